What follows belongs to an exercise in optimizing a design on an open flow for small area, a short achievable clock period and few clock cycles per item; a production flow would make more cautious choices. In this exercise RTL edits were held to simulation tests only and were not proved equivalent to the original. Runs are listed by start time; runs that overlapped did not see each other's results, and the first one shown may already differ from the original design. Some runs may be left out. An edit can pass the tests and still lose a function that they never use.

==> flow/run.sh <==
#!/bin/bash
# synth_recipe.tcl (not shown) runs the flow's synth.tcl, then flattens the netlist and writes it again
# the make line also repeats each setting of config.mk as NAME=value (left out here)
make -C /OpenROAD-flow-scripts/flow DESIGN_CONFIG=/design/flow/config.mk WORK_HOME=/design/flow/orfs CLKGATE_MAP_FILE= SYNTH_SCRIPT=/design/flow/synth_recipe.tcl finish
==> flow/config.mk <==
export PLATFORM = sky130hd
export DESIGN_NAME = piff_voice
export DESIGN_NICKNAME = piff_voice
export VERILOG_FILES = /design/flow/design.v
export SDC_FILE = /design/flow/constraint.sdc
export NUM_CORES = 4
export LEC_CHECK = 0
export CAP_MARGIN = 20
export CORE_MARGIN = 2
export CORE_UTILIZATION = 40
export SLEW_MARGIN = 20
export SYNTH_MEMORY_MAX_BITS = 16384
==> flow/constraint.sdc <==
create_clock -name core_clock -period 20.0 [get_ports {clk}]
set_input_delay 4.0000 -clock core_clock [delete_from_list [all_inputs] [get_ports {clk}]]
set_output_delay 4.0000 -clock core_clock [all_outputs]
set_load 0.01 [all_outputs]
==> flow/design.v <==
module piff_sine_lut (
  input  wire [9:0]         idx,
  output wire signed [17:0] val
);
  wire [1:0] quad = idx[9:8];
  wire [7:0] q8   = idx[7:0];
  wire [8:0] qi   = quad[0] ? (9'd256 - {1'b0, q8}) : {1'b0, q8};
  reg  [16:0] q;
  always @* begin
    case (qi)
      9'd0: q = 17'd0;
      9'd1: q = 17'd402;
      9'd2: q = 17'd804;
      9'd3: q = 17'd1206;
      9'd4: q = 17'd1608;
      9'd5: q = 17'd2010;
      9'd6: q = 17'd2412;
      9'd7: q = 17'd2814;
      9'd8: q = 17'd3216;
      9'd9: q = 17'd3617;
      9'd10: q = 17'd4019;
      9'd11: q = 17'd4420;
      9'd12: q = 17'd4821;
      9'd13: q = 17'd5222;
      9'd14: q = 17'd5623;
      9'd15: q = 17'd6023;
      9'd16: q = 17'd6424;
      9'd17: q = 17'd6824;
      9'd18: q = 17'd7224;
      9'd19: q = 17'd7623;
      9'd20: q = 17'd8022;
      9'd21: q = 17'd8421;
      9'd22: q = 17'd8820;
      9'd23: q = 17'd9218;
      9'd24: q = 17'd9616;
      9'd25: q = 17'd10014;
      9'd26: q = 17'd10411;
      9'd27: q = 17'd10808;
      9'd28: q = 17'd11204;
      9'd29: q = 17'd11600;
      9'd30: q = 17'd11996;
      9'd31: q = 17'd12391;
      9'd32: q = 17'd12785;
      9'd33: q = 17'd13180;
      9'd34: q = 17'd13573;
      9'd35: q = 17'd13966;
      9'd36: q = 17'd14359;
      9'd37: q = 17'd14751;
      9'd38: q = 17'd15143;
      9'd39: q = 17'd15534;
      9'd40: q = 17'd15924;
      9'd41: q = 17'd16314;
      9'd42: q = 17'd16703;
      9'd43: q = 17'd17091;
      9'd44: q = 17'd17479;
      9'd45: q = 17'd17867;
      9'd46: q = 17'd18253;
      9'd47: q = 17'd18639;
      9'd48: q = 17'd19024;
      9'd49: q = 17'd19409;
      9'd50: q = 17'd19792;
      9'd51: q = 17'd20175;
      9'd52: q = 17'd20557;
      9'd53: q = 17'd20939;
      9'd54: q = 17'd21320;
      9'd55: q = 17'd21699;
      9'd56: q = 17'd22078;
      9'd57: q = 17'd22457;
      9'd58: q = 17'd22834;
      9'd59: q = 17'd23210;
      9'd60: q = 17'd23586;
      9'd61: q = 17'd23961;
      9'd62: q = 17'd24335;
      9'd63: q = 17'd24708;
      9'd64: q = 17'd25080;
      9'd65: q = 17'd25451;
      9'd66: q = 17'd25821;
      9'd67: q = 17'd26190;
      9'd68: q = 17'd26558;
      9'd69: q = 17'd26925;
      9'd70: q = 17'd27291;
      9'd71: q = 17'd27656;
      9'd72: q = 17'd28020;
      9'd73: q = 17'd28383;
      9'd74: q = 17'd28745;
      9'd75: q = 17'd29106;
      9'd76: q = 17'd29466;
      9'd77: q = 17'd29824;
      9'd78: q = 17'd30182;
      9'd79: q = 17'd30538;
      9'd80: q = 17'd30893;
      9'd81: q = 17'd31248;
      9'd82: q = 17'd31600;
      9'd83: q = 17'd31952;
      9'd84: q = 17'd32303;
      9'd85: q = 17'd32652;
      9'd86: q = 17'd33000;
      9'd87: q = 17'd33347;
      9'd88: q = 17'd33692;
      9'd89: q = 17'd34037;
      9'd90: q = 17'd34380;
      9'd91: q = 17'd34721;
      9'd92: q = 17'd35062;
      9'd93: q = 17'd35401;
      9'd94: q = 17'd35738;
      9'd95: q = 17'd36075;
      9'd96: q = 17'd36410;
      9'd97: q = 17'd36744;
      9'd98: q = 17'd37076;
      9'd99: q = 17'd37407;
      9'd100: q = 17'd37736;
      9'd101: q = 17'd38064;
      9'd102: q = 17'd38391;
      9'd103: q = 17'd38716;
      9'd104: q = 17'd39040;
      9'd105: q = 17'd39362;
      9'd106: q = 17'd39683;
      9'd107: q = 17'd40002;
      9'd108: q = 17'd40320;
      9'd109: q = 17'd40636;
      9'd110: q = 17'd40951;
      9'd111: q = 17'd41264;
      9'd112: q = 17'd41576;
      9'd113: q = 17'd41886;
      9'd114: q = 17'd42194;
      9'd115: q = 17'd42501;
      9'd116: q = 17'd42806;
      9'd117: q = 17'd43110;
      9'd118: q = 17'd43412;
      9'd119: q = 17'd43713;
      9'd120: q = 17'd44011;
      9'd121: q = 17'd44308;
      9'd122: q = 17'd44604;
      9'd123: q = 17'd44898;
      9'd124: q = 17'd45190;
      9'd125: q = 17'd45480;
      9'd126: q = 17'd45769;
      9'd127: q = 17'd46056;
      9'd128: q = 17'd46341;
      9'd129: q = 17'd46624;
      9'd130: q = 17'd46906;
      9'd131: q = 17'd47186;
      9'd132: q = 17'd47464;
      9'd133: q = 17'd47741;
      9'd134: q = 17'd48015;
      9'd135: q = 17'd48288;
      9'd136: q = 17'd48559;
      9'd137: q = 17'd48828;
      9'd138: q = 17'd49095;
      9'd139: q = 17'd49361;
      9'd140: q = 17'd49624;
      9'd141: q = 17'd49886;
      9'd142: q = 17'd50146;
      9'd143: q = 17'd50404;
      9'd144: q = 17'd50660;
      9'd145: q = 17'd50914;
      9'd146: q = 17'd51166;
      9'd147: q = 17'd51417;
      9'd148: q = 17'd51665;
      9'd149: q = 17'd51911;
      9'd150: q = 17'd52156;
      9'd151: q = 17'd52398;
      9'd152: q = 17'd52639;
      9'd153: q = 17'd52878;
      9'd154: q = 17'd53114;
      9'd155: q = 17'd53349;
      9'd156: q = 17'd53581;
      9'd157: q = 17'd53812;
      9'd158: q = 17'd54040;
      9'd159: q = 17'd54267;
      9'd160: q = 17'd54491;
      9'd161: q = 17'd54714;
      9'd162: q = 17'd54934;
      9'd163: q = 17'd55152;
      9'd164: q = 17'd55368;
      9'd165: q = 17'd55582;
      9'd166: q = 17'd55794;
      9'd167: q = 17'd56004;
      9'd168: q = 17'd56212;
      9'd169: q = 17'd56418;
      9'd170: q = 17'd56621;
      9'd171: q = 17'd56823;
      9'd172: q = 17'd57022;
      9'd173: q = 17'd57219;
      9'd174: q = 17'd57414;
      9'd175: q = 17'd57607;
      9'd176: q = 17'd57798;
      9'd177: q = 17'd57986;
      9'd178: q = 17'd58172;
      9'd179: q = 17'd58356;
      9'd180: q = 17'd58538;
      9'd181: q = 17'd58718;
      9'd182: q = 17'd58896;
      9'd183: q = 17'd59071;
      9'd184: q = 17'd59244;
      9'd185: q = 17'd59415;
      9'd186: q = 17'd59583;
      9'd187: q = 17'd59750;
      9'd188: q = 17'd59914;
      9'd189: q = 17'd60075;
      9'd190: q = 17'd60235;
      9'd191: q = 17'd60392;
      9'd192: q = 17'd60547;
      9'd193: q = 17'd60700;
      9'd194: q = 17'd60851;
      9'd195: q = 17'd60999;
      9'd196: q = 17'd61145;
      9'd197: q = 17'd61288;
      9'd198: q = 17'd61429;
      9'd199: q = 17'd61568;
      9'd200: q = 17'd61705;
      9'd201: q = 17'd61839;
      9'd202: q = 17'd61971;
      9'd203: q = 17'd62101;
      9'd204: q = 17'd62228;
      9'd205: q = 17'd62353;
      9'd206: q = 17'd62476;
      9'd207: q = 17'd62596;
      9'd208: q = 17'd62714;
      9'd209: q = 17'd62830;
      9'd210: q = 17'd62943;
      9'd211: q = 17'd63054;
      9'd212: q = 17'd63162;
      9'd213: q = 17'd63268;
      9'd214: q = 17'd63372;
      9'd215: q = 17'd63473;
      9'd216: q = 17'd63572;
      9'd217: q = 17'd63668;
      9'd218: q = 17'd63763;
      9'd219: q = 17'd63854;
      9'd220: q = 17'd63944;
      9'd221: q = 17'd64031;
      9'd222: q = 17'd64115;
      9'd223: q = 17'd64197;
      9'd224: q = 17'd64277;
      9'd225: q = 17'd64354;
      9'd226: q = 17'd64429;
      9'd227: q = 17'd64501;
      9'd228: q = 17'd64571;
      9'd229: q = 17'd64639;
      9'd230: q = 17'd64704;
      9'd231: q = 17'd64766;
      9'd232: q = 17'd64827;
      9'd233: q = 17'd64884;
      9'd234: q = 17'd64940;
      9'd235: q = 17'd64993;
      9'd236: q = 17'd65043;
      9'd237: q = 17'd65091;
      9'd238: q = 17'd65137;
      9'd239: q = 17'd65180;
      9'd240: q = 17'd65220;
      9'd241: q = 17'd65259;
      9'd242: q = 17'd65294;
      9'd243: q = 17'd65328;
      9'd244: q = 17'd65358;
      9'd245: q = 17'd65387;
      9'd246: q = 17'd65413;
      9'd247: q = 17'd65436;
      9'd248: q = 17'd65457;
      9'd249: q = 17'd65476;
      9'd250: q = 17'd65492;
      9'd251: q = 17'd65505;
      9'd252: q = 17'd65516;
      9'd253: q = 17'd65525;
      9'd254: q = 17'd65531;
      9'd255: q = 17'd65535;
      9'd256: q = 17'd65536;
      default: q = 17'd0;
    endcase
  end
  assign val = quad[1] ? -$signed({1'b0, q}) : $signed({1'b0, q});
endmodule
module piff_pitch_lut (
  input  wire [3:0]  cls,
  output reg  [39:0] k
);
  always @* begin
    case (cls)
      4'd0: k = 40'h0B29A61A76;
      4'd1: k = 40'h0BD392CFD8;
      4'd2: k = 40'h0C879A3508;
      4'd3: k = 40'h0D46561A00;
      4'd4: k = 40'h0E10697422;
      4'd5: k = 40'h0EE680E979;
      4'd6: k = 40'h0FC9536435;
      4'd7: k = 40'h10B9A2AEF4;
      4'd8: k = 40'h11B83C1A55;
      4'd9: k = 40'h12C5F92C60;
      4'd10: k = 40'h13E3C05A62;
      4'd11: k = 40'h151285CDD3;
      default: k = 40'd0;
    endcase
  end
endmodule
module piff_voice (
  input  wire        clk,
  input  wire        rst,
  input  wire        cmd_valid,
  output wire        cmd_ready,
  input  wire [31:0] cmd_data,
  input  wire        smp_req,
  output wire        smp_ready,
  output wire        smp_valid,
  output reg  [31:0] smp_data,
  output wire        dec_valid,
  output reg  [31:0] dec_data
);
  localparam POLY       = 4;
  localparam FIFO_DEPTH = 8;
  localparam [31:0] AMP_INIT   = 32'h2000_0000;    
  localparam [31:0] DECAY_MIN  = 32'hFD70_A3D8;
  localparam [31:0] DECAY_MAX  = 32'hFFFF_FFFF;
  localparam [31:0] DECAY_INIT = 32'hFFF0_0000;
  localparam [35:0] DIV10_M    = 36'd54975581389;
  reg [31:0] fifo_mem [0:FIFO_DEPTH-1];
  reg [2:0]  fifo_wp;
  reg [2:0]  fifo_rp;
  reg [3:0]  fifo_cnt;
  wire fifo_empty = (fifo_cnt == 4'd0);
  assign cmd_ready = (fifo_cnt != FIFO_DEPTH);
  wire fifo_push = cmd_valid && cmd_ready;
  wire fifo_pop;
  always @(posedge clk) begin
    if (fifo_push)
      fifo_mem[fifo_wp] <= cmd_data;
  end
  always @(posedge clk) begin
    if (rst) begin
      fifo_wp  <= 3'd0;
      fifo_rp  <= 3'd0;
      fifo_cnt <= 4'd0;
    end else begin
      if (fifo_push)
        fifo_wp <= fifo_wp + 3'd1;
      if (fifo_pop)
        fifo_rp <= fifo_rp + 3'd1;
      fifo_cnt <= fifo_cnt + {3'd0, fifo_push} - {3'd0, fifo_pop};
    end
  end
  localparam [2:0] S_IDLE  = 3'd0,
                   S_CMD   = 3'd1,
                   S_VOICE = 3'd2,
                   S_OUT   = 3'd3,
                   S_DIV   = 3'd4,
                   S_DONE  = 3'd5;
  reg [2:0]  state;
  reg [1:0]  vidx;            
  reg        have_cmd;        
  reg [31:0] cmd_w;           
  reg [31:0] vph  [0:POLY-1];
  reg [31:0] vinc [0:POLY-1];
  reg [31:0] vamp [0:POLY-1];
  reg [1:0]  wsel;            
  reg [15:0] wduty;
  reg [31:0] decay;
  reg [1:0]  cur;             
  reg signed [49:0] acc;      
  reg signed [35:0] dsum;     
  reg [3:0]         dcnt;
  reg signed [35:0] dwin;     
  reg               win;      
  assign smp_ready = (state == S_IDLE);
  assign smp_valid = (state == S_DONE);
  assign dec_valid = (state == S_DONE) && win;
  assign fifo_pop = (state == S_IDLE) && smp_req && !fifo_empty;
  wire [3:0]  c_op   = cmd_w[31:28];
  wire [3:0]  c_oct  = cmd_w[7:4];
  wire [3:0]  c_cls  = cmd_w[3:0];
  wire [1:0]  c_tag  = cmd_w[17:16];
  wire [15:0] c_lo   = cmd_w[15:0];
  wire is_trig  = (c_op == 4'h1) && (c_cls <= 4'd11);
  wire is_sine  = (c_op == 4'h2) && (c_tag == 2'd0);
  wire is_saw   = (c_op == 4'h2) && (c_tag == 2'd1);
  wire is_rect  = (c_op == 4'h2) && (c_tag == 2'd2) && (c_lo != 16'd0);
  wire is_drate = (c_op == 4'h3);
  wire [39:0] pitch_k;
  piff_pitch_lut u_pitch (.cls(c_cls), .k(pitch_k));
  wire [39:0] inc_full = pitch_k >> (4'd15 - c_oct);
  wire [31:0] trig_inc = inc_full[31:0];
  wire [32:0] dr_e   = 33'h1_0000_0000 - {1'b0, decay};
  wire [48:0] dr_p   = dr_e * c_lo;
  wire [40:0] dr_s   = dr_p[48:8];
  reg  [31:0] dr_new;
  always @* begin
    if (dr_s == 41'd0)
      dr_new = DECAY_MAX;
    else if (dr_s > {9'd0, (32'hFFFF_FFFF - DECAY_MIN + 32'd1)})
      dr_new = DECAY_MIN;
    else
      dr_new = 32'hFFFF_FFFF - dr_s[31:0] + 32'd1;
  end
  wire [31:0] ph_new = vph[vidx] + vinc[vidx];
  wire signed [17:0] sine_val;
  piff_sine_lut u_sine (.idx(ph_new[31:22]), .val(sine_val));
  wire signed [17:0] saw_val  = $signed({1'b0, ph_new[31:15]}) - 18'sd65536;
  wire signed [17:0] rect_val = (ph_new < {wduty, 16'd0}) ? 18'sd65536 : -18'sd65536;
  reg signed [17:0] wave;
  always @* begin
    case (wsel)
      2'd0:    wave = sine_val;
      2'd1:    wave = saw_val;
      default: wave = rect_val;
    endcase
  end
  wire signed [49:0] prod     = $signed({1'b0, vamp[vidx]}) * wave;
  wire [63:0]        amp_prod = vamp[vidx] * decay;
  wire [31:0]        amp_new  = amp_prod[63:32];
  wire signed [31:0] out_w   = acc[48:17];
  wire signed [35:0] dsum_nx = dsum + {{4{out_w[31]}}, out_w};
  wire        dw_neg = dwin[35];
  wire [35:0] dw_abs = dw_neg ? (36'd0 - dwin) : dwin;
  wire [35:0] dw_u   = dw_neg ? (dw_abs + 36'd9) : dw_abs;
  wire [71:0] dw_mul = dw_u * DIV10_M;
  wire [31:0] dw_q   = dw_mul[70:39];
  wire [31:0] mean   = dw_neg ? (32'd0 - dw_q) : dw_q;
  integer i;
  always @(posedge clk) begin
    if (rst) begin
      state    <= S_IDLE;
      vidx     <= 2'd0;
      have_cmd <= 1'b0;
      cmd_w    <= 32'd0;
      for (i = 0; i < POLY; i = i + 1) begin
        vph[i]  <= 32'd0;
        vinc[i] <= 32'd0;
        vamp[i] <= 32'd0;
      end
      wsel     <= 2'd0;
      wduty    <= 16'd0;
      decay    <= DECAY_INIT;
      cur      <= 2'd0;
      acc      <= 50'sd0;
      dsum     <= 36'sd0;
      dcnt     <= 4'd0;
      dwin     <= 36'sd0;
      win      <= 1'b0;
    end else begin
      case (state)
        S_IDLE: begin
          if (smp_req) begin
            have_cmd <= !fifo_empty;
            cmd_w    <= fifo_mem[fifo_rp];
            state    <= S_CMD;
          end
        end
        S_CMD: begin
          if (have_cmd) begin
            if (is_trig) begin
              vph[cur]  <= 32'd0;
              vinc[cur] <= trig_inc;
              vamp[cur] <= AMP_INIT;
              cur       <= cur + 2'd1;
            end
            if (is_sine) begin
              wsel  <= 2'd0;
              wduty <= 16'd0;
            end
            if (is_saw) begin
              wsel  <= 2'd1;
              wduty <= 16'd0;
            end
            if (is_rect) begin
              wsel  <= 2'd2;
              wduty <= c_lo;
            end
            if (is_drate)
              decay <= dr_new;
          end
          acc   <= 50'sd0;
          vidx  <= 2'd0;
          state <= S_VOICE;
        end
        S_VOICE: begin
          vph[vidx]  <= ph_new;
          vamp[vidx] <= amp_new;
          acc        <= acc + prod;
          vidx       <= vidx + 2'd1;
          if (vidx == 2'd3)
            state <= S_OUT;
        end
        S_OUT: begin
          smp_data <= out_w;
          if (dcnt == 4'd9) begin
            dwin <= dsum_nx;
            dsum <= 36'sd0;
            dcnt <= 4'd0;
            win  <= 1'b1;
          end else begin
            dsum <= dsum_nx;
            dcnt <= dcnt + 4'd1;
            win  <= 1'b0;
          end
          state <= S_DIV;
        end
        S_DIV: begin
          dec_data <= mean;
          state    <= S_DONE;
        end
        S_DONE: begin
          state <= S_IDLE;
        end
        default: state <= S_IDLE;
      endcase
    end
  end
endmodule
==> reports/metrics.csv, run 1 <==
stage;metric;value;unit
outcome;outcome;complete, no violations;
drt;drt_drc_violations_left;0;
cells_and_area;most_frequent_standard_cell_in_the_layout_excluding_fill_and_tap_cells;sky130_fd_sc_hd__inv_1;
die;placeableCoreArea;340000;µm²
synth;postSynthCellCount;14500;
drt;routed-via-count;101000;
critical_path;r2r-end;acc[48];
placed_design;place.port_buffers;93;
cells_and_area;layout_common_cells;2930 x sky130_fd_sc_hd__inv_1, 2397 x sky130_fd_sc_hd__fa_1, 2006 x sky130_fd_sc_hd__nand2_1;
cells_and_area;area.sequential;23200;µm²
critical_path;endpoint_kind;register;
min_path;hold_path_depth;2;
sta;worst-slew-pin-transition;1170;ps
synth;synth_async_sr_flop_share;0;%
placed_design;place.detailed.hpwl;318;mm
sta;setup_tns_final;0;ps
synth;ys_ff_latch;842;
die;ioPinCount;104;
drt;route.detailed.vias_per_inst;5.39;
synth;synth_edf_count;624;
sta;worst_hold_slack;459;ps
cells_and_area;final_net_count;17700;
critical_path;critical_path.startpoint_type;register;
grt;grt_start_max_net_pins;80;
die;area_of_the_die;346000;µm²
min_path;timing.hold.worst_endpoint;win;
cells_and_area;area_of_the_multi_input_gates;99300;µm²
critical_path;critical_path_class;reg2reg;
grt;grt_first_pass_wirelength;652;mm
clock_network;h_tree_depth;3;
sta;finalHoldViolCount;0;
drt;first_pass_iters;6;
min_path;hold_path_startpoint;win;
clock_network;tritoncts.num_buffers;102;
clock_network;post_cts_resized;0;
clock_network;holdBufCountCts;0;
die;die_height;588;µm
sta;grt_setup_unrepaired;no;
critical_path;cp.buffers_inverters;7;
critical_path;crit_required;20730;ps
grt;globalRoute.totalOverflow;0;
drt;postRouteAntennaNets;0;
placed_design;gp_congestion;1.01;
die;die_x_extent;588;µm
synth;netlist.area_leader.share;35.2;%
critical_path;worst_path_most_repeated_cell;sky130_fd_sc_hd__fa_1;
job;drv_cap;0;
synth;synth.yosys.warnings;3;
min_path;hp-class;reg2reg;
placed_design;total_placed_cells_including_tap_cells;18600;
cells_and_area;final_core_util;42.9;%
cells_and_area;syn_to_final_growth;6.83;%
critical_path;maximum_single_stage_delay_on_the_critical_path;980;ps
cells_and_area;number_of_filler_instances_in_the_final_layout;33300;
sta;final-max-slew-violation-count;0;
clock_network;clock_path_buffers;4;
critical_path;critPathMaxFanout;55;
sta;slew_headroom;21.4;%
sta;layout_worst_path_cycle_share;88.7;%
critical_path;worst_path_max_delay_cell;sky130_fd_sc_hd__dfxtp_4;
sta;number_of_endpoints_failing_setup_at_the_final_stage;0;
sta;post-route-min-period;17740;ps
clock_network;ctsRootBufferMaster;sky130_fd_sc_hd__clkbuf_16;
critical_path;arrival;18470;ps
grt;grt_antenna_before_repair;10;
synth;ys_dominant_reg_cell;sky130_fd_sc_hd__edfxtp_1;
synth;cell_area_after_synthesis;136000;µm²
cells_and_area;final_cell_count_no_fill;18800;
synth;synthDominantAreaCellType;sky130_fd_sc_hd__fa_1;
sta;achievable-frequency;56.4;MHz
cells_and_area;final_layout_size_suffix_gt1_share;6.08;%
clock_network;cts.sinks;842;
synth;seq_area_frac_synth;16.9;%
critical_path;ff2ff_setup_slack;2260;ps
clock_network;clk_pin_slew;60;ps
drt;routed_wl;418;mm
clock_network;cts_post_setup_buffers_inserted;0;
drt;drt_iter0_markers;8053;
synth;syn_area_per_cell;9.42;µm²
grt;groute.usage.overall;24.5;%
clock_network;worstSkewPairLatency;910;ps
critical_path;r2r.worst_path.cells;54;
die;rows;214;
critical_path;crit_family;compound AO/OA/AOI/OAI gates;
grt;via_count_of_the_first_global_routing_pass;107000;
die;floorplan.initialDensity;40.2;%
sta;clock-skew-final;136;ps
drt;detail_route.wl_per_cell;22.2;µm
clock_network;tritoncts;built;
synth;synth_cell_type_count;133;
synth;synthTopCellsByArea;sky130_fd_sc_hd__fa_1 35%, sky130_fd_sc_hd__edfxtp_1 14%, sky130_fd_sc_hd__ha_1 10%;
state kept, by name (all words and copies together) (netlist names), named ones only:
signal    cells
cur           2
vinc        128
wduty        16
win           1
dcnt          4
fifo_cnt      4
cmd_w        22
have_cmd      1
dec_data     32
fifo_rp       3
state         3
acc          49
dwin         36
vidx          2
vamp        128
vph         128
fifo_mem    176
fifo_wp       3
wsel          2
dsum         36
smp_data     32
decay        32
worst reg2reg max path: cells and delay by family, from the launching register on:
family                   cells  cell delay (ps)
flip-flops                   1              980
AND/OR/NAND/NOR             10             2470
multiplexers                 3              730
AO/OA/AOI/OAI               21             6150
XOR/XNOR                     2              490
buffers and inverters        7             1830
adder cells (fa/ha/maj)     11             4990
through the flow:
step / setup WS [ps] / cell area (µm²)
finish: 2260 / 146000
detailed placement: 2540 / 142000
CTS: 2530 / 146000
floorplan: 2820 / 136000
global placement: 2580 / 142000
global route: 1280 / 146000
worst max-delay path by stage:
stage               startpoint      end  slack, ps  depth (start not counted)
finish                register  acc[48]       2260                         54
global placement      register  acc[48]       2580                         58
detailed placement    register  acc[48]       2540                         57
CTS                   register  acc[48]       2530                         57
floorplan             register  acc[47]       2820                         71
global route          register  acc[48]       1280                         55
cells in the mapped netlist, types with 130 or more instances:
cell type and instances:
sky130_fd_sc_hd__a21oi_1 409, sky130_fd_sc_hd__and2_1 429, sky130_fd_sc_hd__clkbuf_1 602, sky130_fd_sc_hd__dfxtp_1 218, sky130_fd_sc_hd__edfxtp_1 624, sky130_fd_sc_hd__fa_1 2397, sky130_fd_sc_hd__ha_1 1096, sky130_fd_sc_hd__inv_1 2930
sky130_fd_sc_hd__mux4_2 140, sky130_fd_sc_hd__nand2_1 2006, sky130_fd_sc_hd__nand3_1 142, sky130_fd_sc_hd__nor2_1 905, sky130_fd_sc_hd__nor3_1 130, sky130_fd_sc_hd__o21ai_0 319, sky130_fd_sc_hd__xnor2_1 226, sky130_fd_sc_hd__xor2_1 143
area by class of cell:
cell class                 instances  area share, %
clock buffer                     132           1.89
multi-input combinational       9889           68.1
timing repair buffer             403           2.26
antenna                            4        0.00687
sequential                       842           15.9
tap                             4536           3.90
inverter                        2942           7.58
clock inverter                    49          0.332
routing by layer:
| layer | wire length, µm | GRT usage [%] | vias to the layer above |
|---|---|---|---|
| li1 | - | - | 44900 |
| met3 | 30900 | 3.90 | 761 |
| met4 | 15700 | 8.17 | 2 |
| met5 | 20 | 0 | - |
| met2 | 194000 | 39.9 | 3832 |
| met1 | 177000 | 33.1 | 51900 |
cell families (layout without fill, tap and decap cells):
group,Yosys count,in the layout,share of synthesized area (%)
buffers and inverters,3753,3526,10.6
xor gates and xnor gates,377,377,2.48
AOI/OAI and AO/OA,1643,1643,8.15
adders and majority gates,3493,3493,45.2
other,0,4,0
muxes,227,227,2.97
and+or+nand+nor,4149,4149,13.6
DFF,842,842,16.9
Testbench counts, summed over its fixed seeds: cycles 144,006, samples 16,000.
Power of run 1 is left out: the tool's default activity adds up to more than one toggle a clock period on the data nets, which glitch-free logic cannot reach.
## Run 2: large edit since run 1, in outline
flow/design.v: 506 -> 4919 lines; modules unchanged: 1
  piff_sine_mag: new, 270 lines
  piff_voice: edited, 212 -> 271 lines
  piff_wave: new, 19 lines
  piff_booth: new, 18 lines
  piff_pvmac: new, 1473 lines, shown in part
  piff_xsum: new, 769 lines, not shown
  piff_drmul: new, 772 lines, not shown
  piff_div10: new, 1305 lines, not shown
  removed: piff_sine_lut
==> module piff_sine_mag as of run 2 <==
module piff_sine_mag (
  input  wire [9:0]  idx,
  output reg  [16:0] q
);
  wire [1:0] quad = idx[9:8];
  wire [7:0] q8   = idx[7:0];
  wire [8:0] qi   = quad[0] ? (9'd256 - {1'b0, q8}) : {1'b0, q8};
  always @* begin
    case (qi)
      9'd0: q = 17'd0;
      9'd1: q = 17'd402;
      9'd2: q = 17'd804;
      9'd3: q = 17'd1206;
      9'd4: q = 17'd1608;
      9'd5: q = 17'd2010;
      9'd6: q = 17'd2412;
      9'd7: q = 17'd2814;
      9'd8: q = 17'd3216;
      9'd9: q = 17'd3617;
      9'd10: q = 17'd4019;
      9'd11: q = 17'd4420;
      9'd12: q = 17'd4821;
      9'd13: q = 17'd5222;
      9'd14: q = 17'd5623;
      9'd15: q = 17'd6023;
      9'd16: q = 17'd6424;
      9'd17: q = 17'd6824;
      9'd18: q = 17'd7224;
      9'd19: q = 17'd7623;
      9'd20: q = 17'd8022;
      9'd21: q = 17'd8421;
      9'd22: q = 17'd8820;
      9'd23: q = 17'd9218;
      9'd24: q = 17'd9616;
      9'd25: q = 17'd10014;
      9'd26: q = 17'd10411;
      9'd27: q = 17'd10808;
      9'd28: q = 17'd11204;
      9'd29: q = 17'd11600;
      9'd30: q = 17'd11996;
      9'd31: q = 17'd12391;
      9'd32: q = 17'd12785;
      9'd33: q = 17'd13180;
      9'd34: q = 17'd13573;
      9'd35: q = 17'd13966;
      9'd36: q = 17'd14359;
      9'd37: q = 17'd14751;
      9'd38: q = 17'd15143;
      9'd39: q = 17'd15534;
      9'd40: q = 17'd15924;
      9'd41: q = 17'd16314;
      9'd42: q = 17'd16703;
      9'd43: q = 17'd17091;
      9'd44: q = 17'd17479;
      9'd45: q = 17'd17867;
      9'd46: q = 17'd18253;
      9'd47: q = 17'd18639;
      9'd48: q = 17'd19024;
      9'd49: q = 17'd19409;
      9'd50: q = 17'd19792;
      9'd51: q = 17'd20175;
      9'd52: q = 17'd20557;
      9'd53: q = 17'd20939;
      9'd54: q = 17'd21320;
      9'd55: q = 17'd21699;
      9'd56: q = 17'd22078;
      9'd57: q = 17'd22457;
      9'd58: q = 17'd22834;
      9'd59: q = 17'd23210;
      9'd60: q = 17'd23586;
      9'd61: q = 17'd23961;
      9'd62: q = 17'd24335;
      9'd63: q = 17'd24708;
      9'd64: q = 17'd25080;
      9'd65: q = 17'd25451;
      9'd66: q = 17'd25821;
      9'd67: q = 17'd26190;
      9'd68: q = 17'd26558;
      9'd69: q = 17'd26925;
      9'd70: q = 17'd27291;
      9'd71: q = 17'd27656;
      9'd72: q = 17'd28020;
      9'd73: q = 17'd28383;
      9'd74: q = 17'd28745;
      9'd75: q = 17'd29106;
      9'd76: q = 17'd29466;
      9'd77: q = 17'd29824;
      9'd78: q = 17'd30182;
      9'd79: q = 17'd30538;
      9'd80: q = 17'd30893;
      9'd81: q = 17'd31248;
      9'd82: q = 17'd31600;
      9'd83: q = 17'd31952;
      9'd84: q = 17'd32303;
      9'd85: q = 17'd32652;
      9'd86: q = 17'd33000;
      9'd87: q = 17'd33347;
      9'd88: q = 17'd33692;
      9'd89: q = 17'd34037;
      9'd90: q = 17'd34380;
      9'd91: q = 17'd34721;
      9'd92: q = 17'd35062;
      9'd93: q = 17'd35401;
      9'd94: q = 17'd35738;
      9'd95: q = 17'd36075;
      9'd96: q = 17'd36410;
      9'd97: q = 17'd36744;
      9'd98: q = 17'd37076;
      9'd99: q = 17'd37407;
      9'd100: q = 17'd37736;
      9'd101: q = 17'd38064;
      9'd102: q = 17'd38391;
      9'd103: q = 17'd38716;
      9'd104: q = 17'd39040;
      9'd105: q = 17'd39362;
      9'd106: q = 17'd39683;
      9'd107: q = 17'd40002;
      9'd108: q = 17'd40320;
      9'd109: q = 17'd40636;
      9'd110: q = 17'd40951;
      9'd111: q = 17'd41264;
      9'd112: q = 17'd41576;
      9'd113: q = 17'd41886;
      9'd114: q = 17'd42194;
      9'd115: q = 17'd42501;
      9'd116: q = 17'd42806;
      9'd117: q = 17'd43110;
      9'd118: q = 17'd43412;
      9'd119: q = 17'd43713;
      9'd120: q = 17'd44011;
      9'd121: q = 17'd44308;
      9'd122: q = 17'd44604;
      9'd123: q = 17'd44898;
      9'd124: q = 17'd45190;
      9'd125: q = 17'd45480;
      9'd126: q = 17'd45769;
      9'd127: q = 17'd46056;
      9'd128: q = 17'd46341;
      9'd129: q = 17'd46624;
      9'd130: q = 17'd46906;
      9'd131: q = 17'd47186;
      9'd132: q = 17'd47464;
      9'd133: q = 17'd47741;
      9'd134: q = 17'd48015;
      9'd135: q = 17'd48288;
      9'd136: q = 17'd48559;
      9'd137: q = 17'd48828;
      9'd138: q = 17'd49095;
      9'd139: q = 17'd49361;
      9'd140: q = 17'd49624;
      9'd141: q = 17'd49886;
      9'd142: q = 17'd50146;
      9'd143: q = 17'd50404;
      9'd144: q = 17'd50660;
      9'd145: q = 17'd50914;
      9'd146: q = 17'd51166;
      9'd147: q = 17'd51417;
      9'd148: q = 17'd51665;
      9'd149: q = 17'd51911;
      9'd150: q = 17'd52156;
      9'd151: q = 17'd52398;
      9'd152: q = 17'd52639;
      9'd153: q = 17'd52878;
      9'd154: q = 17'd53114;
      9'd155: q = 17'd53349;
      9'd156: q = 17'd53581;
      9'd157: q = 17'd53812;
      9'd158: q = 17'd54040;
      9'd159: q = 17'd54267;
      9'd160: q = 17'd54491;
      9'd161: q = 17'd54714;
      9'd162: q = 17'd54934;
      9'd163: q = 17'd55152;
      9'd164: q = 17'd55368;
      9'd165: q = 17'd55582;
      9'd166: q = 17'd55794;
      9'd167: q = 17'd56004;
      9'd168: q = 17'd56212;
      9'd169: q = 17'd56418;
      9'd170: q = 17'd56621;
      9'd171: q = 17'd56823;
      9'd172: q = 17'd57022;
      9'd173: q = 17'd57219;
      9'd174: q = 17'd57414;
      9'd175: q = 17'd57607;
      9'd176: q = 17'd57798;
      9'd177: q = 17'd57986;
      9'd178: q = 17'd58172;
      9'd179: q = 17'd58356;
      9'd180: q = 17'd58538;
      9'd181: q = 17'd58718;
      9'd182: q = 17'd58896;
      9'd183: q = 17'd59071;
      9'd184: q = 17'd59244;
      9'd185: q = 17'd59415;
      9'd186: q = 17'd59583;
      9'd187: q = 17'd59750;
      9'd188: q = 17'd59914;
      9'd189: q = 17'd60075;
      9'd190: q = 17'd60235;
      9'd191: q = 17'd60392;
      9'd192: q = 17'd60547;
      9'd193: q = 17'd60700;
      9'd194: q = 17'd60851;
      9'd195: q = 17'd60999;
      9'd196: q = 17'd61145;
      9'd197: q = 17'd61288;
      9'd198: q = 17'd61429;
      9'd199: q = 17'd61568;
      9'd200: q = 17'd61705;
      9'd201: q = 17'd61839;
      9'd202: q = 17'd61971;
      9'd203: q = 17'd62101;
      9'd204: q = 17'd62228;
      9'd205: q = 17'd62353;
      9'd206: q = 17'd62476;
      9'd207: q = 17'd62596;
      9'd208: q = 17'd62714;
      9'd209: q = 17'd62830;
      9'd210: q = 17'd62943;
      9'd211: q = 17'd63054;
      9'd212: q = 17'd63162;
      9'd213: q = 17'd63268;
      9'd214: q = 17'd63372;
      9'd215: q = 17'd63473;
      9'd216: q = 17'd63572;
      9'd217: q = 17'd63668;
      9'd218: q = 17'd63763;
      9'd219: q = 17'd63854;
      9'd220: q = 17'd63944;
      9'd221: q = 17'd64031;
      9'd222: q = 17'd64115;
      9'd223: q = 17'd64197;
      9'd224: q = 17'd64277;
      9'd225: q = 17'd64354;
      9'd226: q = 17'd64429;
      9'd227: q = 17'd64501;
      9'd228: q = 17'd64571;
      9'd229: q = 17'd64639;
      9'd230: q = 17'd64704;
      9'd231: q = 17'd64766;
      9'd232: q = 17'd64827;
      9'd233: q = 17'd64884;
      9'd234: q = 17'd64940;
      9'd235: q = 17'd64993;
      9'd236: q = 17'd65043;
      9'd237: q = 17'd65091;
      9'd238: q = 17'd65137;
      9'd239: q = 17'd65180;
      9'd240: q = 17'd65220;
      9'd241: q = 17'd65259;
      9'd242: q = 17'd65294;
      9'd243: q = 17'd65328;
      9'd244: q = 17'd65358;
      9'd245: q = 17'd65387;
      9'd246: q = 17'd65413;
      9'd247: q = 17'd65436;
      9'd248: q = 17'd65457;
      9'd249: q = 17'd65476;
      9'd250: q = 17'd65492;
      9'd251: q = 17'd65505;
      9'd252: q = 17'd65516;
      9'd253: q = 17'd65525;
      9'd254: q = 17'd65531;
      9'd255: q = 17'd65535;
      9'd256: q = 17'd65536;
      default: q = 17'd0;
    endcase
  end
endmodule
==> module piff_voice as of run 2 <==
module piff_voice (
  input  wire        clk,
  input  wire        rst,
  input  wire        cmd_valid,
  output wire        cmd_ready,
  input  wire [31:0] cmd_data,
  input  wire        smp_req,
  output wire        smp_ready,
  output wire        smp_valid,
  output wire [31:0] smp_data,
  output wire        dec_valid,
  output reg  [31:0] dec_data
);
  localparam [1:0] K_NOP = 2'd0, K_TRIG = 2'd1, K_WAVE = 2'd2, K_DRATE = 2'd3;
  localparam [25:0] E_INIT = 26'h0100000;    
  localparam [25:0] E_MAX  = 26'h28F5C28;    
  localparam [29:0] AMP_INIT = 30'h2000_0000;
  localparam [35:0] DIV10_M = 36'd54975581389;
  wire [3:0]  in_op  = cmd_data[31:28];
  wire [1:0]  in_tag = cmd_data[17:16];
  wire [15:0] in_lo  = cmd_data[15:0];
  wire in_trig  = (in_op == 4'h1) && (in_lo[3:0] <= 4'd11);
  wire in_wave  = (in_op == 4'h2) &&
                  ((in_tag == 2'd0) || (in_tag == 2'd1) ||
                   ((in_tag == 2'd2) && (in_lo != 16'd0)));
  wire in_drate = (in_op == 4'h3);
  wire [1:0]  in_kind = in_trig ? K_TRIG : in_wave ? K_WAVE :
                        in_drate ? K_DRATE : K_NOP;
  wire [19:0] in_ent = {in_kind, in_tag, in_lo};
  reg  [19:0] fmem [0:7];
  reg  [2:0]  wp, rp;
  reg  [3:0]  bcnt;           
  reg         hv;             
  reg  [19:0] hd;             
  reg  [31:0] hd_inc;         
  reg s_idle;                 
  reg s_w;                    
  reg s_a2;                   
  reg s_dr;                   
  reg s_e;                    
  reg s_b;                    
  reg s_c;                    
  reg s_d;                    
  assign smp_ready = s_idle;
  assign cmd_ready = !(hv && bcnt[3]);
  wire accept  = smp_req && s_idle;
  wire push    = cmd_valid && cmd_ready;
  wire pop     = accept && hv;
  wire bnz     = (bcnt != 4'd0);
  wire h_in    = push && (!hv || (pop && !bnz));
  wire to_buf  = push && hv && !(pop && !bnz);
  wire h_buf   = pop && bnz;
  wire [19:0] h_src = h_in ? in_ent : fmem[rp];
  wire [39:0] pitch_k;
  piff_pitch_lut u_pitch (.cls(h_src[3:0]), .k(pitch_k));
  wire [39:0] inc_full = pitch_k >> (4'd15 - h_src[7:4]);
  always @(posedge clk) begin
    if (to_buf)
      fmem[wp] <= in_ent;
  end
  always @(posedge clk) begin
    if (rst) begin
      hv   <= 1'b0;
      bcnt <= 4'd0;
      wp   <= 3'd0;
      rp   <= 3'd0;
    end else begin
      if (h_in || h_buf) begin
        hd     <= h_src;
        hd_inc <= inc_full[31:0];
      end
      if (pop)
        hv <= bnz || push;
      else if (push)
        hv <= 1'b1;
      if (to_buf)
        wp <= wp + 3'd1;
      if (h_buf)
        rp <= rp + 3'd1;
      bcnt <= bcnt + {3'd0, to_buf} - {3'd0, h_buf};
    end
  end
  wire [1:0]  h_kind = hd[19:18];
  wire [1:0]  h_tag  = hd[17:16];
  wire [15:0] h_lo   = hd[15:0];
  wire h_trig  = hv && (h_kind == K_TRIG);
  wire c_trig  = s_idle && h_trig;
  wire c_wave  = hv && (h_kind == K_WAVE);
  wire c_drate = hv && (h_kind == K_DRATE);
  wire ld_e    = (accept && !c_wave && !c_drate) || s_a2;
  wire in_h_trig = hv ? (h_kind == K_TRIG) : (push && in_trig);
  wire [3:0] kill_b = {4{in_h_trig}} & (4'd1 << cur);
  wire zap     = h_in && in_trig && !(accept || s_b || s_w || s_a2 || s_e);
  reg  [31:0] ph   [0:3];     
  reg  [31:0] vinc [0:3];
  reg  [29:0] amp  [0:3];     
  reg  [41:0] dg   [0:3];     
  reg  [1:0]  wsel;
  reg  [15:0] wduty;
  reg  [25:0] ee;             
  reg  [15:0] drf;            
  reg  [1:0]  cur;
  reg  [35:0] dsum;
  reg  [3:0]  dcnt;
  reg  [48:0] acc_s, acc_c;   
  wire [1:0]  hw_sel  = h_tag;
  wire [15:0] hw_duty = (h_tag == 2'd2) ? h_lo : 16'd0;
  wire [13:0] e_dn, e_d1, e_d2;
  piff_booth #(.N(14)) u_ebooth (.pat({2'b00, ee}), .sneg(1'b1),
                                 .dn(e_dn), .d1(e_d1), .d2(e_d2));
  wire [41:0] e_dg = {e_dn, e_d1, e_d2};
  wire [61:0] ms [0:3];
  wire [61:0] mc [0:3];
  wire [31:0] ph_ev [0:3];
  wire [41:0] dg_ev [0:3];
  wire [17:0] pat0;
  wire        sn0;
  genvar gi;
  generate
    for (gi = 0; gi < 4; gi = gi + 1) begin : g_voice
      piff_pvmac u_mac (.x(amp[gi]), .dn(dg[gi][41:28]), .d1(dg[gi][27:14]),
                        .d2(dg[gi][13:0]), .ben(s_b),
                        .s(ms[gi]), .c(mc[gi]));
      assign ph_ev[gi] = ph[gi] + (vinc[gi] & {32{!s_w}});
      wire [17:0] pat;
      wire        sn;
      piff_wave u_wave (.ph(ph_ev[gi]), .ws(wsel), .du(wduty), .pat(pat), .sneg(sn));
      wire [8:0] bn, b1, b2;
      piff_booth #(.N(9)) u_booth (.pat(pat), .sneg(sn), .dn(bn), .d1(b1), .d2(b2));
      assign dg_ev[gi] = {5'd0, bn, 5'd0, b1, 5'd0, b2};
    end
  endgenerate
  piff_wave u_twave (.ph(hd_inc), .ws(wsel), .du(wduty), .pat(pat0), .sneg(sn0));
  wire [17:0] t_row = pat0 ^ {18{sn0}};
  wire [19:0] tr    = c_trig ? {t_row[17], t_row[17], t_row} : 20'd0;
  wire        tcin  = c_trig && sn0;
  wire [48:0] xs, xc;
  piff_xsum u_xsum (.s0(ms[0][48:0]), .c0(mc[0][48:0]), .s1(ms[1][48:0]), .c1(mc[1][48:0]),
                    .s2(ms[2][48:0]), .c2(mc[2][48:0]), .s3(ms[3][48:0]), .c3(mc[3][48:0]),
                    .tr(tr), .tcin(tcin), .s(xs), .c(xc));
  wire [48:0] acc = acc_s + acc_c;
  assign smp_data = acc[48:17];
  wire [8:0]  f_dn, f_d1, f_d2;
  piff_booth #(.N(9)) u_fbooth (.pat({2'b00, drf}), .sneg(1'b0),
                                .dn(f_dn), .d1(f_d1), .d2(f_d2));
  wire [41:0] dr_ps, dr_pc;
  piff_drmul u_drmul (.x(ee), .dn(f_dn), .d1(f_d1), .d2(f_d2), .s(dr_ps), .c(dr_pc));
  wire [41:0] dr_p  = dr_ps + dr_pc;
  reg  [33:0] dr_s;
  wire [25:0] e_new = (dr_s == 34'd0) ? 26'd1 :
                      (dr_s > {8'd0, E_MAX}) ? E_MAX : dr_s[25:0];
  wire [13:0] n_dn, n_d1, n_d2;
  piff_booth #(.N(14)) u_nbooth (.pat({2'b00, e_new}), .sneg(1'b1),
                                 .dn(n_dn), .d1(n_d1), .d2(n_d2));
  wire [29:0] amp_nx [0:3];
  generate
    for (gi = 0; gi < 4; gi = gi + 1) begin : g_amp
      wire [61:0] r = ms[gi] + mc[gi];
      assign amp_nx[gi] = r[61:32];
    end
  endgenerate
  wire [35:0] dsum_nx = dsum + {{4{smp_data[31]}}, smp_data};
  wire [35:0] dv_u    = {dsum[35:33] + 3'b101, dsum[32:0]};
  wire [70:0] dv_s, dv_c;
  piff_div10 u_div (.u(dv_u), .s(dv_s), .c(dv_c));
  wire [70:0] dv_p    = dv_s + dv_c;
  wire [31:0] mean    = dv_p[70:39];
  assign smp_valid = (s_b && (dcnt != 4'd9)) || s_d;
  assign dec_valid = s_d;
  integer i;
  always @(posedge clk) begin
    if (rst) begin
      s_idle <= 1'b1;
      s_w    <= 1'b0;
      s_a2   <= 1'b0;
      s_dr   <= 1'b0;
      s_e    <= 1'b0;
      s_b    <= 1'b0;
      s_c    <= 1'b0;
      s_d    <= 1'b0;
      for (i = 0; i < 4; i = i + 1) begin
        ph[i]   <= 32'd0;
        vinc[i] <= 32'd0;
        amp[i]  <= 30'd0;
        dg[i]   <= 42'd0;
      end
      wsel  <= 2'd0;
      wduty <= 16'd0;
      ee    <= E_INIT;
      cur   <= 2'd0;
      dsum  <= 36'd0;
      dcnt  <= 4'd0;
    end else begin
      if (accept) begin
        s_idle <= 1'b0;
        if (c_wave) begin
          wsel  <= hw_sel;
          wduty <= hw_duty;
          s_w   <= 1'b1;
        end else begin
          acc_s <= xs;
          acc_c <= xc;
          if (c_trig) begin
            ph[cur]   <= hd_inc;
            vinc[cur] <= hd_inc;
            amp[cur]  <= AMP_INIT;
            cur       <= cur + 2'd1;
          end
          drf  <= h_lo;
          s_dr <= c_drate;
          s_b  <= !c_drate;
        end
      end
      if (ld_e)
        for (i = 0; i < 4; i = i + 1)
          dg[i] <= e_dg;
      if (zap)
        dg[cur] <= 42'd0;
      if (s_w) begin
        for (i = 0; i < 4; i = i + 1)
          dg[i] <= dg_ev[i];
        s_w  <= 1'b0;
        s_a2 <= 1'b1;
      end
      if (s_a2) begin
        acc_s <= xs;
        acc_c <= xc;
        s_a2  <= 1'b0;
        s_b   <= 1'b1;
      end
      if (s_dr) begin
        dr_s <= dr_p[41:8];
        s_dr <= 1'b0;
        s_e  <= 1'b1;
      end
      if (s_e) begin
        ee <= e_new;
        for (i = 0; i < 4; i = i + 1)
          dg[i] <= {n_dn, n_d1, n_d2};
        s_e <= 1'b0;
        s_b <= 1'b1;
      end
      if (s_b) begin
        for (i = 0; i < 4; i = i + 1) begin
          amp[i] <= amp_nx[i];
          ph[i]  <= ph_ev[i];
          dg[i]  <= kill_b[i] ? 42'd0 : dg_ev[i];
        end
        dsum <= dsum_nx;
        s_b  <= 1'b0;
        if (dcnt == 4'd9) begin
          dcnt <= 4'd0;
          s_c  <= 1'b1;
        end else begin
          dcnt   <= dcnt + 4'd1;
          s_idle <= 1'b1;
        end
      end
      if (s_c) begin
        dec_data <= mean;
        dsum     <= 36'd0;
        s_c      <= 1'b0;
        s_d      <= 1'b1;
      end
      if (s_d) begin
        s_d    <= 1'b0;
        s_idle <= 1'b1;
      end
    end
  end
endmodule
==> module piff_wave as of run 2 <==
module piff_wave (
  input  wire [31:0] ph,
  input  wire [1:0]  ws,
  input  wire [15:0] du,
  output reg  [17:0] pat,
  output wire        sneg
);
  wire [16:0] mag;
  piff_sine_mag u_sin (.idx(ph[31:22]), .q(mag));
  wire lt = (ph[31:16] < du);
  always @* begin
    case (ws)
      2'd0:    pat = {1'b0, mag};
      2'd1:    pat = {~ph[31], ~ph[31], ph[30:15]};
      default: pat = lt ? 18'h10000 : 18'h30000;
    endcase
  end
  assign sneg = (ws == 2'd0) && ph[31];
endmodule
==> module piff_booth as of run 2 <==
module piff_booth #(parameter N = 9) (
  input  wire [2*N-1:0] pat,
  input  wire           sneg,
  output wire [N-1:0]   dn, d1, d2
);
  wire [2*N:0] b = {pat, 1'b0};
  genvar j;
  generate
    for (j = 0; j < N; j = j + 1) begin : g_d
      wire x0 = b[2*j];
      wire x1 = b[2*j+1];
      wire x2 = b[2*j+2];
      assign d1[j] = x1 ^ x0;
      assign d2[j] = (x2 & !x1 & !x0) | (!x2 & x1 & x0);
      assign dn[j] = (x2 & !(x1 & x0)) ^ (sneg & (d1[j] | d2[j]));
    end
  endgenerate
endmodule
==> module piff_pvmac as of run 2, first 34 of 1473 lines <==
module piff_pvmac (
  input  wire [29:0] x,
  input  wire [13:0] dn, d1, d2,
  input  wire        ben,
  output wire [61:0] s, c
);
  wire p0_0 = ((d1[0] & x[0]) | (d2[0] & 1'b0)) ^ dn[0];
  wire p0_1 = ((d1[0] & x[1]) | (d2[0] & x[0])) ^ dn[0];
  wire p0_2 = ((d1[0] & x[2]) | (d2[0] & x[1])) ^ dn[0];
  wire p0_3 = ((d1[0] & x[3]) | (d2[0] & x[2])) ^ dn[0];
  wire p0_4 = ((d1[0] & x[4]) | (d2[0] & x[3])) ^ dn[0];
  wire p0_5 = ((d1[0] & x[5]) | (d2[0] & x[4])) ^ dn[0];
  wire p0_6 = ((d1[0] & x[6]) | (d2[0] & x[5])) ^ dn[0];
  wire p0_7 = ((d1[0] & x[7]) | (d2[0] & x[6])) ^ dn[0];
  wire p0_8 = ((d1[0] & x[8]) | (d2[0] & x[7])) ^ dn[0];
  wire p0_9 = ((d1[0] & x[9]) | (d2[0] & x[8])) ^ dn[0];
  wire p0_10 = ((d1[0] & x[10]) | (d2[0] & x[9])) ^ dn[0];
  wire p0_11 = ((d1[0] & x[11]) | (d2[0] & x[10])) ^ dn[0];
  wire p0_12 = ((d1[0] & x[12]) | (d2[0] & x[11])) ^ dn[0];
  wire p0_13 = ((d1[0] & x[13]) | (d2[0] & x[12])) ^ dn[0];
  wire p0_14 = ((d1[0] & x[14]) | (d2[0] & x[13])) ^ dn[0];
  wire p0_15 = ((d1[0] & x[15]) | (d2[0] & x[14])) ^ dn[0];
  wire p0_16 = ((d1[0] & x[16]) | (d2[0] & x[15])) ^ dn[0];
  wire p0_17 = ((d1[0] & x[17]) | (d2[0] & x[16])) ^ dn[0];
  wire p0_18 = ((d1[0] & x[18]) | (d2[0] & x[17])) ^ dn[0];
  wire p0_19 = ((d1[0] & x[19]) | (d2[0] & x[18])) ^ dn[0];
  wire p0_20 = ((d1[0] & x[20]) | (d2[0] & x[19])) ^ dn[0];
  wire p0_21 = ((d1[0] & x[21]) | (d2[0] & x[20])) ^ dn[0];
  wire p0_22 = ((d1[0] & x[22]) | (d2[0] & x[21])) ^ dn[0];
  wire p0_23 = ((d1[0] & x[23]) | (d2[0] & x[22])) ^ dn[0];
  wire p0_24 = ((d1[0] & x[24]) | (d2[0] & x[23])) ^ dn[0];
  wire p0_25 = ((d1[0] & x[25]) | (d2[0] & x[24])) ^ dn[0];
  wire p0_26 = ((d1[0] & x[26]) | (d2[0] & x[25])) ^ dn[0];
  wire p0_27 = ((d1[0] & x[27]) | (d2[0] & x[26])) ^ dn[0];
==> reports/metrics.csv, run 2 <==
stage;metric;value;unit;change
outcome;outcome;complete, no violations;;
clock_network;post_cts_resized;0;;unchanged
synth;cell_area_after_synthesis;194000;µm²;+42%
synth;synthDominantAreaCellType;sky130_fd_sc_hd__fa_1;;
drt;routed_wl;833;mm;+99%
clock_network;cts_post_setup_buffers_inserted;0;;unchanged
critical_path;endpoint_kind;register;;
synth;synth_async_sr_flop_share;0;%;unchanged
sta;clock-skew-final;125;ps;-11.6 ps
synth;netlist.area_leader.share;25.1;%;-10 points
grt;globalRoute.totalOverflow;0;;unchanged
critical_path;worstReg2RegStart;s_w;;
sta;grt_setup_unrepaired;no;;
clock_network;cts.sinks;1036;;+23%
job;drv_cap;0;;unchanged
die;floorplan.initialDensity;40.2;%;about the same
synth;synth.top_cells.by_count;3394 x sky130_fd_sc_hd__inv_1, 2433 x sky130_fd_sc_hd__fa_1, 1753 x sky130_fd_sc_hd__a22oi_1, 1736 x sky130_fd_sc_hd__xnor2_1, 1384 x sky130_fd_sc_hd__clkbuf_1;;
cells_and_area;largest_registers;dg (160), fmem (160);;
drt;postRouteAntennaNets;0;;unchanged
synth;ys_ff_latch;1036;;+23%
drt;routed-via-count;176000;;+73%
drt;drt_iter0_markers;22400;;+180%
clock_network;tritoncts;built;;
clock_network;holdBufCountCts;0;;unchanged
sta;post-route-min-period;10860;ps;-6880 ps
clock_network;h_tree_depth;4;;+1
critical_path;crit_required;20530;ps;-200 ps
placed_design;gp_congestion;1.03;;+1.9%
synth;synth_cell_type_count;115;;-14%
die;area_of_the_die;490000;µm²;+42%
clock_network;clock_path_buffers;4;;unchanged
synth;seq_area_frac_synth;14.8;%;-2.1 points
grt;groute.usage.overall;33.1;%;+8.6 points
clock_network;worstSkewPairLatency;930;ps;+20 ps
critical_path;start_point_of_the_critical_path;s_w;;
grt;grt_antenna_before_repair;40;;+30
die;placeableCoreArea;482000;µm²;+42%
synth;syn_area_per_cell;8.65;µm²;-8.1%
synth;ys_dominant_reg_cell;sky130_fd_sc_hd__edfxtp_1;;
cells_and_area;area.sequential;28700;µm²;+24%
grt;grt_start_max_net_pins;96;;+20%
placed_design;placement.setup.worst_slack;9690;ps;+7150 ps
sta;number_of_endpoints_failing_setup_at_the_final_stage;0;;unchanged
critical_path;maximum_single_stage_delay_on_the_critical_path;840;ps;-140 ps
sta;worst-slew-pin-transition;1300;ps;+130 ps
placed_design;place.port_buffers;93;;unchanged
grt;grt_first_pass_wirelength;1210;mm;+86%
sta;achievable-frequency;92.1;MHz;+63%
sta;final-max-slew-violation-count;0;;unchanged
sta;final_critical_path_setup_slack;9140;ps;+6880 ps
drt;route.detailed.vias_per_inst;6.27;;+16%
cells_and_area;final_cell_count_no_fill;28000;;+49%
synth;synth_edf_count;795;;+27%
critical_path;worst_path_most_repeated_cell;sky130_fd_sc_hd__buf_4;;
placed_design;total_placed_cells_including_tap_cells;27800;;+49%
grt;via_count_of_the_first_global_routing_pass;174000;;+63%
synth;synth.yosys.warnings;4;;+1
drt;first_pass_iters;9;;+3
critical_path;critical_path_class;reg2reg;;
drt;drt_drc_violations_left;0;;unchanged
cells_and_area;final_net_count;25000;;+41%
clock_network;tritoncts.num_buffers;138;;+35%
cells_and_area;most_frequent_standard_cell_in_the_layout_excluding_fill_and_tap_cells;sky130_fd_sc_hd__inv_1;;
critical_path;worst_path_max_delay_cell;sky130_fd_sc_hd__a21oi_1;;
synth;yosys.cell_count.top_type;sky130_fd_sc_hd__inv_1;;
die;die_height;700;µm;+19%
min_path;hp-class;reg2reg;;
sta;layout_worst_path_cycle_share;54.3;%;-34 points
critical_path;critical_path.startpoint_type;register;;
cells_and_area;layout_common_cells;3389 x sky130_fd_sc_hd__inv_1, 2433 x sky130_fd_sc_hd__fa_1, 1753 x sky130_fd_sc_hd__a22oi_1;;
cells_and_area;syn_to_final_growth;6.57;%;
clock_network;clk_pin_slew;60;ps;about the same
die;die_x_extent;700;µm;+19%
sta;finalHoldViolCount;0;;unchanged
sta;slew_headroom;13.3;%;-8.2 points
cells_and_area;area_of_the_multi_input_gates;146000;µm²;+47%
drt;detail_route.wl_per_cell;29.7;µm;+34%
synth;synthTopCellsByArea;sky130_fd_sc_hd__fa_1 25%, sky130_fd_sc_hd__edfxtp_1 12%, sky130_fd_sc_hd__xnor2_1 7.8%;;
critical_path;critPathMaxFanout;44;;-20%
cells_and_area;number_of_filler_instances_in_the_final_layout;47900;;+44%
placed_design;place.detailed.hpwl;592;mm;+86%
synth;postSynthCellCount;22400;;+55%
clock_network;ctsRootBufferMaster;sky130_fd_sc_hd__clkbuf_16;;
die;ioPinCount;104;;unchanged
die;rows;255;;+19%
sta;worst_hold_slack;448;ps;-10.2 ps
sta;setup_tns_final;0;ps;unchanged
min_path;hold_path_startpoint;wduty[6];;
cells_and_area;final_layout_size_suffix_gt1_share;6.25;%;+0.16 points
critical_path;arrival;11390;ps;-7080 ps
[run 2: cell types whose count changed after synthesis, moves of 349 or more]
cell                       change
sky130_fd_sc_hd__a21oi_1     +653
sky130_fd_sc_hd__a22oi_1    +1652
sky130_fd_sc_hd__clkbuf_1    +782
sky130_fd_sc_hd__inv_1       +464
sky130_fd_sc_hd__nand2_1     -675
sky130_fd_sc_hd__o21ai_0     +652
sky130_fd_sc_hd__xnor2_1    +1510
sky130_fd_sc_hd__xor2_1      +349
[run 2: cell families (layout without fill, tap and decap cells)]
logic type      Yosys count  count (layout)  share of synthesized area [%]
compound gates         6004            6004                           21.3
xor+xnor               2236            2236                           10.1
fa+ha+maj              3473            3473                           31.8
buf+inv                5331            4509                           10.5
flops                  1036            1036                           14.8
mux                     259             259                           1.66
other cells               0              15                              0
simple gates           4065            4065                           9.78
[run 2: layer usage]
layer / vias up / global-route usage (%) / part of all wire [%]
li1: 74300 / - / -
met1: 87100 / 41.6 / 37
met2: 11400 / 50.6 / 43
met3: 2766 / 9.21 / 12
met4: 38 / 19.6 / 7.3
met5: - / 0.0882 / 0.038
[run 2: final timing paths]
| path | endpoint | slack, ps | depth (start not counted) |
|---|---|---|---|
| hold reg to reg | wduty[6] | 450 | 2 |
| setup / recovery | dg[3][3] | 9140 | 27 |
| hold / removal | wduty[6] | 450 | 2 |
| setup reg to reg | dg[3][3] | 9140 | 27 |
[run 2: critical path: cells and delay by family (launching register included)]
family / cells / cell delay, ps
fa+ha+maj: 3 / 1400
simple gates: 4 / 500
flops: 1 / 720
compound gates: 10 / 4140
buf+inv: 7 / 2810
mux: 2 / 630
xor+xnor: 1 / 160
[run 2: area by class of cell]
cell class / instances / share of cell area [%]
tap: 6425 / 3.89
antenna: 15 / 0.0182
sequential: 1036 / 13.9
timing repair buffer: 820 / 3.11
clock inverter: 71 / 0.480
inverter: 3442 / 6.25
multi-input combinational: 16000 / 70.5
clock buffer: 176 / 1.83
[run 2: through the flow]
stage | util [%] | area, µm²
3_5_place_dp | 41.8 | 202000
5_1_grt | 42.8 | 207000
2_1_floorplan | - | 194000
4_1_cts | 42.8 | 206000
3_3_place_gp | 41.8 | 202000
6_report | 42.8 | 207000
Testbench counts for the RTL of run 2, summed over its fixed seeds: cycles 38,048, samples 16,000.
Power of run 2 is left out for the same reason.
==> run 3: changes to the inputs <==
==> flow/flow/run.sh (new file) <==
#!/bin/bash
# Standard layout, with timing repair aiming 10 ns of setup slack beyond
# the clock (optimisation effort only; the SDC and clock are unchanged).
set -euo pipefail
bash standard.sh SETUP_SLACK_MARGIN=10 finish > standard_flow.log 2>&1
==> flow/standard.sh (new file) <==
#!/bin/bash
# synth_recipe.tcl (not shown) runs the flow's synth.tcl, then flattens the netlist and writes it again
# the make line also repeats each setting of config.mk as NAME=value (left out here)
make -C /OpenROAD-flow-scripts/flow DESIGN_CONFIG=/design/flow/config.mk WORK_HOME=/design/flow/orfs CLKGATE_MAP_FILE= SYNTH_SCRIPT=/design/flow/synth_recipe.tcl "${@:-finish}"
removed: flow/run.sh
==> reports/metrics.csv, run 3 <==
stage;metric;value;unit;change
outcome;outcome;complete, no violations;;
sta;final_critical_path_setup_slack;10080;ps;+939 ps
drt;postRouteAntennaNets;0;;unchanged
placed_design;place_area;202000;µm²;unchanged
clock_network;ctsRootBufferMaster;sky130_fd_sc_hd__clkbuf_16;;
synth;synth_async_sr_flop_share;0;%;unchanged
sta;worst-slew-pin-transition;1250;ps;-46.1 ps
cells_and_area;syn_to_final_growth;6.65;%;about the same
sta;number_of_endpoints_failing_setup_at_the_final_stage;0;;unchanged
sta;slew_headroom;16.1;%;+2.8 points
die;area_of_the_die;490000;µm²;unchanged
critical_path;cp.depth;15;;-44%
grt;globalRoute.totalOverflow;0;;unchanged
critical_path;cp.buffers_inverters;1;;-6
die;placeableCoreArea;482000;µm²;unchanged
synth;synthDominantAreaCellType;sky130_fd_sc_hd__fa_1;;
grt;grt_start_max_net_pins;96;;unchanged
synth;synth.yosys.warnings;4;;unchanged
drt;detail_route.wl_per_cell;29.7;µm;about the same
critical_path;cp_cell_sequence;ha_1 -> a31o_2 -> a21o_1 -> a21oi_1 -> o21ai_0 -> a22o_1 -> o21a_1 -> o21ai_2 -> a21oi_1 -> o21ai_2 -> a31oi_2 -> a211o_1 -> a31o_2 -> xor2_4 -> clkdlybuf4s50_1;;
critical_path;crit_family;compound AO/OA/AOI/OAI gates;;
synth;synth_edf_count;795;;unchanged
placed_design;place.detailed.hpwl;592;mm;unchanged
min_path;hold_path_depth;2;;unchanged
clock_network;clk_pin_slew;60;ps;about the same
critical_path;crit_required;16000;ps;-4530 ps
drt;route.detailed.vias_per_inst;6.27;;about the same
cells_and_area;number_of_filler_instances_in_the_final_layout;47900;;-0.042%
synth;synth.top_cells.by_count;3394 x sky130_fd_sc_hd__inv_1, 2433 x sky130_fd_sc_hd__fa_1, 1753 x sky130_fd_sc_hd__a22oi_1, 1736 x sky130_fd_sc_hd__xnor2_1, 1384 x sky130_fd_sc_hd__clkbuf_1;;
critical_path;r2r.worst_path.cells;30;;+11%
sta;final-max-slew-violation-count;0;;unchanged
clock_network;worstSkewPairLatency;930;ps;about the same
die;rows;255;;unchanged
cells_and_area;most_frequent_standard_cell_in_the_layout_excluding_fill_and_tap_cells;sky130_fd_sc_hd__inv_1;;
drt;first_pass_iters;9;;unchanged
sta;layout_worst_path_cycle_share;49.6;%;-4.7 points
drt;routed-via-count;176000;;+0.017%
placed_design;placement.setup.worst_slack;9690;ps;unchanged
sta;finalHoldViolCount;0;;unchanged
clock_network;tritoncts.num_buffers;138;;unchanged
drt;routed_wl;833;mm;about the same
critical_path;critical_path.startpoint_type;register;;
sta;post-route-min-period;9920;ps;-939 ps
die;die_height;700;µm;unchanged
grt;grt_antenna_before_repair;39;;-2.5%
min_path;hp-class;reg2reg;;
sta;achievable-frequency;101;MHz;+9.5%
synth;postSynthCellCount;22400;;unchanged
cells_and_area;area_of_the_multi_input_gates;146000;µm²;about the same
critical_path;critPathMaxFanout;6;;-86%
synth;ys_ff_latch;1036;;unchanged
clock_network;tritoncts;built;;
sta;setup_tns_final;0;ps;unchanged
critical_path;worst_path_max_delay_cell;sky130_fd_sc_hd__clkdlybuf4s50_1;;
placed_design;gp_congestion;1.03;;unchanged
grt;grt_first_pass_wirelength;1210;mm;about the same
critical_path;endpoint_kind;output pin;;
cells_and_area;area.sequential;28700;µm²;unchanged
sta;worst_hold_slack;450;ps;+1.19 ps
grt;via_count_of_the_first_global_routing_pass;174000;;-0.0012%
synth;ys_dominant_reg_cell;sky130_fd_sc_hd__edfxtp_1;;
die;ioPinCount;104;;unchanged
cells_and_area;layout_common_cells;3388 x sky130_fd_sc_hd__inv_1, 2433 x sky130_fd_sc_hd__fa_1, 1753 x sky130_fd_sc_hd__a22oi_1;;
die;die_x_extent;700;µm;unchanged
cells_and_area;final_net_count;25000;;+0.0080%
critical_path;maximum_single_stage_delay_on_the_critical_path;670;ps;-170 ps
synth;cell_area_after_synthesis;194000;µm²;unchanged
die;floorplan.initialDensity;40.2;%;unchanged
drt;drt_drc_violations_left;0;;unchanged
grt;groute.usage.overall;33.1;%;about the same
clock_network;cts.sinks;1036;;unchanged
clock_network;holdBufCountCts;0;;unchanged
synth;netlist.area_leader.share;25.1;%;unchanged
cells_and_area;final_layout_size_suffix_gt1_share;6.33;%;+0.083 points
synth;synthTopCellsByArea;sky130_fd_sc_hd__fa_1 25%, sky130_fd_sc_hd__edfxtp_1 12%, sky130_fd_sc_hd__xnor2_1 7.8%;;
placed_design;place.port_buffers;93;;unchanged
synth;yosys.cell_count.top_type;sky130_fd_sc_hd__inv_1;;
critical_path;arrival;5920;ps;-5470 ps
clock_network;h_tree_depth;4;;unchanged
cells_and_area;largest_registers;dg (160), fmem (160);;
sta;clock-skew-final;125;ps;+0.370 ps
critical_path;critical_path_class;reg2out;;
clock_network;clock_path_buffers;4;;unchanged
cells_and_area;final_design_area_excluding_fillers;207000;µm²;about the same
synth;synth_cell_type_count;115;;unchanged
synth;seq_area_frac_synth;14.8;%;unchanged
job;drv_cap;0;;unchanged
drt;drt_iter0_markers;22700;;+1.6%
synth;syn_area_per_cell;8.65;µm²;unchanged
sta;grt_setup_unrepaired;yes;;
-- run 3: cell families (layout without fill, tap and decap cells) --
| family | Yosys count | count (layout) | share of synthesized area (%) |
|---|---|---|---|
| buffers and inverters | 5331 | 4511 | 10.5 |
| adder cells (fa/ha/maj) | 3473 | 3473 | 31.8 |
| AND/OR/NAND/NOR | 4065 | 4065 | 9.78 |
| XOR/XNOR | 2236 | 2236 | 10.1 |
| flip-flops | 1036 | 1036 | 14.8 |
| other | 0 | 15 | 0 |
| multiplexers | 259 | 259 | 1.66 |
| AO/OA/AOI/OAI | 6004 | 6004 | 21.3 |
-- run 3: final timing paths --
path,slack (ps),end,startpoint
setup / recovery,10080,smp_data[30],acc_s[1]
hold / removal,450,wduty[6],wduty[6]
setup reg to reg,10170,dg[3][17],s_w
hold reg to reg,450,wduty[6],wduty[6]
-- run 3: worst min-delay path, cell delays in order, from the launching register on --
cell and delay, ps:
sky130_fd_sc_hd__dfxtp_1 310, sky130_fd_sc_hd__nand2_1 50, sky130_fd_sc_hd__a21oi_1 50
-- run 3: timing repair --
action                     CTS  global route
resized for setup           16            24
setup buffers                0             1
setup endpoints to repair   26            57
-- run 3: metrics by stage --
stage | util, % | cells
3_3_place_gp | 41.8 | 27800
3_5_place_dp | 41.8 | 27800
2_1_floorplan | - | 22400
5_1_grt | 42.9 | 28000
4_1_cts | 42.8 | 28000
6_report | 42.9 | 28000
-- run 3: routing by layer --
metal	global-route usage, %	share of wire, %
met2	50.6	43
met4	19.5	7.2
met1	41.5	37
met5	0.0882	0.041
met3	9.30	12
-- run 3: area by class of cell --
class / instances / share of cell area (%)
antenna: 15 / 0.0182
clock buffer: 176 / 1.83
clock inverter: 71 / 0.480
inverter: 3442 / 6.25
multi-input combinational: 16000 / 70.5
sequential: 1036 / 13.9
tap: 6425 / 3.89
timing repair buffer: 822 / 3.13
Power of run 3 is left out for the same reason.
==> run 4: changes to the inputs <==
--- a/flow/design.v
+++ b/flow/design.v
@@ -326,7 +326,8 @@
   reg  [19:0] hd;             
   reg  [31:0] hd_inc;         
   reg s_idle;                 
-  reg s_w;                    
+  reg s_w2;                   
+  reg s_w3;                   
   reg s_a2;                   
   reg s_dr;                   
   reg s_e;                    
@@ -382,11 +383,11 @@
   wire ld_e    = (accept && !c_wave && !c_drate) || s_a2;
   wire in_h_trig = hv ? (h_kind == K_TRIG) : (push && in_trig);
   wire [3:0] kill_b = {4{in_h_trig}} & (4'd1 << cur);
-  wire zap     = h_in && in_trig && !(accept || s_b || s_w || s_a2 || s_e);
+  wire zap     = h_in && in_trig && !(accept || s_b || s_w2 || s_w3 || s_a2 || s_e);
   reg  [31:0] ph   [0:3];     
   reg  [31:0] vinc [0:3];
   reg  [29:0] amp  [0:3];     
-  reg  [41:0] dg   [0:3];     
+  reg  [42:0] dg   [0:3];     
   reg  [1:0]  wsel;
   reg  [15:0] wduty;
   reg  [25:0] ee;             
@@ -394,32 +395,40 @@
   reg  [1:0]  cur;
   reg  [35:0] dsum;
   reg  [3:0]  dcnt;
-  reg  [48:0] acc_s, acc_c;   
+  reg  [31:0] acc_s, acc_c;   
+  reg         acc_c17;        
   wire [1:0]  hw_sel  = h_tag;
   wire [15:0] hw_duty = (h_tag == 2'd2) ? h_lo : 16'd0;
   wire [13:0] e_dn, e_d1, e_d2;
   piff_booth #(.N(14)) u_ebooth (.pat({2'b00, ee}), .sneg(1'b1),
                                  .dn(e_dn), .d1(e_d1), .d2(e_d2));
-  wire [41:0] e_dg = {e_dn, e_d1, e_d2};
+  wire [42:0] e_dg = {1'b1, e_dn, e_d1, e_d2};
   wire [61:0] ms [0:3];
   wire [61:0] mc [0:3];
   wire [31:0] ph_ev [0:3];
-  wire [41:0] dg_ev [0:3];
+  wire        w_back = s_idle && c_wave;
+  wire [42:0] dg_ev [0:1];
+  reg  [26:0] dgn [0:1];      
   wire [17:0] pat0;
   wire        sn0;
   genvar gi;
   generate
     for (gi = 0; gi < 4; gi = gi + 1) begin : g_voice
       piff_pvmac u_mac (.x(amp[gi]), .dn(dg[gi][41:28]), .d1(dg[gi][27:14]),
-                        .d2(dg[gi][13:0]), .ben(s_b),
+                        .d2(dg[gi][13:0]), .ben(dg[gi][42]),
                         .s(ms[gi]), .c(mc[gi]));
-      assign ph_ev[gi] = ph[gi] + (vinc[gi] & {32{!s_w}});
+      assign ph_ev[gi] = ph[gi] + (vinc[gi] ^ {32{w_back}}) + {31'd0, w_back};
+    end
+    for (gi = 0; gi < 2; gi = gi + 1) begin : g_unit
+      wire tk = c_trig && (cur == gi + 2);
+      wire [31:0] ph_u = (s_b || s_w2) ? ph[gi] :
+                         tk ? {hd_inc[30:0], 1'b0} : ph[gi + 2];
       wire [17:0] pat;
       wire        sn;
-      piff_wave u_wave (.ph(ph_ev[gi]), .ws(wsel), .du(wduty), .pat(pat), .sneg(sn));
+      piff_wave u_wave (.ph(ph_u), .ws(wsel), .du(wduty), .pat(pat), .sneg(sn));
       wire [8:0] bn, b1, b2;
       piff_booth #(.N(9)) u_booth (.pat(pat), .sneg(sn), .dn(bn), .d1(b1), .d2(b2));
-      assign dg_ev[gi] = {5'd0, bn, 5'd0, b1, 5'd0, b2};
+      assign dg_ev[gi] = {6'd0, bn, 5'd0, b1, 5'd0, b2};
     end
   endgenerate
   piff_wave u_twave (.ph(hd_inc), .ws(wsel), .du(wduty), .pat(pat0), .sneg(sn0));
@@ -430,8 +439,9 @@
   piff_xsum u_xsum (.s0(ms[0][48:0]), .c0(mc[0][48:0]), .s1(ms[1][48:0]), .c1(mc[1][48:0]),
                     .s2(ms[2][48:0]), .c2(mc[2][48:0]), .s3(ms[3][48:0]), .c3(mc[3][48:0]),
                     .tr(tr), .tcin(tcin), .s(xs), .c(xc));
-  wire [48:0] acc = acc_s + acc_c;
-  assign smp_data = acc[48:17];
+  wire [17:0] x17 = {1'b0, xs[16:0]} + {1'b0, xc[16:0]};
+  wire [32:0] smp_x = {acc_s, 1'b1} + {acc_c, acc_c17};
+  assign smp_data = smp_x[32:1];
   wire [8:0]  f_dn, f_d1, f_d2;
   piff_booth #(.N(9)) u_fbooth (.pat({2'b00, drf}), .sneg(1'b0),
                                 .dn(f_dn), .d1(f_d1), .d2(f_d2));
@@ -463,7 +473,8 @@
   always @(posedge clk) begin
     if (rst) begin
       s_idle <= 1'b1;
-      s_w    <= 1'b0;
+      s_w2   <= 1'b0;
+      s_w3   <= 1'b0;
       s_a2   <= 1'b0;
       s_dr   <= 1'b0;
       s_e    <= 1'b0;
@@ -474,7 +485,7 @@
         ph[i]   <= 32'd0;
         vinc[i] <= 32'd0;
         amp[i]  <= 30'd0;
-        dg[i]   <= 42'd0;
+        dg[i]   <= 43'd0;
       end
       wsel  <= 2'd0;
       wduty <= 16'd0;
@@ -488,12 +499,15 @@
         if (c_wave) begin
           wsel  <= hw_sel;
           wduty <= hw_duty;
-          s_w   <= 1'b1;
+          for (i = 0; i < 4; i = i + 1)
+            ph[i] <= ph_ev[i];
+          s_w2  <= 1'b1;
         end else begin
-          acc_s <= xs;
-          acc_c <= xc;
+          acc_s   <= xs[48:17];
+          acc_c   <= xc[48:17];
+          acc_c17 <= x17[17];
           if (c_trig) begin
-            ph[cur]   <= hd_inc;
+            ph[cur]   <= {hd_inc[30:0], 1'b0};
             vinc[cur] <= hd_inc;
             amp[cur]  <= AMP_INIT;
             cur       <= cur + 2'd1;
@@ -506,17 +520,29 @@
       if (ld_e)
         for (i = 0; i < 4; i = i + 1)
           dg[i] <= e_dg;
+      if ((accept && !c_wave) || s_a2)
+        for (i = 0; i < 2; i = i + 1)
+          dgn[i] <= {dg_ev[i][36:28], dg_ev[i][22:14], dg_ev[i][8:0]};
       if (zap)
-        dg[cur] <= 42'd0;
-      if (s_w) begin
-        for (i = 0; i < 4; i = i + 1)
+        dg[cur] <= 43'd0;
+      if (s_w2) begin
+        for (i = 0; i < 2; i = i + 1)
           dg[i] <= dg_ev[i];
-        s_w  <= 1'b0;
+        s_w2 <= 1'b0;
+        s_w3 <= 1'b1;
+      end
+      if (s_w3) begin
+        for (i = 0; i < 2; i = i + 1)
+          dg[i + 2] <= dg_ev[i];
+        for (i = 0; i < 4; i = i + 1)
+          ph[i] <= ph_ev[i];
+        s_w3 <= 1'b0;
         s_a2 <= 1'b1;
       end
       if (s_a2) begin
-        acc_s <= xs;
-        acc_c <= xc;
+        acc_s   <= xs[48:17];
+        acc_c   <= xc[48:17];
+        acc_c17 <= x17[17];
         s_a2  <= 1'b0;
         s_b   <= 1'b1;
       end
@@ -528,7 +554,7 @@
       if (s_e) begin
         ee <= e_new;
         for (i = 0; i < 4; i = i + 1)
-          dg[i] <= {n_dn, n_d1, n_d2};
+          dg[i] <= {1'b1, n_dn, n_d1, n_d2};
         s_e <= 1'b0;
         s_b <= 1'b1;
       end
@@ -536,7 +562,11 @@
         for (i = 0; i < 4; i = i + 1) begin
           amp[i] <= amp_nx[i];
           ph[i]  <= ph_ev[i];
-          dg[i]  <= kill_b[i] ? 42'd0 : dg_ev[i];
+        end
+        for (i = 0; i < 2; i = i + 1) begin
+          dg[i]     <= kill_b[i] ? 43'd0 : dg_ev[i];
+          dg[i + 2] <= kill_b[i + 2] ? 43'd0 :
+                       {6'd0, dgn[i][26:18], 5'd0, dgn[i][17:9], 5'd0, dgn[i][8:0]};
         end
         dsum <= dsum_nx;
         s_b  <= 1'b0;
==> flow/run.sh (new file) <==
#!/bin/bash
# synth_recipe.tcl (not shown) runs the flow's synth.tcl, then flattens the netlist and writes it again
# the make line also repeats each setting of config.mk as NAME=value (left out here)
make -C /OpenROAD-flow-scripts/flow DESIGN_CONFIG=/design/flow/config.mk WORK_HOME=/design/flow/orfs CLKGATE_MAP_FILE= SYNTH_SCRIPT=/design/flow/synth_recipe.tcl finish
removed: flow/flow/run.sh
removed: flow/standard.sh
==> reports/metrics.csv, run 4 <==
stage;metric;value;unit;change
placed_design;gp_congestion;1.01;;-1.7%
clock_network;tritoncts;built;;
outcome;outcome;complete, no violations;;
sta;final-max-slew-violation-count;0;;unchanged
grt;globalRoute.totalOverflow;0;;unchanged
cells_and_area;layout_common_cells;3127 x sky130_fd_sc_hd__inv_1, 2420 x sky130_fd_sc_hd__fa_1, 1888 x sky130_fd_sc_hd__xnor2_1;;
sta;number_of_endpoints_failing_setup_at_the_final_stage;0;;unchanged
placed_design;place.detailed.hpwl;515;mm;-13%
synth;synthDominantAreaCellType;sky130_fd_sc_hd__fa_1;;
synth;synth_compound_gate_area_share;18.2;%;-3.1 points
cells_and_area;number_of_filler_instances_in_the_final_layout;44200;;-7.6%
die;ioPinCount;104;;unchanged
clock_network;tritoncts.num_buffers;142;;+2.9%
drt;routed-via-count;153000;;-13%
die;rows;246;;-3.5%
cells_and_area;largest_registers;dg (164), fmem (160);;
synth;ys_ff_latch;1062;;+2.5%
sta;setup_tns_final;0;ps;unchanged
clock_network;holdBufCountCts;0;;unchanged
synth;synth_edf_count;803;;+1.0%
sta;final_critical_path_setup_slack;9750;ps;-323 ps
drt;route.detailed.vias_per_inst;6.05;;-3.5%
synth;yosys.area_share.adder;33.6;%;+1.7 points
cells_and_area;most_frequent_standard_cell_in_the_layout_excluding_fill_and_tap_cells;sky130_fd_sc_hd__inv_1;;
clock_network;cts_post_setup_buffers_inserted;0;;unchanged
critical_path;arrival;6250;ps;+330 ps
sta;layout_worst_path_cycle_share;51.2;%;+1.6 points
min_path;hp-class;reg2reg;;
clock_network;post_cts_resized;0;;-16
synth;seq_area_frac_synth;16.2;%;+1.4 points
die;placeableCoreArea;449000;µm²;-6.8%
synth;yosys.cell_count.top_type;sky130_fd_sc_hd__inv_1;;
grt;via_count_of_the_first_global_routing_pass;152000;;-13%
clock_network;clk_pin_slew;70;ps;about the same
cells_and_area;final_net_count;22600;;-9.4%
critical_path;critical_path_class;reg2out;;
synth;synth_async_sr_flop_share;0;%;unchanged
synth;synthTopCellsByArea;sky130_fd_sc_hd__fa_1 27%, sky130_fd_sc_hd__edfxtp_1 13%, sky130_fd_sc_hd__xnor2_1 9.2%;;
sta;worst-slew-pin-transition;1280;ps;+28.5 ps
drt;postRouteAntennaNets;0;;unchanged
placed_design;place.port_buffers;93;;unchanged
drt;drt_drc_violations_left;0;;unchanged
drt;drt_iter0_markers;19100;;-16%
grt;grt_first_pass_wirelength;1050;mm;-13%
cells_and_area;final_layout_size_suffix_gt1_share;6.04;%;-0.28 points
sta;post-route-min-period;10250;ps;+323 ps
clock_network;ctsRootBufferMaster;sky130_fd_sc_hd__clkbuf_16;;
die;area_of_the_die;457000;µm²;-6.8%
sta;slew_headroom;14.0;%;-2.1 points
grt;grt_start_max_net_pins;84;;-13%
cells_and_area;syn_to_final_growth;6.68;%;about the same
critical_path;critical_path.startpoint_type;register;;
synth;synth.top_cells.by_count;3130 x sky130_fd_sc_hd__inv_1, 2420 x sky130_fd_sc_hd__fa_1, 1899 x sky130_fd_sc_hd__xnor2_1, 1754 x sky130_fd_sc_hd__a22oi_1, 1152 x sky130_fd_sc_hd__clkbuf_1;;
drt;routed_wl;716;mm;-14%
synth;synth_cell_type_count;126;;+9.6%
grt;groute.usage.overall;30.8;%;-2.2 points
job;drv_cap;0;;unchanged
synth;synth.area.mux_share;1.98;%;+0.32 points
drt;first_pass_iters;7;;-2
cells_and_area;number_of_flip_flops_under_the_largest_register_name;164;;
sta;finalHoldViolCount;0;;unchanged
critical_path;endpoint_kind;output pin;;
sta;achievable-frequency;97.6;MHz;-3.2%
sta;clock-skew-final;110;ps;-15.1 ps
die;die_height;676;µm;-3.5%
placed_design;placement.setup.worst_slack;10300;ps;+602 ps
sta;grt_setup_unrepaired;no;;
clock_network;clock_path_buffers;4;;unchanged
synth;synth_simple_gate_area_share;8.54;%;-1.2 points
synth;synth.yosys.warnings;6;;+2
drt;detail_route.wl_per_cell;28.3;µm;-4.7%
synth;syn_area_per_cell;9.07;µm²;+4.9%
synth;combinational_family_with_the_most_area_after_synthesis;adder cells;;
synth;netlist.area_leader.share;26.8;%;+1.7 points
critical_path;crit_required;16000;ps;about the same
cells_and_area;regMostFlops;dg;;
critical_path;critPathMaxFanout;5;;-1
clock_network;h_tree_depth;4;;unchanged
synth;cell_area_after_synthesis;181000;µm²;-6.8%
synth;post_synth_xor_area_fraction;11.4;%;+1.3 points
clock_network;worstSkewPairLatency;930;ps;about the same
synth;postSynthCellCount;19900;;-11%
die;floorplan.initialDensity;40.2;%;about the same
die;die_x_extent;676;µm;-3.5%
synth;ys_dominant_reg_cell;sky130_fd_sc_hd__edfxtp_1;;
grt;grt_antenna_before_repair;32;;-18%
clock_network;cts.sinks;1062;;+2.5%
run 4: cell families after synthesis:
group	after synthesis
xor gates and xnor gates	2351
muxes	295
buffers and inverters	4743
adders and majority gates	3396
AOI/OAI and AO/OA	4757
other	1
DFF	1062
and+or+nand+nor	3303
run 4: area by class of cell:
type / instances / area (µm²) / area share (%)
Antenna cell: 9 / 22.5 / 0.0117
Inverter: 3192 / 12000 / 6.22
Clock buffer: 173 / 3750 / 1.95
Tap cell: 5952 / 7450 / 3.86
Clock inverter: 85 / 911 / 0.473
Timing Repair Buffer: 691 / 5440 / 2.82
Multi-Input combinational cell: 14100 / 134000 / 69.4
Sequential cell: 1062 / 29300 / 15.2
run 4: critical path: stages (launching register included):
cell	delay, ps
sky130_fd_sc_hd__edfxtp_1	420
sky130_fd_sc_hd__fa_1	470
sky130_fd_sc_hd__a21o_1	170
sky130_fd_sc_hd__a21oi_1	220
sky130_fd_sc_hd__o21bai_1	110
sky130_fd_sc_hd__a31o_2	310
sky130_fd_sc_hd__a2111oi_0	690
sky130_fd_sc_hd__o31ai_1	220
sky130_fd_sc_hd__o41ai_1	630
sky130_fd_sc_hd__o21ai_0	360
sky130_fd_sc_hd__o21ai_0	220
sky130_fd_sc_hd__nor2b_1	200
sky130_fd_sc_hd__o21ai_0	140
sky130_fd_sc_hd__a21oi_1	200
sky130_fd_sc_hd__xnor2_1	370
sky130_fd_sc_hd__clkdlybuf4s50_1	670
run 4: stage by stage:
stage | area [µm²] | cells | utilization, % | hold WS [ps]
after global routing | 193000 | 25300 | 42.9 | 465
after floorplan | 181000 | 19900 | - | 406
after detailed placement | 188000 | 25000 | 41.8 | 437
final | 193000 | 25300 | 42.9 | 452
after global placement | 188000 | 25000 | 41.8 | 430
after CTS | 193000 | 25300 | 42.9 | 449
run 4: layer usage:
layer	vias to the layer above	part of all wire [%]	GRT usage, %
met5	-	0.022	0
met4	22	7.6	19.0
met3	2153	11	7.99
met2	9212	43	46.6
met1	76100	38	39.5
li1	65300	-	-
run 4: final timing paths:
path,startpoint,to,slack [ps],depth (start not counted)
min reg2reg,dg[2][25],dg[2][25],450,2
max reg2reg,dg[2][32],amp[2][29],10210,23
max,acc_s[0],smp_data[27],9750,15
min,dg[2][25],dg[2][25],450,2
Testbench counts for the RTL of run 4, summed over its fixed seeds: cycles 38,534, samples 16,000.
Power of run 4 is left out for the same reason.
==> run 5: changes to the inputs <==
==> flow/flow/run.sh (new file) <==
#!/bin/bash
# Standard layout, with timing repair aiming 12 ns of setup slack beyond
# the clock (optimisation effort only; the SDC and clock are unchanged).
set -euo pipefail
bash standard.sh SETUP_SLACK_MARGIN=12 finish > standard_flow.log 2>&1
==> flow/standard.sh (new file) <==
#!/bin/bash
# synth_recipe.tcl (not shown) runs the flow's synth.tcl, then flattens the netlist and writes it again
# the make line also repeats each setting of config.mk as NAME=value (left out here)
make -C /OpenROAD-flow-scripts/flow DESIGN_CONFIG=/design/flow/config.mk WORK_HOME=/design/flow/orfs CLKGATE_MAP_FILE= SYNTH_SCRIPT=/design/flow/synth_recipe.tcl "${@:-finish}"
removed: flow/run.sh
==> reports/metrics.csv, run 5 <==
stage;metric;value;unit;change
synth;synthTopCellsByArea;sky130_fd_sc_hd__fa_1 27%, sky130_fd_sc_hd__edfxtp_1 13%, sky130_fd_sc_hd__xnor2_1 9.2%;;
cells_and_area;final_net_count;22700;;+0.40%
drt;routed_wl;715;mm;-0.13%
critical_path;crit_required;16000;ps;about the same
drt;routed-via-count;153000;;+0.38%
synth;netlist.area_leader.share;26.8;%;unchanged
clock_network;tritoncts.num_buffers;141;;-0.70%
drt;route.detailed.vias_per_inst;6.05;;about the same
cells_and_area;syn_to_final_growth;8.09;%;
die;rows;246;;unchanged
grt;grt_antenna_before_repair;18;;-44%
cells_and_area;final_core_util;43.4;%;+0.57 points
outcome;outcome;complete, no violations;;
clock_network;clk_pin_slew;50;ps;-20 ps
clock_network;worstSkewPairLatency;950;ps;+20 ps
drt;postRouteAntennaNets;0;;unchanged
sta;finalHoldViolCount;0;;unchanged
synth;synth.yosys.warnings;6;;unchanged
die;area_of_the_die;457000;µm²;unchanged
synth;seq_area_frac_synth;16.2;%;unchanged
grt;grt_start_max_net_pins;97;;+15%
die;floorplan.initialDensity;40.2;%;unchanged
clock_network;tritoncts;built;;
synth;postSynthCellCount;19900;;unchanged
grt;via_count_of_the_first_global_routing_pass;153000;;+0.69%
sta;layout_worst_path_cycle_share;42.8;%;-8.4 points
critical_path;critical_path_class;reg2out;;
grt;use_met3;8.08;%;+0.083 points
synth;synth_cell_type_count;126;;unchanged
cells_and_area;largest_registers;dg (164), fmem (160);;
cells_and_area;regMostFlops;dg;;
sta;final-max-slew-violation-count;0;;unchanged
cells_and_area;final_layout_size_suffix_gt1_share;7.57;%;+1.5 points
synth;syn_area_per_cell;9.07;µm²;unchanged
grt;groute.usage.overall;30.7;%;-0.089 points
cells_and_area;most_frequent_standard_cell_in_the_layout_excluding_fill_and_tap_cells;sky130_fd_sc_hd__inv_1;;
cells_and_area;area.sequential;29400;µm²;+0.27%
grt;globalRoute.totalOverflow;0;;unchanged
synth;synth_edf_count;803;;unchanged
sta;setup_tns_final;0;ps;unchanged
sta;number_of_endpoints_failing_setup_at_the_final_stage;0;;unchanged
placed_design;place.port_buffers;93;;unchanged
die;die_x_extent;676;µm;unchanged
drt;drt_drc_violations_left;0;;unchanged
critical_path;endpoint_kind;output pin;;
cells_and_area;area_of_the_multi_input_gates;135000;µm²;+0.68%
sta;worst-slew-pin-transition;1340;ps;+60.8 ps
synth;ys_dominant_reg_cell;sky130_fd_sc_hd__edfxtp_1;;
grt;global_route_track_usage_on_met1;39.3;%;-0.21 points
sta;slew_headroom;10.1;%;-3.9 points
clock_network;ctsRootBufferMaster;sky130_fd_sc_hd__clkbuf_16;;
sta;grt_setup_unrepaired;yes;;
clock_network;h_tree_depth;4;;unchanged
cells_and_area;number_of_filler_instances_in_the_final_layout;44000;;-0.46%
critical_path;arrival;4560;ps;-1690 ps
grt;grt_first_pass_wirelength;1050;mm;about the same
critical_path;r2r.worst_path.cells;20;;-13%
synth;cell_area_after_synthesis;181000;µm²;unchanged
synth;yosys.cell_count.top_type;sky130_fd_sc_hd__inv_1;;
synth;synth_async_sr_flop_share;0;%;unchanged
drt;detail_route.wl_per_cell;28.2;µm;-0.48%
die;die_height;676;µm;unchanged
job;drv_cap;0;;unchanged
synth;synthDominantAreaCellType;sky130_fd_sc_hd__fa_1;;
placed_design;gp_congestion;1.01;;+0.13%
sta;clock-skew-final;122;ps;+12.2 ps
clock_network;holdBufCountCts;0;;unchanged
critical_path;critical_path.startpoint_type;register;;
grt;met2_layer_usage_reported_by_global_route;46.7;%;+0.098 points
critical_path;cp_cell_sequence;ha_1 -> a21o_1 -> a21oi_2 -> o21bai_1 -> a21oi_2 -> o21ai_4 -> a211oi_2 -> o31ai_2 -> or4_4 -> a31oi_4 -> o21ai_2 -> a311o_1 -> a21o_1 -> a21oi_4 -> xnor2_4 -> buf_6;;
critical_path;critPathMaxFanout;3;;-2
die;placeableCoreArea;449000;µm²;unchanged
drt;drt_iter0_markers;18500;;-3.3%
sta;achievable-frequency;117;MHz;+20%
critical_path;worst_path_max_delay_cell;sky130_fd_sc_hd__or4_4;;
critical_path;maximum_single_stage_delay_on_the_critical_path;450;ps;-240 ps
synth;synth.top_cells.by_count;3130 x sky130_fd_sc_hd__inv_1, 2420 x sky130_fd_sc_hd__fa_1, 1899 x sky130_fd_sc_hd__xnor2_1, 1754 x sky130_fd_sc_hd__a22oi_1, 1152 x sky130_fd_sc_hd__clkbuf_1;;
cells_and_area;number_of_flip_flops_under_the_largest_register_name;164;;unchanged
sta;post-route-min-period;8560;ps;-1690 ps
clock_network;cts.sinks;1062;;unchanged
grt;grt-busiest-layer;met2;;
min_path;hold_path_depth;2;;unchanged
drt;first_pass_iters;6;;-1
die;ioPinCount;104;;unchanged
clock_network;clock_path_buffers;4;;unchanged
min_path;hp-class;reg2reg;;
placed_design;place.detailed.hpwl;513;mm;-0.40%
synth;ys_ff_latch;1062;;unchanged
cells_and_area;layout_common_cells;3117 x sky130_fd_sc_hd__inv_1, 2405 x sky130_fd_sc_hd__fa_1, 1871 x sky130_fd_sc_hd__xnor2_1;;
==> run 5: cell count changes in the layout (fill, tap and decap cells not counted), sizes merged <==
cell,previous run,this run
dlymetal6s2s,0,4
buf,599,692
clkinv,66,71
xnor2,1903,1904
clkinvlp,6,20
clkdlybuf4s50,92,77
clkbuf,173,163
bufinv,12,15
inv,3193,3181
diode,9,14
==> run 5: critical path: cells and delay by family (launching register included) <==
family	cells	cell delay, ps
buf+inv	1	160
compound gates	12	2190
flops	1	410
fa+ha+maj	1	290
simple gates	1	450
xor+xnor	1	200
==> run 5: path summary, 6_finish.rpt <==
check | from | to | slack, ps
min reg2reg | dg[3][23] | dg[3][23] | 440
max reg2reg | hd[19] | dg[3][16] | 11920
max | acc_c[0] | smp_data[28] | 11440
min | dg[3][23] | dg[3][23] | 440
==> run 5: repair_timing <==
item | in CTS | in global routing
gates resized for setup | 274 | 257
setup buffers | 43 | 61
endpoints found under the setup margin | 208 | 168
cloned | 0 | 2
hold endpoints to repair | 0 | 0
pin swaps | 42 | 40
==> run 5: logic make-up (layout without fill, tap and decap cells) <==
group                    after synthesis  after routing  share of synthesized area (%)
adder cells (fa/ha/maj)             3396           3396                           33.6
XOR/XNOR                            2351           2352                           11.4
multiplexers                         295            295                           1.98
AND/OR/NAND/NOR                     3303           3303                           8.54
other                                  1             16                        0.00208
AO/OA/AOI/OAI                       4757           4757                           18.2
flip-flops                          1062           1062                           16.2
buffers and inverters               4743           4223                           10.0
==> run 5: metrics by stage <==
stage / hold slack (ps) / area (µm²) / std cells / setup WS (ps)
floorplan: 406 / 181000 / 19900 / 12310
CTS: 443 / 194000 / 25300 / 11380
global placement: 433 / 188000 / 25000 / 10430
finish: 444 / 195000 / 25400 / 11440
detailed placement: 435 / 188000 / 25000 / 10330
global route: 470 / 195000 / 25300 / 11250
==> run 5: layout make-up <==
| class | count | share of cell area, % |
|---|---|---|
| multi-input cells | 14100 | 69.0 |
| flip-flops and latches | 1062 | 15.1 |
| inverters | 3192 | 6.19 |
| well taps | 5952 | 3.81 |
| repair buffers | 780 | 3.50 |
| clock buffers | 156 | 1.87 |
| clock inverters | 94 | 0.536 |
| diodes | 14 | 0.0179 |
| repair inverters | 1 | 0.00256 |
==> run 5: per-layer routing <==
layer | routed length, µm | vias up
met5 | 64 | -
met4 | 53000 | 10
met3 | 78500 | 2167
met2 | 310000 | 9112
met1 | 274000 | 76600
li1 | - | 65500
Power of run 5 is left out for the same reason.

[what the ideal ports hide]
The results above use ideal ports. As a check the final layouts listed here were re-extracted and re-timed, cells and wires unchanged.
Step 1, drivers: a clkbuf_16 drives clk and a buf_2 each remaining input, both assumed.
Step 2 also shifts input and output timing later by t, the mid clock arrival at the registers, as if the neighbouring blocks saw the same clock.
a / b / c = ideal / step 1 / step 2; a / b = the first two.
| run | t (ns) | slack for setup (ns) | worst register clock-pin slew, ns | pins driven straight from the clock port |
|---|---|---|---|---|
| run 1 | 0.969 | 2.256 / 2.256 / 2.256 | 0.07 / 0.07 | 1 |
| run 2 | 1.002 | 9.137 / 9.137 / 9.137 | 0.09 / 0.09 | 1 |
| run 3 | 1.002 | 10.076 / 9.944 / 10.171 | 0.09 / 0.09 | 1 |
| run 4 | 1.000 | 9.753 / 9.629 / 10.205 | 0.07 / 0.07 | 1 |
| run 5 | 1.016 | 11.442 / 11.318 / 11.164 | 0.08 / 0.08 | 1 |
After both steps setup and hold are still met in every run listed. The setup slack of run 5, which loses most, moves by -0.124 ns with the drivers and by -0.278 ns with both steps.
